From an optimization exercise on the open Yosys and OpenROAD flow, aimed at small area; shortcuts taken in it are not production practice. Function was checked by simulation only, so behaviour that the tests miss may differ from the original. The runs stand in the order in which they began. Some may have run side by side, so a run need not build on the results above it, and the first need not be the original design. Not every run is shown, and edits may drop behaviour that the tests do not exercise.

`flow/config.mk`:
```
export PLATFORM = sky130hd
export DESIGN_NAME = rsc
export DESIGN_NICKNAME = rsc
export VERILOG_FILES = /design/flow/design.v
export SDC_FILE = /design/flow/constraint.sdc
export NUM_CORES = 4
export LEC_CHECK = 0
export CAP_MARGIN = 20
export CORE_MARGIN = 2
export CORE_UTILIZATION = 40
export SLEW_MARGIN = 20
```
`flow/constraint.sdc`:
```
create_clock -name core_clock -period 200.0 [get_ports {clk}]
set_input_delay 40.0000 -clock core_clock [delete_from_list [all_inputs] [get_ports {clk}]]
set_output_delay 40.0000 -clock core_clock [all_outputs]
set_load 0.01 [all_outputs]
```
`flow/design.v`:
```
module rsc #(
    parameter NUM_PINS        = 16,
    parameter PIN_CONTROL_MIN = 9,
    parameter ADC_CHANNEL     = 0,
    parameter DISPATCH_CYCLES = 20,
    parameter ROM_DEPTH       = 64
) (
    input  wire                clk,
    input  wire                rst_n,
    input  wire [63:0]         rom_data,
    output reg                 adc_req,
    output wire [7:0]          adc_chan,
    input  wire                adc_ack,
    input  wire [9:0]          adc_data,
    output reg  [NUM_PINS-1:0] pwm_out,
    output reg  [1:0]          st_runstate,
    output reg  [3:0]          st_fault_code,
    output reg  [15:0]         st_fault_pc,
    output reg                 st_pw_oor,
    output reg  [15:0]         st_pc,
    output wire [15:0]         st_s,
    output wire [15:0]         st_a,
    output wire [15:0]         st_w
);
    localparam integer SAMPLE_READS     = 11;
    localparam integer SAMPLE_SETTLE_US = 1000;
    localparam integer REFRESH_US       = 20000;
    localparam integer MIN_PW_US        = 535;
    localparam integer MAX_PW_US        = 2350;
    localparam integer DEFAULT_PW_US    = 1500;
    localparam integer INIT_FRAMES      = 150;
    localparam integer INIT_SETTLE_US   = 2000000;
    localparam [1:0] RS_RESET = 2'd0, RS_RUN = 2'd1, RS_HALTED = 2'd2, RS_FAULTED = 2'd3;
    localparam [3:0] F_ILLEGAL_CMD  = 4'd1, F_PC_RANGE    = 4'd2, F_SAMPLE_UNSET = 4'd3,
                     F_MAP_BOUNDS   = 4'd4, F_MAP_DIV0    = 4'd5, F_BAD_PIN      = 4'd6,
                     F_BOUNDS_UNSET = 4'd7, F_EMIT_DIV0   = 4'd8, F_PW_NEGATIVE  = 4'd9,
                     F_PW_OVERRUN   = 4'd10;
    localparam [3:0] OP_SAMPLE = 4'h1, OP_MAP = 4'h2, OP_EMIT = 4'h3, OP_INIT = 4'h4,
                     OP_LDS = 4'h5, OP_JMP = 4'h6, OP_HALT = 4'h7;
    localparam [2:0] PH_IDLE     = 3'd0,    
                     PH_DISPATCH = 3'd1,    
                     PH_S_READ   = 3'd2,    
                     PH_S_SETTLE = 3'd3,    
                     PH_E_HIGH   = 3'd4,    
                     PH_E_LOW    = 3'd5,    
                     PH_I_SETTLE = 3'd6,    
                     PH_I_FRAME  = 3'd7;    
    assign adc_chan = ADC_CHANNEL[7:0];
    reg signed [15:0] S, A;
    reg        [15:0] W;
    reg               s_valid;
    reg signed [15:0] bnd_in_min, bnd_in_max, bnd_out_min, bnd_out_max;
    reg               bnd_valid;
    assign st_s = S;
    assign st_a = A;
    assign st_w = W;
    reg [2:0]  phase;
    reg [20:0] remaining;       
    reg [3:0]  k;               
    reg [13:0] sum;             
    reg [7:0]  cmd_pin;         
    reg [7:0]  init_end;        
    reg [7:0]  frame;           
    reg        init_high;       
    wire [3:0] op = rom_data[63:60];
    reg legal;
    always @(*) begin
        case (op)
            OP_SAMPLE: legal = (rom_data[59:0] == 60'd0);
            OP_MAP:    legal = (rom_data[11:0] == 12'd0);
            OP_EMIT:   legal = rom_data[51] ? (rom_data[50:16] == 35'd0)
                                            : (rom_data[51:0] == 52'd0);
            OP_INIT:   legal = (rom_data[51:0] == 52'd0);
            OP_LDS:    legal = (rom_data[59:16] == 44'd0);
            OP_JMP:    legal = (rom_data[59:16] == 44'd0);
            OP_HALT:   legal = (rom_data[59:0] == 60'd0);
            default:   legal = 1'b0;
        endcase
    end
    wire [7:0]         f_pin    = rom_data[59:52];
    wire               f_src    = rom_data[51];
    wire signed [15:0] f_imm    = rom_data[15:0];
    wire signed [15:0] f_in_min  = {{4{rom_data[59]}}, rom_data[59:48]};
    wire signed [15:0] f_in_max  = {{4{rom_data[47]}}, rom_data[47:36]};
    wire signed [15:0] f_out_min = {{4{rom_data[35]}}, rom_data[35:24]};
    wire signed [15:0] f_out_max = {{4{rom_data[23]}}, rom_data[23:12]};
    wire signed [16:0] in_span  = f_in_max - f_in_min;
    wire signed [16:0] out_span = f_out_max - f_out_min;
    wire signed [16:0] map_off  = S - f_in_min;
    wire map_below  = (S < f_in_min);
    wire map_above  = (S > f_in_max);
    wire map_bounds_bad = (f_in_min > f_in_max) || (f_out_min > f_out_max);
    wire map_wide   = (in_span > out_span);      
    wire [12:0] map_mul = map_wide ? out_span[12:0] + 13'd1 : out_span[12:0];
    wire [12:0] map_den = map_wide ? in_span[12:0]  + 13'd1 : in_span[12:0];
    wire [25:0] map_num = map_off[12:0] * map_mul;
    wire [25:0] map_q   = (map_den == 13'd0) ? 26'd0 : map_num / map_den;
    wire map_div0 = !map_below && !map_above && !map_wide && (in_span == 17'sd0);
    reg signed [15:0] map_r;
    always @(*) begin
        if (map_below)
            map_r = f_out_min;
        else if (map_above)
            map_r = f_out_max;
        else
            map_r = f_out_min + $signed({3'b000, map_q[12:0]});
    end
    wire signed [15:0] angle    = f_src ? f_imm : A;
    wire signed [17:0] e_diff   = angle - bnd_out_min;
    wire signed [16:0] e_span   = bnd_out_max - bnd_out_min;
    wire signed [28:0] e_num    = e_diff * $signed(29'd1815);    
    wire signed [28:0] e_q      = (e_span == 17'sd0) ? 29'sd0 : e_num / e_span;
    wire signed [28:0] e_w      = e_q + 29'sd535;
    wire e_neg     = (e_w < 0);
    wire e_overrun = (e_w > REFRESH_US);
    wire e_oor     = (e_w < MIN_PW_US) || (e_w > MAX_PW_US);
    wire [15:0] w_new = e_w[15:0];
    wire [13:0] sample_sum_next = sum + {4'd0, adc_data};
    wire [13:0] sample_avg      = sum / 14'd10;
    always @(posedge clk or negedge rst_n) begin
        if (!rst_n) begin
            st_runstate   <= RS_RESET;
            st_fault_code <= 4'd0;
            st_fault_pc   <= 16'd0;
            st_pw_oor     <= 1'b0;
            st_pc         <= 16'd0;
            pwm_out       <= {NUM_PINS{1'b0}};
            adc_req       <= 1'b0;
            S             <= 16'sd0;
            A             <= 16'sd0;
            W             <= 16'd0;
            s_valid       <= 1'b0;
            bnd_in_min    <= 16'sd0;
            bnd_in_max    <= 16'sd0;
            bnd_out_min   <= 16'sd0;
            bnd_out_max   <= 16'sd0;
            bnd_valid     <= 1'b0;
            phase         <= PH_IDLE;
            remaining     <= 21'd0;
            k             <= 4'd0;
            sum           <= 14'd0;
            cmd_pin       <= 8'd0;
            init_end      <= 8'd0;
            frame         <= 8'd0;
            init_high     <= 1'b0;
        end else begin
            adc_req <= 1'b0;
            if (st_runstate == RS_RESET) begin
                st_runstate <= RS_RUN;
                phase       <= PH_DISPATCH;
                remaining   <= DISPATCH_CYCLES - 1;
            end else begin
                case (phase)
                PH_DISPATCH: begin
                    if (remaining != 21'd0) begin
                        remaining <= remaining - 21'd1;
                    end else if (st_pc >= ROM_DEPTH) begin
                        raise_fault(F_PC_RANGE);
                    end else if (!legal) begin
                        raise_fault(F_ILLEGAL_CMD);
                    end else begin
                        case (op)
                        OP_SAMPLE: begin
                            adc_req <= 1'b1;
                            sum     <= 14'd0;
                            k       <= 4'd0;
                            phase   <= PH_S_READ;
                        end
                        OP_LDS: begin
                            S       <= f_imm;
                            s_valid <= 1'b1;
                            next_cmd(st_pc + 16'd1);
                        end
                        OP_MAP: begin
                            if (!s_valid)
                                raise_fault(F_SAMPLE_UNSET);
                            else if (map_bounds_bad)
                                raise_fault(F_MAP_BOUNDS);
                            else if (map_div0)
                                raise_fault(F_MAP_DIV0);
                            else begin
                                A           <= map_r;
                                bnd_in_min  <= f_in_min;
                                bnd_in_max  <= f_in_max;
                                bnd_out_min <= f_out_min;
                                bnd_out_max <= f_out_max;
                                bnd_valid   <= 1'b1;
                                next_cmd(st_pc + 16'd1);
                            end
                        end
                        OP_EMIT: begin
                            if (f_pin >= NUM_PINS)
                                raise_fault(F_BAD_PIN);
                            else if (!bnd_valid)
                                raise_fault(F_BOUNDS_UNSET);
                            else if (e_span == 17'sd0)
                                raise_fault(F_EMIT_DIV0);
                            else if (e_neg)
                                raise_fault(F_PW_NEGATIVE);
                            else if (e_overrun)
                                raise_fault(F_PW_OVERRUN);
                            else begin
                                W       <= w_new;
                                cmd_pin <= f_pin;
                                if (e_oor)
                                    st_pw_oor <= 1'b1;
                                if (w_new != 16'd0) begin
                                    pwm_out[f_pin[3:0]] <= 1'b1;
                                    remaining <= {5'd0, w_new} - 21'd1;
                                    phase     <= PH_E_HIGH;
                                end else begin
                                    remaining <= REFRESH_US - 1;
                                    phase     <= PH_E_LOW;
                                end
                            end
                        end
                        OP_INIT: begin
                            if (f_pin >= NUM_PINS)
                                raise_fault(F_BAD_PIN);
                            else begin
                                init_end  <= f_pin;
                                cmd_pin   <= PIN_CONTROL_MIN;
                                frame     <= 8'd0;
                                init_high <= 1'b0;
                                remaining <= INIT_SETTLE_US - 1;
                                phase     <= PH_I_SETTLE;
                            end
                        end
                        OP_JMP: begin
                            next_cmd(rom_data[15:0]);
                        end
                        default: begin   
                            st_runstate <= RS_HALTED;
                            phase       <= PH_IDLE;
                        end
                        endcase
                    end
                end
                PH_S_READ: begin
                    if (adc_ack) begin
                        sum       <= sample_sum_next;
                        remaining <= SAMPLE_SETTLE_US - 1;
                        phase     <= PH_S_SETTLE;
                    end
                end
                PH_S_SETTLE: begin
                    if (remaining != 21'd0) begin
                        remaining <= remaining - 21'd1;
                    end else if (k == SAMPLE_READS - 1) begin
                        S       <= $signed({2'b00, sample_avg});
                        s_valid <= 1'b1;
                        next_cmd(st_pc + 16'd1);
                    end else begin
                        k       <= k + 4'd1;
                        adc_req <= 1'b1;
                        phase   <= PH_S_READ;
                    end
                end
                PH_E_HIGH: begin
                    if (remaining != 21'd0) begin
                        remaining <= remaining - 21'd1;
                    end else begin
                        pwm_out[cmd_pin[3:0]] <= 1'b0;
                        if (W == REFRESH_US) begin
                            next_cmd(st_pc + 16'd1);
                        end else begin
                            remaining <= REFRESH_US - 1 - {5'd0, W};
                            phase     <= PH_E_LOW;
                        end
                    end
                end
                PH_E_LOW: begin
                    if (remaining != 21'd0)
                        remaining <= remaining - 21'd1;
                    else
                        next_cmd(st_pc + 16'd1);
                end
                PH_I_SETTLE: begin
                    if (remaining != 21'd0) begin
                        remaining <= remaining - 21'd1;
                    end else if (init_end < PIN_CONTROL_MIN) begin
                        next_cmd(st_pc + 16'd1);
                    end else begin
                        pwm_out[cmd_pin[3:0]] <= 1'b1;
                        init_high <= 1'b1;
                        remaining <= DEFAULT_PW_US - 1;
                        phase     <= PH_I_FRAME;
                    end
                end
                PH_I_FRAME: begin
                    if (remaining != 21'd0) begin
                        remaining <= remaining - 21'd1;
                    end else if (init_high) begin
                        pwm_out[cmd_pin[3:0]] <= 1'b0;
                        init_high <= 1'b0;
                        remaining <= REFRESH_US - DEFAULT_PW_US - 1;
                    end else if (frame == INIT_FRAMES - 1) begin
                        if (cmd_pin == init_end) begin
                            next_cmd(st_pc + 16'd1);
                        end else begin
                            cmd_pin <= cmd_pin + 8'd1;
                            frame   <= 8'd0;
                            pwm_out[cmd_pin[3:0] + 4'd1] <= 1'b1;
                            init_high <= 1'b1;
                            remaining <= DEFAULT_PW_US - 1;
                        end
                    end else begin
                        frame     <= frame + 8'd1;
                        pwm_out[cmd_pin[3:0]] <= 1'b1;
                        init_high <= 1'b1;
                        remaining <= DEFAULT_PW_US - 1;
                    end
                end
                default: ;   
                endcase
            end
        end
    end
    task next_cmd(input [15:0] new_pc);
        begin
            st_pc     <= new_pc;
            phase     <= PH_DISPATCH;
            remaining <= DISPATCH_CYCLES - 1;
        end
    endtask
    task raise_fault(input [3:0] code);
        begin
            st_runstate   <= RS_FAULTED;
            st_fault_code <= code;
            st_fault_pc   <= st_pc;
            phase         <= PH_IDLE;
            remaining     <= 21'd0;
        end
    endtask
endmodule
```
`flow/run.sh`:
```
#!/bin/bash
# synth_recipe.tcl (not shown) runs the flow's synth.tcl, then flattens the netlist and writes it again
# the make line also repeats each setting of config.mk as NAME=value (left out here)
make -C /OpenROAD-flow-scripts/flow DESIGN_CONFIG=/design/flow/config.mk WORK_HOME=/design/flow/orfs CLKGATE_MAP_FILE= SYNTH_SCRIPT=/design/flow/synth_recipe.tcl finish
```
==> impl_summary.log, run 1 <==
[metrics] final instance area: 68900 um^2
[metrics] number of hold violations in the final report: 0
[metrics] number of buffers and inverters on the critical path: 29
[metrics] type of the tightest min-delay check: reg2reg
[metrics] Hold Path End: bnd_out_min[11]$_DFFE_PN0P_
[metrics] final estimated routing congestion in global placement: 0.945
[metrics] number of top-level design ports: 189
[metrics] kind of start point of the critical path: input pin
[metrics] highest-delay cell along the critical path: sky130_fd_sc_hd__clkdlybuf4s50_1
[metrics] core area: 158000 um^2
[metrics] horizontal die dimension: 403 um
[metrics] unique cell type count in the Yosys netlist: 124
[metrics] chip height: 403 um
[metrics] full die area: 162000 um^2
[metrics] total negative slack: 0 ns
[metrics] number of buffers between clock root and the deepest sink: 2
[metrics] Num CTS Buffers: 17
[metrics] worst setup slack after layout: 44.69 ns
[metrics] Multi-input gate area: 55800 um^2
[metrics] net total in the final layout: 10100
[metrics] maximum operating frequency: 6.44 MHz
[metrics] cell count after synthesis: 8678
[metrics] normalized max-slew margin: 0.198
[metrics] sequential-to-total area share from yosys stat: 0.0772
[metrics] via count of the first global-routing pass: 60800
[metrics] wire length of the first global-routing pass: 339000 um
[metrics] Post-synth EDFFs: 0
[metrics] clock-pin transition on the worst setup and hold timing paths: 0.08 ns
[metrics] post-CTS resize count: 0
[metrics] total stage count of the critical path: 553
[metrics] nature of the critical path endpoint: flip-flop
[metrics] transition time at the pin with the least slew margin: 1.19 ns
[metrics] hpwl dp: 177000 um
[metrics] CTS Root Cell: sky130_fd_sc_hd__clkbuf_16
[metrics] largest clock skew in the final design: 0.0178 ns
[metrics] CTS sink count: 196
[metrics] hold_buf cts: 0
[metrics] number of levels in the clock H-tree: 4
[metrics] number of post-CTS setup repair buffers: 0
[metrics] startpoint of the most critical register-to-register path: A[0]$_DFFE_PN0P_
[metrics] Worst Setup Path Type: in2reg
[metrics] capture point of the critical path: remaining[15]$_DFFE_PN0P_
[metrics] share of flip-flops with an asynchronous set or reset after synthesis: 1.00
[metrics] worst setup path start: rom_data[51]
[metrics] required time of the critical path: 200.41 ns
[metrics] DRT Pass-1 Iters: 8
[metrics] clock latency (worst-skew pair): 0.47 ns
[metrics] average size of a mapped cell: 7.32 um^2
[metrics] sum of overflow across all layers after global routing: 0
[metrics] Tcrit/Tclk final: 0.777
[metrics] placed inst area: 68300 um^2
[metrics] count of antenna-violating nets left after detailed routing: 0
[metrics] num rows: 146
[metrics] I/O Buffers: 180
[metrics] critical path data arrival time: 155.72 ns
[metrics] post-detailed-route via-to-cell ratio: 5.90
[metrics] area occupied by registers: 4900 um^2
[metrics] total via count after detailed routing: 64400
[metrics] flop-to-flop setup slack: 84.93 ns
[metrics] top_reg_cell synth: sky130_fd_sc_hd__dfrtp_1
[metrics] Post-Syn Area: 63500 um^2
[metrics] DRC violations left: 0
[metrics] post-DR wirelength/cell: 19.8 um
[metrics] iteration-0 DRC count of the detailed router: 4754
[metrics] Worst path max stage delay: 1.02 ns
[metrics] capture instance of the worst register-to-register path: remaining[15]$_DFFE_PN0P_
[metrics] Final setup viols: 0
[metrics] path depth of the worst reg2reg path: 552
[metrics] Yosys Warn Count: 1
[metrics] CP top delay family: compound AO/OA/AOI/OAI gates
[metrics] MaxCap Viol Count: 0
[metrics] fraction of layout instances using a drive strength above 1: 0.0589
[metrics] Syn-to-layout area delta: 8.43%
[metrics] max-slew violation count: 0
[metrics] worst-case setup slack after placement: 45.40 ns
[metrics] total global-route track usage: 0.258
[metrics] CTS tree: done
[metrics] largest net degree at the start of global routing: 87
[metrics] minimum clock period: 155.31 ns
[metrics] antenna violations before repair: 10
[metrics] maximum fanout along the worst path: 36
[metrics] count of fill cells added during filler insertion: 16100
[metrics] final routed wirelength across all metal layers: 217000 um
[metrics] RSZ-0062 raised after global routing: no
[metrics] starting density of the core: 0.402
[metrics] flip-flop and latch count after synthesis: 196
[metrics] cell repeated most along the worst path: sky130_fd_sc_hd__o21a_1
[metrics] instance count along the most critical hold path: 2
[metrics] HP Start: bnd_out_min[11]$_DFFE_PN0P_
[metrics] result of the run: complete, no violations
-- flip-flops by register name (all words and copies together), names as in the netlist, 4 cells and up --
signal / flops
pwm_out: 16
cmd_pin: 8
frame: 8
bnd_out_min: 12
A: 15
st_fault_code: 4
init_end: 8
W: 16
st_pc: 16
remaining: 21
k: 4
bnd_out_max: 12
S: 16
st_fault_pc: 16
sum: 14
-- per-stage QoR --
step,instances,hold slack [ns],utilization
after floorplan,8820,0.445,-
after detailed placement,10900,0.471,0.432
after global routing,10900,0.514,0.436
after CTS,10900,0.490,0.436
after global placement,10900,0.464,0.432
final,10900,0.485,0.436
-- kinds of logic after synthesis --
logic type / after synthesis / share of synthesized area
AND/OR/NAND/NOR: 3129 / 0.237
other: 2 / 0.000118
adder cells (fa/ha/maj): 1199 / 0.257
multiplexers: 256 / 0.0442
flip-flops: 196 / 0.0772
XOR/XNOR: 470 / 0.0652
buffers and inverters: 923 / 0.0565
AO/OA/AOI/OAI: 2503 / 0.263
-- cell usage after synthesis, drive strengths merged (76+ instances only) --
cell	count	share of area
o21a	423	0.050
ha	1010	0.20
nand2b	101	0.0099
mux2	177	0.032
o31ai	184	0.022
fa	182	0.057
and2	76	0.0075
clkbuf	241	0.014
inv	623	0.037
a21o	186	0.022
nor3	480	0.038
dfrtp	196	0.077
nor2b	134	0.013
or3	144	0.014
a21oi	528	0.042
nor2	776	0.046
mux2i	79	0.013
or2	76	0.0075
xor2	158	0.022
nand3	179	0.014
nand2	849	0.050
xnor2	312	0.043
o21ai	521	0.041
a31oi	82	0.0082
-- how the worst max path moves through the flow --
stage                    start                            to  slack [ns]  depth (start not counted)
floorplan         rom_data[51]  st_fault_code[0]$_DFFE_PN0P_       56.03                        577
global placement  rom_data[51]    st_fault_pc[2]$_DFFE_PN0P_       48.78                        555
-- layout by cell type (no fill, tap or decap), drive strengths merged, types with 182 or more instances in the layout --
master  instances
nor2          776
a21o          186
o21ai         521
fa            182
ha           1010
o31ai         184
xnor2         312
nand2         849
dfrtp         196
inv           629
a21oi         528
nor3          480
o21a          423
-- final cells by class --
class                           instances  share of cell area
Tap cell                             2072              0.0376
Timing Repair Buffer                  293              0.0386
Clock inverter                         12             0.00173
Sequential cell                       196              0.0712
Inverter                              625              0.0340
Multi-Input combinational cell       7701               0.810
Clock buffer                           20             0.00648
Antenna cell                            4            0.000145
-- layer usage --
layer,GRT usage,up-vias,routed length (um)
met5,0,-,83
met4,0.0685,14,5720
met3,0.0401,297,14500
met2,0.426,1760,97800
met1,0.350,30600,98400
li1,-,31700,-
Power of run 1 is not shown: the default activity estimate is doubtful for this run.
==> run 2: changes to the inputs <==
==> flow/design.v (replaced) <==
module rsc #(
    parameter NUM_PINS        = 16,
    parameter PIN_CONTROL_MIN = 9,
    parameter ADC_CHANNEL     = 0,
    parameter DISPATCH_CYCLES = 20,
    parameter ROM_DEPTH       = 64
) (
    input  wire                clk,
    input  wire                rst_n,
    input  wire [63:0]         rom_data,
    output reg                 adc_req,
    output wire [7:0]          adc_chan,
    input  wire                adc_ack,
    input  wire [9:0]          adc_data,
    output wire [NUM_PINS-1:0] pwm_out,
    output reg  [1:0]          st_runstate,
    output reg  [3:0]          st_fault_code,
    output wire [15:0]         st_fault_pc,
    output reg                 st_pw_oor,
    output reg  [15:0]         st_pc,
    output wire [15:0]         st_s,
    output wire [15:0]         st_a,
    output wire [15:0]         st_w
);
    localparam [1:0] RS_RESET = 2'd0, RS_RUN = 2'd1, RS_HALTED = 2'd2, RS_FAULTED = 2'd3;
    localparam [3:0] F_ILLEGAL_CMD  = 4'd1, F_PC_RANGE    = 4'd2, F_SAMPLE_UNSET = 4'd3,
                     F_MAP_BOUNDS   = 4'd4, F_MAP_DIV0    = 4'd5, F_BAD_PIN      = 4'd6,
                     F_BOUNDS_UNSET = 4'd7, F_EMIT_DIV0   = 4'd8, F_PW_NEGATIVE  = 4'd9,
                     F_PW_OVERRUN   = 4'd10;
    localparam [3:0] OP_SAMPLE = 4'h1, OP_MAP = 4'h2, OP_EMIT = 4'h3, OP_INIT = 4'h4,
                     OP_LDS = 4'h5, OP_JMP = 4'h6, OP_HALT = 4'h7;
    localparam [1:0] PH_DISP = 2'd0,     
                     PH_SREAD = 2'd1,    
                     PH_SSET = 2'd2,     
                     PH_FRAME = 2'd3;    
    assign adc_chan = ADC_CHANNEL[7:0];
    reg signed [15:0] S;
    reg        [11:0] A;           
    reg        [14:0] W;           
    reg               s_valid;
    reg        [11:0] omin;        
    reg        [11:0] ospan;       
    reg               bnd_valid;
    assign st_s = S;
    assign st_a = {{4{A[11]}}, A};
    assign st_w = {1'b0, W};
    assign st_fault_pc = (st_runstate == RS_FAULTED) ? st_pc : 16'd0;
    reg [1:0]  phase;
    reg [14:0] cnt;         
    reg [3:0]  k;           
    reg [3:0]  pin;         
    reg [3:0]  iend;        
    reg [7:0]  frame;       
    reg        emitf;       
    reg        hi;          
    reg [15:0] R;           
    reg [15:0] Q;           
    assign pwm_out = hi ? (16'd1 << pin) : 16'd0;
    wire [3:0] op = rom_data[63:60];
    reg legal;
    always @(*) begin
        case (op)
            OP_SAMPLE: legal = (rom_data[59:0] == 60'd0);
            OP_MAP:    legal = (rom_data[11:0] == 12'd0);
            OP_EMIT:   legal = rom_data[51] ? (rom_data[50:16] == 35'd0)
                                            : (rom_data[51:0] == 52'd0);
            OP_INIT:   legal = (rom_data[51:0] == 52'd0);
            OP_LDS:    legal = (rom_data[59:16] == 44'd0);
            OP_JMP:    legal = (rom_data[59:16] == 44'd0);
            OP_HALT:   legal = (rom_data[59:0] == 60'd0);
            default:   legal = 1'b0;
        endcase
    end
    wire               is_emit  = (op == OP_EMIT);
    wire               bad_pin  = (rom_data[59:56] != 4'd0);
    wire [3:0]         f_pin    = rom_data[55:52];
    wire signed [15:0] f_imm    = rom_data[15:0];
    wire signed [11:0] f_in_min  = rom_data[59:48];
    wire signed [11:0] f_in_max  = rom_data[47:36];
    wire signed [11:0] f_out_min = rom_data[35:24];
    wire signed [11:0] f_out_max = rom_data[23:12];
    wire signed [12:0] in_span  = f_in_max - f_in_min;
    wire signed [12:0] out_span = f_out_max - f_out_min;
    wire signed [16:0] map_off  = S - f_in_min;
    wire map_below  = map_off[16];
    wire map_above  = (S > f_in_max);
    wire map_bounds_bad = in_span[12] | out_span[12];
    wire map_wide   = (in_span[11:0] > out_span[11:0]);
    wire map_div0   = (in_span[11:0] == 12'd0);    
    wire [12:0] map_mul = {1'b0, out_span[11:0]} + {12'd0, map_wide};
    wire signed [15:0] angle  = rom_data[51] ? f_imm : {{4{A[11]}}, A};
    wire signed [16:0] e_d    = angle - $signed(omin);
    wire               e_sgn  = e_d[16];
    wire [16:0]        e_x    = e_d ^ {17{e_sgn}};           
    wire               e_big  = ({1'b0, e_x} + {17'd0, e_sgn}) >= {2'b0, ospan, 4'd0};
    wire       st_last  = (phase == PH_SSET) && (k == 4'd10);
    wire [4:0] c5       = cnt[4:0];
    wire       win      = (cnt[14:5] == 10'd0) && (c5 >= 5'd5) && (c5 <= 5'd19);
    wire       clr      = (cnt[14:5] == 10'd0) && (c5 < 5'd5);
    wire [3:0] idx      = 5'd19 - c5;
    localparam [14:0] K_EMIT_MUL = 15'd29040;    
    localparam [14:0] K_535      = 15'd535;
    wire [14:0] omin_x = {{3{f_out_min[11]}}, f_out_min};
    reg         b, cin_x, c_inj, p, dneg;
    reg  [16:0] X;
    reg  [15:0] D;
    always @(*) begin
        if (phase != PH_DISP) begin              
            b = Q[14]; X = 17'd1; cin_x = 1'b0; D = 16'd10; p = 1'b0;
            c_inj = 1'b0; dneg = 1'b0;
        end else if (is_emit) begin
            b = K_EMIT_MUL[idx]; X = e_x; cin_x = e_sgn; D = {ospan, 4'd0}; p = 1'b0;
            c_inj = K_535[idx]; dneg = e_sgn;
        end else begin
            b = (idx <= 4'd12) ? map_mul[idx] : 1'b0;
            X = {5'd0, map_off[11:0]}; cin_x = 1'b0; D = {4'd0, in_span[11:0]}; p = map_wide;
            c_inj = omin_x[idx]; dneg = 1'b0;
        end
    end
    wire [17:0] T   = {1'b0, R, 1'b0} + (b ? {1'b0, X} : 18'd0) + {17'd0, b & cin_x};
    wire [18:0] s1  = {1'b0, T} - {3'd0, D} - {18'd0, p};
    wire        ge1 = ~s1[18];
    wire [17:0] U   = ge1 ? s1[17:0] : T;
    wire [18:0] s2  = {1'b0, U} - {3'd0, D} - {18'd0, p};
    wire        ge2 = ~s2[18];
    wire [17:0] V   = ge2 ? s2[17:0] : U;
    wire [1:0]  dig = {ge1 & ge2, ge1 ^ ge2};
    wire [15:0] dq  = dneg ? -{14'd0, dig} : {14'd0, dig};
    wire [15:0] Qn  = {Q[14:0], 1'b0} + dq + {15'd0, c_inj};
    wire        w_neg  = e_big ? e_sgn  : Q[15];
    wire        w_over = e_big ? ~e_sgn : (!Q[15] && Q[14:0] > 15'd20000);
    wire        w_oor  = (Q[14:0] < 15'd535) || (Q[14:0] > 15'd2350);
    wire run      = (st_runstate == RS_RUN);
    wire t0       = run && (phase == PH_DISP) && (cnt[4:0] == 5'd20);
    wire at_1000  = (cnt == 15'd1000);
    wire at_20000 = (cnt == 15'd20000);
    wire at_low   = emitf ? (cnt == W) : (cnt == 15'd1500);
    reg        fault;       
    reg [3:0]  fcode;
    reg        done;        
    reg [15:0] npc;
    reg        do_halt, do_lds, do_map, do_emit, do_init, do_samp;
    always @(*) begin
        fault = 1'b0; fcode = 4'd0; done = 1'b0; npc = st_pc + 16'd1;
        do_halt = 1'b0; do_lds = 1'b0; do_map = 1'b0; do_emit = 1'b0;
        do_init = 1'b0; do_samp = 1'b0;
        if (st_runstate == RS_RESET) begin
            done = 1'b1; npc = 16'd0;
        end else if (t0) begin
            if (st_pc[15:6] != 10'd0) begin
                fault = 1'b1; fcode = F_PC_RANGE;
            end else if (!legal) begin
                fault = 1'b1; fcode = F_ILLEGAL_CMD;
            end else begin
                case (op)
                OP_SAMPLE: do_samp = 1'b1;
                OP_LDS: begin do_lds = 1'b1; done = 1'b1; end
                OP_MAP: begin
                    if (!s_valid) begin
                        fault = 1'b1; fcode = F_SAMPLE_UNSET;
                    end else if (map_bounds_bad) begin
                        fault = 1'b1; fcode = F_MAP_BOUNDS;
                    end else if (!map_below && !map_above && map_div0) begin
                        fault = 1'b1; fcode = F_MAP_DIV0;
                    end else begin
                        do_map = 1'b1; done = 1'b1;
                    end
                end
                OP_EMIT: begin
                    if (bad_pin) begin
                        fault = 1'b1; fcode = F_BAD_PIN;
                    end else if (!bnd_valid) begin
                        fault = 1'b1; fcode = F_BOUNDS_UNSET;
                    end else if (ospan == 12'd0) begin
                        fault = 1'b1; fcode = F_EMIT_DIV0;
                    end else if (w_neg) begin
                        fault = 1'b1; fcode = F_PW_NEGATIVE;
                    end else if (w_over) begin
                        fault = 1'b1; fcode = F_PW_OVERRUN;
                    end else
                        do_emit = 1'b1;
                end
                OP_INIT: begin
                    if (bad_pin) begin
                        fault = 1'b1; fcode = F_BAD_PIN;
                    end else
                        do_init = 1'b1;
                end
                OP_JMP: begin done = 1'b1; npc = rom_data[15:0]; end
                default: do_halt = 1'b1;
                endcase
            end
        end else if (run && phase == PH_SSET && at_1000 && k == 4'd10) begin
            done = 1'b1;
        end else if (run && phase == PH_FRAME && at_20000 && frame == 8'd149 && pin >= iend) begin
            done = 1'b1;
        end
    end
    always @(posedge clk or negedge rst_n) begin
        if (!rst_n) begin
            st_runstate   <= RS_RESET;
            st_fault_code <= 4'd0;
            st_pw_oor     <= 1'b0;
            st_pc         <= 16'd0;
            adc_req       <= 1'b0;
            S             <= 16'sd0;
            A             <= 12'd0;
            W             <= 15'd0;
            s_valid       <= 1'b0;
            bnd_valid     <= 1'b0;
            hi            <= 1'b0;
        end else begin
            adc_req <= do_samp || (run && phase == PH_SSET && at_1000 && k != 4'd10);
            if (st_runstate == RS_RESET) st_runstate <= RS_RUN;
            if (do_halt) st_runstate <= RS_HALTED;
            if (fault) begin
                st_runstate   <= RS_FAULTED;
                st_fault_code <= fcode;
            end
            if (done) st_pc <= npc;
            if (do_lds) S <= f_imm;
            if (run && phase == PH_SSET && at_1000 && k == 4'd10) S <= {5'd0, Q[10:0]};
            if (do_lds || (run && phase == PH_SSET && at_1000 && k == 4'd10)) s_valid <= 1'b1;
            if (do_map) begin
                A         <= map_below ? f_out_min : map_above ? f_out_max : Q[11:0];
                bnd_valid <= 1'b1;
            end
            if (do_emit) begin
                W <= Q[14:0];
                if (w_oor) st_pw_oor <= 1'b1;
            end
            if (done)
                hi <= 1'b0;
            else if (do_emit)
                hi <= (Q[14:0] != 15'd0);
            else if (run && phase == PH_FRAME) begin
                if (at_20000)
                    hi <= (frame == 8'd149) ? 1'b1 : (pin != 4'd8);
                else if (at_low)
                    hi <= 1'b0;
            end
        end
    end
    always @(posedge clk) begin
        if (do_map) begin
            omin  <= f_out_min;
            ospan <= out_span[11:0];
        end
        if (clr) begin
            R <= 16'd0;
            if (phase == PH_DISP) Q <= 16'd0;
        end else if (win && (phase == PH_DISP || st_last)) begin
            R <= V[15:0];
            Q <= Qn;
        end
        if (do_samp) Q <= 16'd0;
        if (run && phase == PH_SREAD && adc_ack) Q <= Q + {6'd0, adc_data};
        if (done)
            cnt <= 15'd1;
        else if (run && (phase == PH_SREAD ? adc_ack :
                         phase == PH_FRAME ? at_20000 : (do_emit || do_init)))
            cnt <= 15'd1;
        else
            cnt <= cnt + 15'd1;
        if (done)
            phase <= PH_DISP;
        else if (do_samp)
            phase <= PH_SREAD;
        else if (do_emit || do_init)
            phase <= PH_FRAME;
        else if (run && phase == PH_SREAD && adc_ack)
            phase <= PH_SSET;
        else if (run && phase == PH_SSET && at_1000)
            phase <= PH_SREAD;
        if (do_samp) k <= 4'd0;
        else if (run && phase == PH_SSET && at_1000) k <= k + 4'd1;
        if (do_emit) begin
            pin <= f_pin; iend <= f_pin; frame <= 8'd149; emitf <= 1'b1;
        end else if (do_init) begin
            pin <= 4'd8; iend <= f_pin; frame <= 8'd50; emitf <= 1'b0;
        end else if (run && phase == PH_FRAME && at_20000) begin
            if (frame == 8'd149) begin
                pin   <= pin + 4'd1;
                frame <= 8'd0;
            end else
                frame <= frame + 8'd1;
        end
    end
endmodule
==> run 2 against run 1 <==
Net effect: worst setup slack better by 98 ns; worst hold slack worse by 0.020 ns; first-iteration DRC count fell by 70%; count of clock-buffer cells in the layout down 1; die area shrank 70%.
==> impl_summary.log, run 2 <==
[metrics] flip-flop and latch count after synthesis: 164
[metrics] mux cell area share after synthesis: 0.0450
[metrics] number of hold violations in the final report: 0
[metrics] DRC violations left: 0
[metrics] post-DR wirelength/cell: 22.0 um
[metrics] max-slew violation count: 0
[metrics] cell repeated most along the worst path: sky130_fd_sc_hd__ha_1
[metrics] path depth of the worst reg2reg path: 66
[metrics] sum of overflow across all layers after global routing: 0
[metrics] nature of the critical path endpoint: flip-flop
[metrics] instance count along the most critical hold path: 1
[metrics] CTS tree: done
[metrics] Worst path max stage delay: 1.02 ns
[metrics] Tcrit/Tclk final: 0.285
[metrics] post-synth top area share: 0.149
[metrics] hold_buf cts: 0
[metrics] top_reg_cell synth: sky130_fd_sc_hd__dfrtp_1
[metrics] unique cell type count in the Yosys netlist: 102
[metrics] Hold Worst Slack: 0.465 ns
[metrics] transition time at the pin with the least slew margin: 1.07 ns
[metrics] number of levels in the clock H-tree: 4
[metrics] starting density of the core: 0.407
[metrics] commonest cells after routing, fill and taps aside: 234 x sky130_fd_sc_hd__inv_1, 221 x sky130_fd_sc_hd__ha_1, 178 x sky130_fd_sc_hd__clkdlybuf4s50_1
[metrics] iteration-0 DRC count of the detailed router: 1423
[metrics] startpoint of the most critical register-to-register path: A[0]$_DFFE_PN0P_
[metrics] simple-gate share of the synthesized area: 0.205
[metrics] normalized max-slew margin: 0.286
[metrics] arithmetic-cell share of the synthesized area counting full adders, half adders and majority gates: 0.162
[metrics] number of top-level design ports: 189
[metrics] worst setup path start: rom_data[51]
[metrics] # diodes: 0
[metrics] highest-delay cell along the critical path: sky130_fd_sc_hd__clkdlybuf4s50_1
[metrics] post-detailed-route via-to-cell ratio: 5.91
[metrics] top cells by area, synth: sky130_fd_sc_hd__ha_1 15%, sky130_fd_sc_hd__dfrtp_1 9.5%, sky130_fd_sc_hd__edfxtp_1 7.8%
[metrics] MaxCap Viol Count: 0
[metrics] num rows: 78
[metrics] core area: 45500 um^2
[metrics] leading cell type in the layout, fill and taps excluded: sky130_fd_sc_hd__inv_1
[metrics] CTS sink count: 164
[metrics] number of post-CTS setup repair buffers: 0
[metrics] via count of the first global-routing pass: 17500
[metrics] area share of xor/xnor cells in the synthesized design: 0.0663
[metrics] HP Start: st_pw_oor$_DFFE_PN0P_
[metrics] net total in the final layout: 2784
[metrics] CTS Root Cell: sky130_fd_sc_hd__clkbuf_16
[metrics] clock-pin transition on the worst setup and hold timing paths: 0.07 ns
[metrics] cell count after synthesis: 2338
[metrics] required time of the critical path: 200.22 ns
[metrics] largest net degree at the start of global routing: 71
[metrics] total negative slack: 0 ns
[metrics] average size of a mapped cell: 7.92 um^2
[metrics] kind of start point of the critical path: input pin
[metrics] Final setup viols: 0
[metrics] final design utilization: 0.471
[metrics] capture instance of the worst register-to-register path: Q[15]$_DFFE_PP_
[metrics] count of antenna-violating nets left after detailed routing: 0
[metrics] minimum clock period: 56.91 ns
[metrics] final estimated routing congestion in global placement: 0.978
[metrics] compound-gate portion of the synthesized area: 0.228
[metrics] most common cell in the synthesized netlist: sky130_fd_sc_hd__inv_1
[metrics] Num CTS Buffers: 17
[metrics] number of buffers between clock root and the deepest sink: 2
[metrics] DRT Pass-1 Iters: 6
[metrics] sequential-to-total area share from yosys stat: 0.222
[metrics] result of the run: complete, no violations
[metrics] post-CTS resize count: 0
[metrics] wire length of the first global-routing pass: 103000 um
[metrics] largest family of logic cells by synthesized area: compound AO/OA/AOI/OAI gates
[metrics] total global-route track usage: 0.283
[metrics] chip height: 219 um
[metrics] I/O Buffers: 179
[metrics] hpwl dp: 54400 um
[metrics] commonest cells in the synthesized netlist: 234 x sky130_fd_sc_hd__inv_1, 221 x sky130_fd_sc_hd__ha_1, 178 x sky130_fd_sc_hd__a21oi_1
[metrics] total via count after detailed routing: 18300
[metrics] final routed wirelength across all metal layers: 67900 um
[metrics] horizontal die dimension: 219 um
[metrics] RSZ-0062 raised after global routing: no
[metrics] clock latency (worst-skew pair): 0.50 ns
[metrics] Post-Syn Area: 18500 um^2
[metrics] type of the tightest min-delay check: reg2reg
[metrics] maximum operating frequency: 17.6 MHz
[metrics] Hold Path End: st_pw_oor$_DFFE_PN0P_
[metrics] maximum fanout along the worst path: 28
[metrics] flop-to-flop setup slack: 185.90 ns
[metrics] cell taking the most area after synthesis: sky130_fd_sc_hd__ha_1
[metrics] Worst Setup Path Type: in2reg
[metrics] Syn-to-layout area delta: 15.9%
[metrics] full die area: 48000 um^2
[metrics] Yosys Warn Count: 1
[metrics] largest clock skew in the final design: 0.0232 ns
[metrics] Post-synth EDFFs: 48
[metrics] share of flip-flops with an asynchronous set or reset after synthesis: 0.427
[metrics] fraction of layout instances using a drive strength above 1: 0.0527
[metrics] antenna violations before repair: 2
[metrics] critical path data arrival time: 57.13 ns
run 2: metrics by stage:
step | worst slack (ns) | instance area, um^2 | instances
CTS | 143.31 | 21400 | 3088
floorplan | 145.81 | 18500 | 2346
detailed placement | 142.81 | 20800 | 3056
global placement | 143.36 | 20800 | 3056
finish | 143.09 | 21400 | 3088
global route | 141.68 | 21400 | 3088
run 2: worst max-delay path by stage:
stage | endpoint | slack, ns | cells after the start
2_1_floorplan | Q[15]$_DFFE_PP_ | 145.81 | 75
3_3_place_gp | Q[15]$_DFFE_PP_ | 143.36 | 77
3_5_place_dp | Q[15]$_DFFE_PP_ | 142.81 | 77
4_1_cts | Q[15]$_DFFE_PP_ | 143.31 | 77
5_1_grt | Q[15]$_DFFE_PP_ | 141.68 | 77
6_report | Q[15]$_DFFE_PP_ | 143.09 | 79
run 2: kinds of logic after synthesis:
group / Yosys count
XOR/XNOR: 140
flip-flops: 164
adder cells (fa/ha/maj): 234
AND/OR/NAND/NOR: 745
buffers and inverters: 327
other: 1
AO/OA/AOI/OAI: 647
multiplexers: 80
run 2: cell type report:
| class | count | area [um^2] |
|---|---|---|
| inverters | 239 | 900 |
| fillers | 4605 | 24000 |
| flip-flops and latches | 164 | 4110 |
| multi-input cells | 1855 | 13100 |
| clock buffers | 19 | 443 |
| repair buffers | 198 | 1930 |
| clock inverters | 13 | 164 |
| well taps | 600 | 751 |
run 2: critical path: cells and delay by family:
kind,cells,cell delay [ns]
AND/OR/NAND/NOR,13,1.87
XOR/XNOR,2,0.49
adder cells (fa/ha/maj),14,4.41
AO/OA/AOI/OAI,40,7.69
buffers and inverters,10,2.63
run 2: layer usage:
layer  vias to the layer above  part of all wire  global-route usage
met5                         -           0.00034                   0
met4                         4             0.036               0.106
met1                      8696              0.44               0.371
met2                       665              0.46               0.457
li1                       8740                 -                   -
met3                       146             0.067              0.0582
Power of run 2 is not shown: the default activity estimate is doubtful for this run.
==> run 3: changes to the inputs <==
--- a/flow/design.v
+++ b/flow/design.v
@@ -36,2 +36,16 @@
     assign adc_chan = ADC_CHANNEL[7:0];
+    function automatic [20:0] radd(input [20:0] a, input [20:0] b, input ci);
+        integer i;
+        reg c;
+        begin
+            c = ci;
+            for (i = 0; i < 21; i = i + 1) begin
+                radd[i] = a[i] ^ b[i] ^ c;
+                c = (a[i] & b[i]) | (c & (a[i] ^ b[i]));
+            end
+        end
+    endfunction
+    function automatic [20:0] rsub(input [20:0] a, input [20:0] b);
+        rsub = radd(a, ~b, 1'b1);
+    endfunction
     reg signed [15:0] S;
@@ -49,7 +63,2 @@
     reg [14:0] cnt;         
-    reg [3:0]  k;           
-    reg [3:0]  pin;         
-    reg [3:0]  iend;        
-    reg [7:0]  frame;       
-    reg        emitf;       
     reg        hi;          
@@ -57,2 +66,8 @@
     reg [15:0] Q;           
+    reg        ovr;         
+    wire [3:0] pin   = R[3:0];
+    wire [3:0] iend  = R[7:4];
+    wire       emitf = R[8];
+    wire [3:0] k     = R[15:12];
+    wire [7:0] frame = Q[7:0];
     assign pwm_out = hi ? (16'd1 << pin) : 16'd0;
@@ -81,21 +96,30 @@
     wire signed [11:0] f_out_max = rom_data[23:12];
-    wire signed [12:0] in_span  = f_in_max - f_in_min;
-    wire signed [12:0] out_span = f_out_max - f_out_min;
-    wire signed [16:0] map_off  = S - f_in_min;
+    wire [20:0] in_span_w = rsub({{9{f_in_max[11]}}, f_in_max}, {{9{f_in_min[11]}}, f_in_min});
+    wire [12:0] in_span  = in_span_w[12:0];
+    wire [20:0] out_span_w = rsub({{9{f_out_max[11]}}, f_out_max}, {{9{f_out_min[11]}}, f_out_min});
+    wire [12:0] out_span = out_span_w[12:0];
+    wire [20:0] map_off_w = rsub({{5{S[15]}}, S}, {{9{f_in_min[11]}}, f_in_min});
+    wire [16:0] map_off  = map_off_w[16:0];
     wire map_below  = map_off[16];
-    wire map_above  = (S > f_in_max);
+    wire map_above  = ovr;       
     wire map_bounds_bad = in_span[12] | out_span[12];
-    wire map_wide   = (in_span[11:0] > out_span[11:0]);
+    wire [20:0] wide_w = rsub({9'd0, out_span[11:0]}, {9'd0, in_span[11:0]});
+    wire map_wide   = wide_w[20];
     wire map_div0   = (in_span[11:0] == 12'd0);    
-    wire [12:0] map_mul = {1'b0, out_span[11:0]} + {12'd0, map_wide};
+    wire [20:0] map_mul_w = radd({9'd0, out_span[11:0]}, 21'd0, map_wide);
+    wire [12:0] map_mul = map_mul_w[12:0];
     wire signed [15:0] angle  = rom_data[51] ? f_imm : {{4{A[11]}}, A};
-    wire signed [16:0] e_d    = angle - $signed(omin);
+    wire [20:0] e_d_w  = rsub({{5{angle[15]}}, angle}, {{9{omin[11]}}, omin});
+    wire [16:0] e_d    = e_d_w[16:0];
     wire               e_sgn  = e_d[16];
     wire [16:0]        e_x    = e_d ^ {17{e_sgn}};           
-    wire               e_big  = ({1'b0, e_x} + {17'd0, e_sgn}) >= {2'b0, ospan, 4'd0};
-    wire       st_last  = (phase == PH_SSET) && (k == 4'd10);
+    wire               e_big  = ovr;    
+    wire       st_last  = (phase == PH_SSET) && (k == 4'd0);
     wire [4:0] c5       = cnt[4:0];
-    wire       win      = (cnt[14:5] == 10'd0) && (c5 >= 5'd5) && (c5 <= 5'd19);
-    wire       clr      = (cnt[14:5] == 10'd0) && (c5 < 5'd5);
-    wire [3:0] idx      = 5'd19 - c5;
+    wire       c_hi0    = (cnt[14:5] == 10'd0);
+    wire       clr      = c_hi0 && (c5 == 5'd1 || c5 == 5'd2);
+    wire       cap      = c_hi0 && (c5 == 5'd2);
+    wire       win      = c_hi0 && (c5 >= 5'd3) && (c5 <= 5'd17);
+    wire [20:0] idx_w   = rsub(21'd17, {16'd0, c5});
+    wire [3:0] idx      = idx_w[3:0];
     localparam [14:0] K_EMIT_MUL = 15'd29040;    
@@ -111,7 +135,7 @@
         end else if (is_emit) begin
-            b = K_EMIT_MUL[idx]; X = e_x; cin_x = e_sgn; D = {ospan, 4'd0}; p = 1'b0;
+            b = cap | K_EMIT_MUL[idx]; X = e_x; cin_x = e_sgn; D = {ospan, 4'd0}; p = 1'b0;
             c_inj = K_535[idx]; dneg = e_sgn;
         end else begin
-            b = (idx <= 4'd12) ? map_mul[idx] : 1'b0;
-            X = {5'd0, map_off[11:0]}; cin_x = 1'b0; D = {4'd0, in_span[11:0]}; p = map_wide;
+            b = cap | ((idx <= 4'd12) ? map_mul[idx] : 1'b0);
+            X = {1'b0, map_off[15:0]}; cin_x = 1'b0; D = {4'd0, in_span[11:0]}; p = map_wide | cap;
             c_inj = omin_x[idx]; dneg = 1'b0;
@@ -119,7 +143,10 @@
     end
-    wire [17:0] T   = {1'b0, R, 1'b0} + (b ? {1'b0, X} : 18'd0) + {17'd0, b & cin_x};
-    wire [18:0] s1  = {1'b0, T} - {3'd0, D} - {18'd0, p};
+    wire [20:0] T_w = radd({4'd0, R, 1'b0}, b ? {4'd0, X} : 21'd0, b & cin_x);
+    wire [17:0] T   = T_w[17:0];
+    wire [20:0] s1_w = radd({3'd0, T}, ~{5'd0, D}, ~p);
+    wire [18:0] s1  = {s1_w[20], s1_w[17:0]};
     wire        ge1 = ~s1[18];
     wire [17:0] U   = ge1 ? s1[17:0] : T;
-    wire [18:0] s2  = {1'b0, U} - {3'd0, D} - {18'd0, p};
+    wire [20:0] s2_w = radd({3'd0, U}, ~{5'd0, D}, ~p);
+    wire [18:0] s2  = {s2_w[20], s2_w[17:0]};
     wire        ge2 = ~s2[18];
@@ -127,7 +154,18 @@
     wire [1:0]  dig = {ge1 & ge2, ge1 ^ ge2};
-    wire [15:0] dq  = dneg ? -{14'd0, dig} : {14'd0, dig};
-    wire [15:0] Qn  = {Q[14:0], 1'b0} + dq + {15'd0, c_inj};
+    wire [15:0] dq  = dneg ? {{14{dig != 2'd0}}, (~dig) + 2'd1} : {14'd0, dig};
+    wire [20:0] Qn_w = radd({5'd0, Q[14:0], 1'b0}, {5'd0, dq}, c_inj);
+    wire [15:0] Qn  = Qn_w[15:0];
     wire        w_neg  = e_big ? e_sgn  : Q[15];
-    wire        w_over = e_big ? ~e_sgn : (!Q[15] && Q[14:0] > 15'd20000);
-    wire        w_oor  = (Q[14:0] < 15'd535) || (Q[14:0] > 15'd2350);
+    wire [20:0] over_w = rsub(21'd20000, {6'd0, Q[14:0]});
+    wire        w_over = e_big ? ~e_sgn : (!Q[15] && over_w[20]);
+    wire [20:0] lo_w = rsub({6'd0, Q[14:0]}, 21'd535);
+    wire [20:0] hi_w = rsub(21'd2350, {6'd0, Q[14:0]});
+    wire        w_oor  = lo_w[20] || hi_w[20];
+    wire [20:0] pc_inc    = radd({5'd0, st_pc}, 21'd0, 1'b1);
+    wire [20:0] cnt_inc   = radd({6'd0, cnt}, 21'd0, 1'b1);
+    wire [20:0] k_dec     = radd({17'd0, k}, 21'h1fffff, 1'b0);
+    wire [20:0] pin_inc   = radd({17'd0, pin}, 21'd0, 1'b1);
+    wire [20:0] frame_inc = radd({13'd0, frame}, 21'd0, 1'b1);
+    wire [20:0] sum_w     = radd({5'd0, Q}, {11'd0, adc_data}, 1'b0);
+    wire [20:0] pin_lt    = rsub({17'd0, pin}, {17'd0, iend});
     wire run      = (st_runstate == RS_RUN);
@@ -143,3 +181,3 @@
     always @(*) begin
-        fault = 1'b0; fcode = 4'd0; done = 1'b0; npc = st_pc + 16'd1;
+        fault = 1'b0; fcode = 4'd0; done = 1'b0; npc = pc_inc[15:0];
         do_halt = 1'b0; do_lds = 1'b0; do_map = 1'b0; do_emit = 1'b0;
@@ -192,5 +230,5 @@
             end
-        end else if (run && phase == PH_SSET && at_1000 && k == 4'd10) begin
+        end else if (run && phase == PH_SSET && at_1000 && k == 4'd0) begin
             done = 1'b1;
-        end else if (run && phase == PH_FRAME && at_20000 && frame == 8'd149 && pin >= iend) begin
+        end else if (run && phase == PH_FRAME && at_20000 && frame == 8'd149 && !pin_lt[20]) begin
             done = 1'b1;
@@ -212,3 +250,3 @@
         end else begin
-            adc_req <= do_samp || (run && phase == PH_SSET && at_1000 && k != 4'd10);
+            adc_req <= do_samp || (run && phase == PH_SSET && at_1000 && k != 4'd0);
             if (st_runstate == RS_RESET) st_runstate <= RS_RUN;
@@ -221,4 +259,4 @@
             if (do_lds) S <= f_imm;
-            if (run && phase == PH_SSET && at_1000 && k == 4'd10) S <= {5'd0, Q[10:0]};
-            if (do_lds || (run && phase == PH_SSET && at_1000 && k == 4'd10)) s_valid <= 1'b1;
+            if (run && phase == PH_SSET && at_1000 && k == 4'd0) S <= {5'd0, Q[10:0]};
+            if (do_lds || (run && phase == PH_SSET && at_1000 && k == 4'd0)) s_valid <= 1'b1;
             if (do_map) begin
@@ -243,2 +281,3 @@
     end
+    wire fr_edge = run && phase == PH_FRAME && at_20000;
     always @(posedge clk) begin
@@ -248,11 +287,31 @@
         end
-        if (clr) begin
-            R <= 16'd0;
-            if (phase == PH_DISP) Q <= 16'd0;
-        end else if (win && (phase == PH_DISP || st_last)) begin
-            R <= V[15:0];
-            Q <= Qn;
+        if (cap && phase == PH_DISP) ovr <= ge1;
+        if (phase == PH_DISP || st_last) begin
+            if (clr) begin
+                R <= 16'd0;
+                if (phase == PH_DISP) Q <= 16'd0;
+            end else if (win) begin
+                R <= V[15:0];
+                Q <= Qn;
+            end
+        end
+        if (do_samp) begin
+            Q        <= 16'd0;
+            R[15:12] <= 4'd10;
+        end
+        if (run && phase == PH_SREAD && adc_ack) Q <= sum_w[15:0];
+        if (run && phase == PH_SSET && at_1000 && k != 4'd0) R[15:12] <= k_dec[3:0];
+        if (do_emit) begin
+            R[8:0] <= {1'b1, f_pin, f_pin};
+            Q[7:0] <= 8'd149;
+        end else if (do_init) begin
+            R[8:0] <= {1'b0, f_pin, 4'd8};
+            Q[7:0] <= 8'd50;
+        end else if (fr_edge) begin
+            if (frame == 8'd149) begin
+                R[3:0] <= pin_inc[3:0];
+                Q[7:0] <= 8'd0;
+            end else
+                Q[7:0] <= frame_inc[7:0];
         end
-        if (do_samp) Q <= 16'd0;
-        if (run && phase == PH_SREAD && adc_ack) Q <= Q + {6'd0, adc_data};
         if (done)
@@ -263,3 +322,3 @@
         else
-            cnt <= cnt + 15'd1;
+            cnt <= cnt_inc[14:0];
         if (done)
@@ -274,15 +333,2 @@
             phase <= PH_SREAD;
-        if (do_samp) k <= 4'd0;
-        else if (run && phase == PH_SSET && at_1000) k <= k + 4'd1;
-        if (do_emit) begin
-            pin <= f_pin; iend <= f_pin; frame <= 8'd149; emitf <= 1'b1;
-        end else if (do_init) begin
-            pin <= 4'd8; iend <= f_pin; frame <= 8'd50; emitf <= 1'b0;
-        end else if (run && phase == PH_FRAME && at_20000) begin
-            if (frame == 8'd149) begin
-                pin   <= pin + 4'd1;
-                frame <= 8'd0;
-            end else
-                frame <= frame + 8'd1;
-        end
     end
==> run 3 against run 2 <==
Net effect: area after synthesis is 29% lower; utilization is 2.0 points higher; non-clock buffer count is 1 lower; worst setup slack worse by 11 ns; fmax is 17% lower; synthesized cell count is 40% lower; largest cell class unchanged.
==> impl_summary.log, run 3 <==
[metrics] core area: 32500 um^2
[metrics] iteration-0 DRC count of the detailed router: 1158
[metrics] commonest cells after routing, fill and taps aside: 178 x sky130_fd_sc_hd__clkdlybuf4s50_1, 154 x sky130_fd_sc_hd__nand2_1, 151 x sky130_fd_sc_hd__inv_1
[metrics] critical path data arrival time: 68.36 ns
[metrics] MaxCap Viol Count: 0
[metrics] normalized max-slew margin: 0.294
[metrics] chip height: 186 um
[metrics] Syn-to-layout area delta: 21.0%
[metrics] minimum clock period: 68.18 ns
[metrics] type of the tightest min-delay check: reg2reg
[metrics] final routed wirelength across all metal layers: 44600 um
[metrics] count of fill cells added during filler insertion: 3057
[metrics] nature of the critical path endpoint: flip-flop
[metrics] clock latency (worst-skew pair): 0.45 ns
[metrics] total stage count of the critical path: 107
[metrics] CTS tree: done
[metrics] number of buffers and inverters on the critical path: 22
[metrics] capture instance of the worst register-to-register path: Q[15]$_DFFE_PP_
[metrics] kind of start point of the critical path: input pin
[metrics] wire length of the first global-routing pass: 67900 um
[metrics] RSZ-0062 raised after global routing: no
[metrics] hpwl dp: 35600 um
[metrics] maximum fanout along the worst path: 18
[metrics] total global-route track usage: 0.265
[metrics] share of flip-flops with an asynchronous set or reset after synthesis: 0.486
[metrics] capture point of the critical path: Q[15]$_DFFE_PP_
[metrics] commonest cells in the synthesized netlist: 154 x sky130_fd_sc_hd__nand2_1, 151 x sky130_fd_sc_hd__inv_1, 124 x sky130_fd_sc_hd__fa_1
[metrics] largest clock skew in the final design: 0.0166 ns
[metrics] Num CTS Buffers: 17
[metrics] post-DR wirelength/cell: 22.3 um
[metrics] startpoint of the most critical register-to-register path: A[0]$_DFFE_PN0P_
[metrics] Tcrit/Tclk final: 0.341
[metrics] leading cell type in the layout, fill and taps excluded: sky130_fd_sc_hd__clkdlybuf4s50_1
[metrics] unique cell type count in the Yosys netlist: 80
[metrics] CTS sink count: 144
[metrics] net total in the final layout: 1820
[metrics] via count of the first global-routing pass: 11200
[metrics] antenna violations before repair: 0
[metrics] number of buffers between clock root and the deepest sink: 2
[metrics] full die area: 34500 um^2
[metrics] flip-flop and latch count after synthesis: 144
[metrics] top_reg_cell synth: sky130_fd_sc_hd__dfrtp_1
[metrics] worst setup path start: rom_data[12]
[metrics] max-slew violation count: 0
[metrics] post-CTS resize count: 0
[metrics] Post-Syn Area: 13200 um^2
[metrics] Final setup viols: 0
[metrics] starting density of the core: 0.406
[metrics] number of top-level design ports: 189
[metrics] CTS Root Cell: sky130_fd_sc_hd__clkbuf_16
[metrics] maximum operating frequency: 14.7 MHz
[metrics] horizontal die dimension: 186 um
[metrics] Worst path max stage delay: 0.70 ns
[metrics] Post-synth EDFFs: 44
[metrics] count of antenna-violating nets left after detailed routing: 0
[metrics] hold_buf cts: 0
[metrics] fraction of layout instances using a drive strength above 1: 0.0565
[metrics] placed cell count: 1966
[metrics] I/O Buffers: 179
[metrics] num rows: 66
[metrics] sum of overflow across all layers after global routing: 0
[metrics] highest-delay cell along the critical path: sky130_fd_sc_hd__or3_1
[metrics] worst setup slack after layout: 131.83 ns
[metrics] CP top delay family: adder cells
[metrics] total via count after detailed routing: 11400
[metrics] transition time at the pin with the least slew margin: 1.03 ns
[metrics] clock-pin transition on the worst setup and hold timing paths: 0.06 ns
[metrics] largest net degree at the start of global routing: 71
[metrics] post-synth top area share: 0.188
[metrics] post-detailed-route via-to-cell ratio: 5.70
[metrics] # diodes: 0
[metrics] cell taking the most area after synthesis: sky130_fd_sc_hd__fa_1
[metrics] number of post-CTS setup repair buffers: 0
[metrics] DRT Pass-1 Iters: 5
[metrics] most common cell in the synthesized netlist: sky130_fd_sc_hd__nand2_1
[metrics] Yosys Warn Count: 1
[metrics] cell count after synthesis: 1401
[metrics] final estimated routing congestion in global placement: 0.899
[metrics] worst-case setup slack after placement: 131.57 ns
[metrics] required time of the critical path: 200.18 ns
[metrics] result of the run: complete, no violations
[metrics] flop-to-flop setup slack: 172.19 ns
[metrics] DRC violations left: 0
[metrics] average size of a mapped cell: 9.44 um^2
[metrics] number of hold violations in the final report: 0
[metrics] number of levels in the clock H-tree: 4
[metrics] top cells by area, synth: sky130_fd_sc_hd__fa_1 19%, sky130_fd_sc_hd__dfrtp_1 13%, sky130_fd_sc_hd__edfxtp_1 10%
[metrics] cell repeated most along the worst path: sky130_fd_sc_hd__fa_1
[metrics] sequential-to-total area share from yosys stat: 0.278
[metrics] non-filler cells, final: 1999
[metrics] path depth of the worst reg2reg path: 95
[metrics] total negative slack: 0 ns
[metrics] Worst Setup Path Type: in2reg
## run 3: area by class of cell
type	instances	area, um^2	share of cell area
clock buffers	21	482	0.0301
clock inverters	11	128	0.00798
inverters	151	567	0.0354
multi-input cells	1033	8650	0.541
flip-flops and latches	144	3670	0.230
well taps	442	553	0.0346
repair buffers	197	1940	0.122
## run 3: cells by family (layout without fill, tap and decap cells)
kind of cell	after synthesis	after routing	synth area share
compound gates	257	257	0.129
flops	144	144	0.278
mux	95	95	0.0740
other cells	1	9	0.000284
xor+xnor	34	34	0.0225
fa+ha+maj	202	202	0.261
simple gates	436	436	0.164
buf+inv	232	380	0.0714
## run 3: how the worst min path moves through the flow
stage,from,endpoint,slack [ns],cells past startpoint
after CTS,st_fault_code[3]$_DFFE_PN0P_,st_fault_code[3]$_DFFE_PN0P_,0.53,1
final,st_pw_oor$_DFFE_PN0P_,st_pw_oor$_DFFE_PN0P_,0.51,1
after detailed placement,st_fault_code[3]$_DFFE_PN0P_,st_fault_code[3]$_DFFE_PN0P_,0.50,1
after global routing,st_fault_code[0]$_DFFE_PN0P_,st_fault_code[0]$_DFFE_PN0P_,0.55,1
after floorplan,Q[6]$_SDFFE_PN0P_,S[6]$_DFFE_PN0P_,0.50,2
after global placement,st_fault_code[0]$_DFFE_PN0P_,st_fault_code[0]$_DFFE_PN0P_,0.51,1
## run 3: stage by stage
| step | utilization | cell area (um^2) | hold slack [ns] |
|---|---|---|---|
| 4_1_cts | 0.491 | 16000 | 0.529 |
| 2_1_floorplan | - | 13300 | 0.498 |
| 3_3_place_gp | 0.472 | 15400 | 0.507 |
| 5_1_grt | 0.492 | 16000 | 0.549 |
| 3_5_place_dp | 0.472 | 15400 | 0.504 |
| 6_report | 0.492 | 16000 | 0.509 |
## run 3: routing by layer
metal	GRT usage	routed length, um	vias up
met4	0.0765	1070	0
met3	0.0497	3540	67
met1	0.372	19200	5653
li1	-	-	5118
met2	0.418	20700	558
met5	0	0	-
## run 3: worst reg2reg max path, delay by kind of cell (launching register included)
family,cells,cell delay [ns]
AO/OA/AOI/OAI,3,0.49
XOR/XNOR,3,0.54
adder cells (fa/ha/maj),65,22.89
buffers and inverters,16,1.20
flip-flops,1,0.38
multiplexers,2,0.26
AND/OR/NAND/NOR,6,1.79
Power of run 3 is not shown: the default activity estimate is doubtful for this run.
==> run 4: changes to the inputs <==
--- a/flow/design.v
+++ b/flow/design.v
@@ -71,3 +71,4 @@
     wire [3:0] k     = R[15:12];
-    wire [7:0] frame = Q[7:0];
+    wire [7:0] frame = Q[7:0];    
+    localparam [7:0] F_0 = 8'd1, F_50 = 8'd5, F_LAST = 8'd169;    
     assign pwm_out = hi ? (16'd1 << pin) : 16'd0;
@@ -100,5 +101,8 @@
     wire [12:0] out_span = out_span_w[12:0];
-    wire [20:0] map_off_w = rsub({{5{S[15]}}, S}, {{9{f_in_min[11]}}, f_in_min});
-    wire [16:0] map_off  = map_off_w[16:0];
-    wire map_below  = map_off[16];
+    wire [15:0] sub_a  = !is_emit ? S : rom_data[51] ? f_imm : {{4{A[11]}}, A};
+    wire [11:0] sub_b  = !is_emit ? f_in_min : omin;
+    wire [20:0] dsub_w = rsub({{5{sub_a[15]}}, sub_a}, {{9{sub_b[11]}}, sub_b});
+    wire        d_sgn  = dsub_w[16];
+    wire [15:0] map_off = dsub_w[15:0];
+    wire map_below  = d_sgn;
     wire map_above  = ovr;       
@@ -110,7 +114,3 @@
     wire [12:0] map_mul = map_mul_w[12:0];
-    wire signed [15:0] angle  = rom_data[51] ? f_imm : {{4{A[11]}}, A};
-    wire [20:0] e_d_w  = rsub({{5{angle[15]}}, angle}, {{9{omin[11]}}, omin});
-    wire [16:0] e_d    = e_d_w[16:0];
-    wire               e_sgn  = e_d[16];
-    wire [16:0]        e_x    = e_d ^ {17{e_sgn}};           
+    wire               e_sgn  = d_sgn;
     wire               e_big  = ovr;    
@@ -128,3 +128,3 @@
     reg         b, cin_x, c_inj, p, dneg;
-    reg  [16:0] X;
+    reg         bx;
     reg  [15:0] D;
@@ -132,10 +132,10 @@
         if (phase != PH_DISP) begin              
-            b = Q[14]; X = 17'd1; cin_x = 1'b0; D = 16'd10; p = 1'b0;
+            b = Q[14]; bx = 1'b0; cin_x = 1'b1; D = 16'd10; p = 1'b0;
             c_inj = 1'b0; dneg = 1'b0;
         end else if (is_emit) begin
-            b = cap | K_EMIT_MUL[idx]; X = e_x; cin_x = e_sgn; D = {ospan, 4'd0}; p = 1'b0;
+            b = cap | K_EMIT_MUL[idx]; bx = b; cin_x = e_sgn; D = {ospan, 4'd0}; p = 1'b0;
             c_inj = K_535[idx]; dneg = e_sgn;
         end else begin
-            b = cap | ((idx <= 4'd12) ? map_mul[idx] : 1'b0);
-            X = {1'b0, map_off[15:0]}; cin_x = 1'b0; D = {4'd0, in_span[11:0]}; p = map_wide | cap;
+            b = cap | (!map_below && ((idx <= 4'd12) ? map_mul[idx] : 1'b0));
+            bx = b; cin_x = 1'b0; D = {4'd0, in_span[11:0]}; p = map_wide | cap | map_below;
             c_inj = omin_x[idx]; dneg = 1'b0;
@@ -143,3 +143,4 @@
     end
-    wire [20:0] T_w = radd({4'd0, R, 1'b0}, b ? {4'd0, X} : 21'd0, b & cin_x);
+    wire [15:0] X   = map_off ^ {16{is_emit & d_sgn}};
+    wire [20:0] T_w = radd({4'd0, R, 1'b0}, bx ? {5'd0, X} : 21'd0, b & cin_x);
     wire [17:0] T   = T_w[17:0];
@@ -163,3 +164,3 @@
     wire        w_oor  = lo_w[20] || hi_w[20];
-    wire [20:0] pc_inc    = radd({5'd0, st_pc}, 21'd0, 1'b1);
+    wire [20:0] pc_inc    = radd({15'd0, st_pc[5:0]}, 21'd0, 1'b1);
     wire [20:0] cnt_inc   = radd({6'd0, cnt}, 21'd0, 1'b1);
@@ -167,4 +168,4 @@
     wire [20:0] pin_inc   = radd({17'd0, pin}, 21'd0, 1'b1);
-    wire [20:0] frame_inc = radd({13'd0, frame}, 21'd0, 1'b1);
-    wire [20:0] sum_w     = radd({5'd0, Q}, {11'd0, adc_data}, 1'b0);
+    wire [7:0]  frame_nx  = {frame[6:0], frame[7] ^ frame[5] ^ frame[4] ^ frame[3]};
+    wire [20:0] sum_w     = radd({7'd0, Q[13:0]}, {11'd0, adc_data}, 1'b0);    
     wire [20:0] pin_lt    = rsub({17'd0, pin}, {17'd0, iend});
@@ -232,3 +233,3 @@
             done = 1'b1;
-        end else if (run && phase == PH_FRAME && at_20000 && frame == 8'd149 && !pin_lt[20]) begin
+        end else if (run && phase == PH_FRAME && at_20000 && frame == F_LAST && !pin_lt[20]) begin
             done = 1'b1;
@@ -262,3 +263,3 @@
             if (do_map) begin
-                A         <= map_below ? f_out_min : map_above ? f_out_max : Q[11:0];
+                A         <= (map_above && !map_below) ? f_out_max : Q[11:0];
                 bnd_valid <= 1'b1;
@@ -275,3 +276,3 @@
                 if (at_20000)
-                    hi <= (frame == 8'd149) ? 1'b1 : (pin != 4'd8);
+                    hi <= (frame == F_LAST) ? 1'b1 : (pin != 4'd8);
                 else if (at_low)
@@ -301,3 +302,3 @@
         end
-        if (run && phase == PH_SREAD && adc_ack) Q <= sum_w[15:0];
+        if (run && phase == PH_SREAD && adc_ack) Q <= {2'b00, sum_w[13:0]};
         if (run && phase == PH_SSET && at_1000 && k != 4'd0) R[15:12] <= k_dec[3:0];
@@ -305,12 +306,12 @@
             R[8:0] <= {1'b1, f_pin, f_pin};
-            Q[7:0] <= 8'd149;
+            Q[7:0] <= F_LAST;
         end else if (do_init) begin
             R[8:0] <= {1'b0, f_pin, 4'd8};
-            Q[7:0] <= 8'd50;
+            Q[7:0] <= F_50;
         end else if (fr_edge) begin
-            if (frame == 8'd149) begin
+            if (frame == F_LAST) begin
                 R[3:0] <= pin_inc[3:0];
-                Q[7:0] <= 8'd0;
+                Q[7:0] <= F_0;
             end else
-                Q[7:0] <= frame_inc[7:0];
+                Q[7:0] <= frame_nx;
         end
==> run 4 against run 3 <==
Net effect: area after synthesis is 4.6% lower; non-clock buffer count is 4 lower; final cell count is 4.4% lower; flip-flop and latch count stayed put; worst hold slack worse by 0.035 ns; register-to-register slack better by 0.50 ns; via count decreased by 3.1%; wire length is 3.1% lower; final area is 4.5% lower; die area down 4.5%.
==> impl_summary.log, run 4 <==
[metrics] result of the run: complete, no violations
[metrics] minimum clock period: 67.82 ns
[metrics] max-slew violation count: 0
[metrics] Post-Syn Area: 12600 um^2
[metrics] area occupied by registers: 3650 um^2
[metrics] share of flip-flops with an asynchronous set or reset after synthesis: 0.486
[metrics] maximum fanout along the worst path: 64
[metrics] sum of overflow across all layers after global routing: 0
[metrics] placed inst area: 14600 um^2
[metrics] cell taking the most area after synthesis: sky130_fd_sc_hd__fa_1
[metrics] antenna violations before repair: 0
[metrics] count of antenna-violating nets left after detailed routing: 0
[metrics] critical path data arrival time: 68.15 ns
[metrics] Num CTS Buffers: 17
[metrics] count of fill cells added during filler insertion: 2937
[metrics] RSZ-0062 raised after global routing: no
[metrics] maximum operating frequency: 14.7 MHz
[metrics] horizontal die dimension: 182 um
[metrics] GR met2 Demand/Resource: 0.430
[metrics] number of top-level design ports: 189
[metrics] Tcrit/Tclk final: 0.339
[metrics] cell repeated most along the worst path: sky130_fd_sc_hd__fa_1
[metrics] largest net degree at the start of global routing: 71
[metrics] Final setup viols: 0
[metrics] CTS tree: done
[metrics] final instance area: 15300 um^2
[metrics] DRC violations left: 0
[metrics] GR Util met3: 0.0505
[metrics] required time of the critical path: 200.33 ns
[metrics] largest clock skew in the final design: 0.0103 ns
[metrics] full die area: 33000 um^2
[metrics] sequential-to-total area share from yosys stat: 0.290
[metrics] nature of the critical path endpoint: flip-flop
[metrics] final routed wirelength across all metal layers: 43200 um
[metrics] CP top delay family: adder cells
[metrics] type of the tightest min-delay check: reg2reg
[metrics] number of hold violations in the final report: 0
[metrics] number of levels in the clock H-tree: 4
[metrics] top_reg_cell synth: sky130_fd_sc_hd__dfrtp_1
[metrics] DRT Pass-1 Iters: 5
[metrics] cell count after synthesis: 1359
[metrics] global-route track usage on met1: 0.357
[metrics] total global-route track usage: 0.266
[metrics] I/O Buffers: 179
[metrics] Post-synth EDFFs: 42
[metrics] MaxCap Viol Count: 0
[metrics] post-DR wirelength/cell: 22.6 um
[metrics] post-CTS resize count: 0
[metrics] iteration-0 DRC count of the detailed router: 1126
[metrics] hpwl dp: 33500 um
[metrics] flip-flop and latch count after synthesis: 144
[metrics] top cells by area, synth: sky130_fd_sc_hd__fa_1 17%, sky130_fd_sc_hd__dfrtp_1 14%, sky130_fd_sc_hd__edfxtp_1 10%
[metrics] post-synth top area share: 0.173
[metrics] starting density of the core: 0.403
[metrics] wire length of the first global-routing pass: 66700 um
[metrics] total negative slack: 0 ns
[metrics] Multi-input gate area: 8030 um^2
[metrics] CTS Root Cell: sky130_fd_sc_hd__clkbuf_16
[metrics] post-detailed-route via-to-cell ratio: 5.78
[metrics] transition time at the pin with the least slew margin: 1.06 ns
[metrics] normalized max-slew margin: 0.290
[metrics] unique cell type count in the Yosys netlist: 93
[metrics] CTS sink count: 144
[metrics] clock-pin transition on the worst setup and hold timing paths: 0.07 ns
[metrics] number of buffers and inverters on the critical path: 17
[metrics] commonest cells after routing, fill and taps aside: 178 x sky130_fd_sc_hd__clkdlybuf4s50_1, 145 x sky130_fd_sc_hd__inv_1, 124 x sky130_fd_sc_hd__nand2_1
[metrics] leading cell type in the layout, fill and taps excluded: sky130_fd_sc_hd__clkdlybuf4s50_1
[metrics] Yosys Warn Count: 1
[metrics] number of post-CTS setup repair buffers: 0
[metrics] total via count after detailed routing: 11000
[metrics] highest-delay cell along the critical path: sky130_fd_sc_hd__nor2_2
[metrics] hold_buf cts: 0
[metrics] commonest cells in the synthesized netlist: 145 x sky130_fd_sc_hd__inv_1, 124 x sky130_fd_sc_hd__nand2_1, 109 x sky130_fd_sc_hd__fa_1
[metrics] Syn-to-layout area delta: 21.0%
[metrics] chip height: 182 um
[metrics] # diodes: 0
[metrics] average size of a mapped cell: 9.29 um^2
[metrics] final estimated routing congestion in global placement: 0.904
[metrics] kind of start point of the critical path: input pin
[metrics] core area: 31300 um^2
[metrics] Worst Setup Path Type: in2reg
[metrics] fraction of layout instances using a drive strength above 1: 0.0643
[metrics] most common cell in the synthesized netlist: sky130_fd_sc_hd__inv_1
[metrics] via count of the first global-routing pass: 11100
[metrics] highest-utilization routing layer at the global route stage: met2
[metrics] Worst path max stage delay: 0.86 ns
[metrics] net total in the final layout: 1736
[metrics] num rows: 65
[metrics] clock latency (worst-skew pair): 0.44 ns
[metrics] number of buffers between clock root and the deepest sink: 2
run 4: cell types whose count changed in the layout (fill, tap and decap cells not counted), sizes merged, moves of 10 or more:
cell    before  now
nand2      154  125
ha          75   54
mux2i       73   53
o21ai       80   63
fa         124  109
and2        26   12
nor2        85   99
and3        24   37
o211ai      20    8
a21oi       56   67
nand2b      11   22
o22ai        4   15
xor2        12   22
run 4: path summary, 6_finish.rpt:
path,startpoint,end,slack [ns],cells past startpoint
worst min register to register,st_pw_oor$_DFFE_PN0P_,st_pw_oor$_DFFE_PN0P_,0.47,1
max in group asynchronous,rst_n,A[10]$_DFFE_PN0P_,159.67,1
worst max register to register,A[0]$_DFFE_PN0P_,Q[15]$_SDFFE_PN0P_,172.69,95
worst min-delay path,st_pw_oor$_DFFE_PN0P_,st_pw_oor$_DFFE_PN0P_,0.47,1
worst max-delay path,rom_data[62],Q[15]$_SDFFE_PN0P_,132.18,98
min in group asynchronous,rst_n,W[9]$_DFFE_PN0P_,39.69,1
run 4: worst reg2reg max path, delay by kind of cell (launching register included):
family | cells | cell delay (ns)
AO/OA/AOI/OAI | 3 | 0.50
XOR/XNOR | 3 | 0.47
adder cells (fa/ha/maj) | 64 | 22.19
buffers and inverters | 15 | 1.54
flip-flops | 1 | 0.41
multiplexers | 1 | 0.14
AND/OR/NAND/NOR | 9 | 1.97
run 4: logic make-up (layout without fill, tap and decap cells):
| family | Yosys count | after routing | synth area share |
|---|---|---|---|
| and+or+nand+nor | 440 | 440 | 0.177 |
| adders and majority gates | 165 | 165 | 0.228 |
| muxes | 74 | 74 | 0.0611 |
| DFF | 144 | 144 | 0.290 |
| other | 1 | 9 | 0.000297 |
| buffers and inverters | 231 | 373 | 0.0777 |
| AOI/OAI and AO/OA | 267 | 267 | 0.141 |
| xor gates and xnor gates | 37 | 37 | 0.0257 |
run 4: layer usage:
metal  wire (um)  up-vias
li1            -     4966
met1       18700     5541
met2       20200      474
met3        2830       67
met4        1520        0
met5           0        -
run 4: layout make-up:
class,count,share of cell area
multi-input combinational,992,0.526
sequential,144,0.239
timing repair buffer,193,0.124
inverter,148,0.0364
tap,402,0.0329
clock buffer,20,0.0320
clock inverter,12,0.00942
run 4: through the flow:
stage / worst slack [ns] / util / hold WS [ns] / std cells
after CTS: 132.38 / 0.488 / 0.479 / 1911
after global placement: 132.39 / 0.468 / 0.452 / 1879
after global routing: 130.83 / 0.488 / 0.510 / 1911
after detailed placement: 131.96 / 0.468 / 0.462 / 1879
final: 132.18 / 0.488 / 0.475 / 1911
after floorplan: 132.38 / - / 0.477 / 1367
Power of run 4 is not shown: the default activity estimate is doubtful for this run.
==> run 5: changes to the inputs <==
--- a/flow/design.v
+++ b/flow/design.v
@@ -118,11 +118,16 @@
     wire [4:0] c5       = cnt[4:0];
-    wire       c_hi0    = (cnt[14:5] == 10'd0);
-    wire       clr      = c_hi0 && (c5 == 5'd1 || c5 == 5'd2);
-    wire       cap      = c_hi0 && (c5 == 5'd2);
-    wire       win      = c_hi0 && (c5 >= 5'd3) && (c5 <= 5'd17);
-    wire [20:0] idx_w   = rsub(21'd17, {16'd0, c5});
-    wire [3:0] idx      = idx_w[3:0];
+    wire       clr      = (cnt[14:4] == 11'd0);
+    wire       cap      = clr && (cnt[3:0] == 4'd15);
+    wire       win      = (cnt[14:4] == 11'd1) && (cnt[3:0] != 4'd15);
+    wire [3:0] idx      = cnt[3:0];
+    function automatic [14:0] rev15(input [14:0] v);
+        integer i;
+        for (i = 0; i < 15; i = i + 1) rev15[i] = v[14 - i];
+    endfunction
     localparam [14:0] K_EMIT_MUL = 15'd29040;    
     localparam [14:0] K_535      = 15'd535;
-    wire [14:0] omin_x = {{3{f_out_min[11]}}, f_out_min};
+    wire [14:0] k_mul_r  = rev15(K_EMIT_MUL);
+    wire [14:0] k_535_r  = rev15(K_535);
+    wire [14:0] omin_r   = rev15({{3{f_out_min[11]}}, f_out_min});
+    wire [14:0] mul_r    = rev15({2'b00, map_mul});
     reg         b, cin_x, c_inj, p, dneg;
@@ -135,8 +140,8 @@
         end else if (is_emit) begin
-            b = cap | K_EMIT_MUL[idx]; bx = b; cin_x = e_sgn; D = {ospan, 4'd0}; p = 1'b0;
-            c_inj = K_535[idx]; dneg = e_sgn;
+            b = cap | k_mul_r[idx]; bx = b; cin_x = e_sgn; D = {ospan, 4'd0}; p = 1'b0;
+            c_inj = k_535_r[idx]; dneg = e_sgn;
         end else begin
-            b = cap | (!map_below && ((idx <= 4'd12) ? map_mul[idx] : 1'b0));
+            b = cap | (!map_below && mul_r[idx]);
             bx = b; cin_x = 1'b0; D = {4'd0, in_span[11:0]}; p = map_wide | cap | map_below;
-            c_inj = omin_x[idx]; dneg = 1'b0;
+            c_inj = omin_r[idx]; dneg = 1'b0;
         end
@@ -172,6 +177,6 @@
     wire run      = (st_runstate == RS_RUN);
-    wire t0       = run && (phase == PH_DISP) && (cnt[4:0] == 5'd20);
-    wire at_1000  = (cnt == 15'd1000);
-    wire at_20000 = (cnt == 15'd20000);
-    wire at_low   = emitf ? (cnt == W) : (cnt == 15'd1500);
+    wire t0       = run && (phase == PH_DISP) && (&cnt[4:0]);             
+    wire at_1000  = &{cnt[9:5], cnt[3]};                                  
+    wire at_20000 = &{cnt[14], cnt[11:9], cnt[5]};                        
+    wire at_low   = emitf ? (cnt == W) : &{cnt[10], cnt[8:6], cnt[4:2]};
     reg        fault;       
@@ -318,3 +323,3 @@
         if (done)
-            cnt <= 15'd1;
+            cnt <= 15'd12;
         else if (run && (phase == PH_SREAD ? adc_ack :
==> flow/flow/run.sh (new file) <==
#!/bin/bash
# Layout flow: the standard ORFS flow (standard.sh, its synthesis unchanged) with two
# changes that only make the layout smaller:
#  - the port buffers that buffer_ports inserts on every input and output are buf_1 cells
#    instead of the default clkdlybuf4s50_1;
#  - clock tree synthesis uses clkbuf_8 buffers and no dummy loads.
# The make output goes to make.log; each ORFS step keeps its own log under orfs/logs/.
set -euo pipefail
WORK="$(cd "$(dirname "${BASH_SOURCE[0]}")/.." && pwd)"
cd "$WORK"
bash "$WORK/standard.sh" \
  "BUFFER_PORTS_ARGS=-buffer_cell sky130_fd_sc_hd__buf_1" \
  "CTS_ARGS=-sink_clustering_enable -repair_clock_nets -buf_list sky130_fd_sc_hd__clkbuf_8 -dont_use_dummy_load" \
  finish > "$WORK/make.log" 2>&1
test -s "$WORK/out/final.def"
==> flow/standard.sh (new file) <==
#!/bin/bash
# synth_recipe.tcl (not shown) runs the flow's synth.tcl, then flattens the netlist and writes it again
# the make line also repeats each setting of config.mk as NAME=value (left out here)
make -C /OpenROAD-flow-scripts/flow DESIGN_CONFIG=/design/flow/config.mk WORK_HOME=/design/flow/orfs CLKGATE_MAP_FILE= SYNTH_SCRIPT=/design/flow/synth_recipe.tcl "${@:-finish}"
removed: flow/run.sh
==> run 5 against run 4 <==
Net effect: count of clock-buffer cells in the layout fell by 3; first-iteration DRC count fell by 19%; synthesized cell count fell by 1.8%.
==> impl_summary.log, run 5 <==
[metrics] arithmetic-cell share of the synthesized area counting full adders, half adders and majority gates: 0.231
[metrics] Tcrit/Tclk final: 0.335
[metrics] cell repeated most along the worst path: sky130_fd_sc_hd__fa_1
[metrics] share of flip-flops with an asynchronous set or reset after synthesis: 0.486
[metrics] required time of the critical path: 200.35 ns
[metrics] leading cell type in the layout, fill and taps excluded: sky130_fd_sc_hd__buf_1
[metrics] most common cell in the synthesized netlist: sky130_fd_sc_hd__inv_1
[metrics] net total in the final layout: 1712
[metrics] area share of xor/xnor cells in the synthesized design: 0.0309
[metrics] total negative slack: 0 ns
[metrics] result of the run: complete, no violations
[metrics] CTS sink count: 144
[metrics] hpwl dp: 31900 um
[metrics] routed length on met3: 2400 um
[metrics] total via count after detailed routing: 10500
[metrics] simple-gate share of the synthesized area: 0.179
[metrics] starting density of the core: 0.407
[metrics] wire length of the first global-routing pass: 61800 um
[metrics] DRT Pass-1 Iters: 5
[metrics] # diodes: 0
[metrics] Final setup viols: 0
[metrics] worst setup path start: rom_data[63]
[metrics] minimum clock period: 66.97 ns
[metrics] largest family of logic cells by synthesized area: adder cells
[metrics] number of post-CTS setup repair buffers: 0
[metrics] Num CTS Buffers: 17
[metrics] MaxCap Viol Count: 0
[metrics] clock latency (worst-skew pair): 0.47 ns
[metrics] final routed wirelength across all metal layers: 40300 um
[metrics] horizontal die dimension: 181 um
[metrics] number of levels in the clock H-tree: 4
[metrics] post-CTS resize count: 0
[metrics] number of hold violations in the final report: 0
[metrics] flop-to-flop setup slack: 173.26 ns
[metrics] commonest cells in the synthesized netlist: 135 x sky130_fd_sc_hd__inv_1, 132 x sky130_fd_sc_hd__nand2_1, 109 x sky130_fd_sc_hd__fa_1
[metrics] path depth of the worst reg2reg path: 96
[metrics] post-detailed-route via-to-cell ratio: 5.64
[metrics] hold_buf cts: 0
[metrics] transition time at the pin with the least slew margin: 1.18 ns
[metrics] top cells by area, synth: sky130_fd_sc_hd__fa_1 18%, sky130_fd_sc_hd__dfrtp_1 14%, sky130_fd_sc_hd__edfxtp_1 10%
[metrics] antenna violations before repair: 0
[metrics] full die area: 32600 um^2
[metrics] cell taking the most area after synthesis: sky130_fd_sc_hd__fa_1
[metrics] critical path data arrival time: 67.31 ns
[metrics] I/O Buffers: 179
[metrics] Post-Route M1 WL: 16800 um
[metrics] capture point of the critical path: Q[15]$_SDFFE_PN0P_
[metrics] Worst Setup Path Type: in2reg
[metrics] kind of start point of the critical path: input pin
[metrics] highest-delay cell along the critical path: sky130_fd_sc_hd__nor2_2
[metrics] flip-flop and latch count after synthesis: 144
[metrics] number of buffers between clock root and the deepest sink: 2
[metrics] Post-synth EDFFs: 42
[metrics] maximum fanout along the worst path: 62
[metrics] post-synth top area share: 0.175
[metrics] largest clock skew in the final design: 0.0343 ns
[metrics] via count of the first global-routing pass: 10500
[metrics] post-DR wirelength/cell: 21.6 um
[metrics] count of antenna-violating nets left after detailed routing: 0
[metrics] Worst path max stage delay: 0.88 ns
[metrics] clock-pin transition on the worst setup and hold timing paths: 0.08 ns
[metrics] core area: 30700 um^2
[metrics] CTS tree: done
[metrics] RSZ-0062 raised after global routing: no
[metrics] iteration-0 DRC count of the detailed router: 912
[metrics] normalized max-slew margin: 0.209
[metrics] nature of the critical path endpoint: flip-flop
[metrics] startpoint of the most critical register-to-register path: A[0]$_DFFE_PN0P_
[metrics] commonest cells after routing, fill and taps aside: 178 x sky130_fd_sc_hd__buf_1, 135 x sky130_fd_sc_hd__inv_1, 132 x sky130_fd_sc_hd__nand2_1
[metrics] Syn-to-layout area delta: 9.35%
[metrics] DRC violations left: 0
[metrics] sequential-to-total area share from yosys stat: 0.293
[metrics] average size of a mapped cell: 9.34 um^2
[metrics] max-slew violation count: 0
[metrics] HP Start: st_pw_oor$_DFFE_PN0P_
[metrics] cell count after synthesis: 1335
[metrics] Post-Syn Area: 12500 um^2
[metrics] mux cell area share after synthesis: 0.0597
[metrics] capture instance of the worst register-to-register path: Q[15]$_SDFFE_PN0P_
[metrics] number of top-level design ports: 189
[metrics] compound-gate portion of the synthesized area: 0.132
[metrics] Yosys Warn Count: 1
[metrics] num rows: 64
[metrics] fraction of layout instances using a drive strength above 1: 0.0469
[metrics] top_reg_cell synth: sky130_fd_sc_hd__dfrtp_1
[metrics] CTS Root Cell: sky130_fd_sc_hd__clkbuf_8
[metrics] largest net degree at the start of global routing: 71
[metrics] maximum operating frequency: 14.9 MHz
[metrics] unique cell type count in the Yosys netlist: 87
[metrics] chip height: 181 um
[metrics] sum of overflow across all layers after global routing: 0
[metrics] total global-route track usage: 0.248
[metrics] final estimated routing congestion in global placement: 0.933
[metrics] top layer used by detailed routing: met4
[metrics] type of the tightest min-delay check: reg2reg
[metrics] count of fill cells added during filler insertion: 2991
[metrics] met2 WL post-DR: 19500 um
## run 5: cell count changes in the layout (fill, tap and decap cells not counted), sizes merged, moves of 11 or more
cell	delta
a21oi	+16
buf	+177
clkdlybuf4s50	-178
inv	-16
mux2	-12
nand3	-11
o31ai	-12
xnor2	+15
## run 5: per-layer routing
layer	vias to the layer above	GRT usage
met4	0	0.102
met3	80	0.0352
met1	5196	0.325
met5	-	0
li1	4848	-
met2	408	0.414
## run 5: final cells by class
class	count	area (um^2)	share of cell area
timing repair buffer	192	773	0.0567
inverter	135	507	0.0372
clock buffer	17	234	0.0172
tap	396	495	0.0363
multi-input combinational	983	7970	0.585
sequential	144	3650	0.268
## run 5: worst min path at each step
| stage | end | slack [ns] | cells past startpoint |
|---|---|---|---|
| floorplan | Q[15]$_SDFFE_PN0P_ | 0.43 | 2 |
| global placement | st_pw_oor$_DFFE_PN0P_ | 0.45 | 1 |
| detailed placement | st_pw_oor$_DFFE_PN0P_ | 0.45 | 1 |
| CTS | st_pw_oor$_DFFE_PN0P_ | 0.47 | 1 |
| global route | Q[15]$_SDFFE_PN0P_ | 0.51 | 2 |
| finish | st_pw_oor$_DFFE_PN0P_ | 0.47 | 1 |
## run 5: worst max-delay path, delay by kind of cell
kind	cells	cell delay, ns
XOR/XNOR	3	0.50
AO/OA/AOI/OAI	4	0.65
adder cells (fa/ha/maj)	64	21.68
buffers and inverters	20	2.71
AND/OR/NAND/NOR	8	1.75
## run 5: cells by family (layout without fill, tap and decap cells)
| group | after synthesis | in the layout |
|---|---|---|
| xor gates and xnor gates | 44 | 44 |
| DFF | 144 | 144 |
| muxes | 72 | 72 |
| adders and majority gates | 166 | 166 |
| AOI/OAI and AO/OA | 256 | 256 |
| and+or+nand+nor | 436 | 436 |
| buffers and inverters | 216 | 344 |
| other | 1 | 9 |
## run 5: per-stage QoR
stage / utilization / hold WS, ns / instance area [um^2] / worst slack (ns) / instances
4_1_cts: 0.445 / 0.473 / 13600 / 133.14 / 1867
3_5_place_dp: 0.437 / 0.455 / 13400 / 132.66 / 1850
5_1_grt: 0.445 / 0.508 / 13600 / 131.88 / 1867
2_1_floorplan: - / 0.426 / 12500 / 132.67 / 1343
6_report: 0.445 / 0.467 / 13600 / 133.03 / 1867
3_3_place_gp: 0.437 / 0.453 / 13400 / 133.23 / 1850
Power of run 5 is not shown: the default activity estimate is doubtful for this run.
==> run 6: changes to the inputs <==
==> flow/flow/run.sh (replaced) <==
#!/bin/bash
# Layout flow: the standard ORFS flow (standard.sh) with changes that only make the
# layout smaller, none that changes what is laid out or measured:
#  - synthesis is the standard flow's own script (synth_recipe.tcl, which sources ORFS's synth.tcl)
#    with one change: ABC maps the combinational logic with flow/abc_area.script
#    (strash, dc2, dch -f, then ABC's area mapper amap; no buffering or up-sizing)
#    instead of abc_speed.script. Everything before ABC, the flip-flop mapping included, is unchanged,
#    so the registers are the standard synthesis's, with the same names and cells;
#  - the port buffers that buffer_ports puts on every input and output are buf_1 cells
#    instead of the default clkdlybuf4s50_1;
#  - clock tree synthesis uses clkbuf_8 buffers and no dummy loads.
# make's output goes to make.log; each ORFS step keeps its own log under orfs/logs/.
set -euo pipefail
WORK="$(cd "$(dirname "${BASH_SOURCE[0]}")/.." && pwd)"
cd "$WORK"
FLOWDIR="${FLOW_HOME:-/OpenROAD-flow-scripts/flow}"

# ORFS's synth.tcl, with the ABC script replaced right after the preamble sets abc_args
awk -v abc="$WORK/flow/abc_area.script" '
  { print }
  /^source \$::env\(SCRIPTS_DIR\)\/synth_preamble.tcl$/ { print "lset abc_args 1 " abc; n++ }
  END { if (n != 1) exit 1 }' "$FLOWDIR/scripts/synth.tcl" > "$WORK/synth_body.tcl"
# The standard flow's synthesis script, sourcing that copy instead of ORFS's synth.tcl
awk -v body="$WORK/synth_body.tcl" '
  $0 == "source $::env(SCRIPTS_DIR)/synth.tcl" { print "source " body; n++; next }
  { print }
  END { if (n != 1) exit 1 }' "$WORK/synth_recipe.tcl" > "$WORK/area_synth.tcl"

bash "$WORK/standard.sh" \
  "SYNTH_SCRIPT=$WORK/area_synth.tcl" \
  "BUFFER_PORTS_ARGS=-buffer_cell sky130_fd_sc_hd__buf_1" \
  "CTS_ARGS=-sink_clustering_enable -repair_clock_nets -buf_list sky130_fd_sc_hd__clkbuf_8 -dont_use_dummy_load" \
  finish > "$WORK/make.log" 2>&1
test -s "$WORK/out/final.def"
==> flow/flow/abc_area.script (new file) <==
strash
dc2
dch -f
amap
==> run 6 against run 5 <==
Net effect: fmax fell by 2.1%; first-iteration DRC count up 31%; synthesized cell count down 6.6%; still clean on timing, DRC and antenna; register-to-register slack worse by 1.8 ns; critical path depth grew 3; highest routed layer unchanged; flip-flop and latch count did not move; worst hold slack improved by 0.026 ns.
==> impl_summary.log, run 6 <==
[metrics] largest clock skew in the final design: 0.0455 ns
[metrics] share of flip-flops with an asynchronous set or reset after synthesis: 0.486
[metrics] MaxCap Viol Count: 0
[metrics] CTS sink count: 144
[metrics] number of hold violations in the final report: 0
[metrics] most common cell in the synthesized netlist: sky130_fd_sc_hd__clkinv_1
[metrics] core area: 28500 um^2
[metrics] net total in the final layout: 1696
[metrics] top cells by area, synth: sky130_fd_sc_hd__fa_1 19%, sky130_fd_sc_hd__dfrtp_1 15%, sky130_fd_sc_hd__edfxtp_1 11%
[metrics] CTS tree: done
[metrics] Post-Syn Area: 11500 um^2
[metrics] num rows: 62
[metrics] result of the run: complete, no violations
[metrics] final routed wirelength across all metal layers: 43300 um
[metrics] # diodes: 0
[metrics] Syn-to-layout area delta: 12.8%
[metrics] fraction of layout instances using a drive strength above 1: 0.0268
[metrics] total global-route track usage: 0.290
[metrics] path depth of the worst reg2reg path: 100
[metrics] cell taking the most area after synthesis: sky130_fd_sc_hd__fa_1
[metrics] capture instance of the worst register-to-register path: Q[15]$_SDFFE_PN0P_
[metrics] post-synth top area share: 0.190
[metrics] Yosys Warn Count: 1
[metrics] count of fill cells added during filler insertion: 2928
[metrics] type of the tightest min-delay check: reg2reg
[metrics] sum of overflow across all layers after global routing: 0
[metrics] Num CTS Buffers: 17
[metrics] CP top delay family: adder cells
[metrics] nature of the critical path endpoint: flip-flop
[metrics] max-slew violation count: 0
[metrics] top_reg_cell synth: sky130_fd_sc_hd__dfrtp_1
[metrics] I/O Buffers: 179
[metrics] flip-flop and latch count after synthesis: 144
[metrics] maximum operating frequency: 14.6 MHz
[metrics] DRC violations left: 0
[metrics] number of post-CTS setup repair buffers: 0
[metrics] horizontal die dimension: 174 um
[metrics] critical path data arrival time: 68.80 ns
[metrics] starting density of the core: 0.403
[metrics] post-CTS resize count: 0
[metrics] post-detailed-route via-to-cell ratio: 6.05
[metrics] leading cell type in the layout, fill and taps excluded: sky130_fd_sc_hd__clkinv_1
[metrics] startpoint of the most critical register-to-register path: A[0]$_DFFE_PN0P_
[metrics] transition time at the pin with the least slew margin: 0.997 ns
[metrics] flop-to-flop setup slack: 171.44 ns
[metrics] instance count along the most critical hold path: 1
[metrics] sequential-to-total area share from yosys stat: 0.317
[metrics] Hold Path End: st_pw_oor$_DFFE_PN0P_
[metrics] cell repeated most along the worst path: sky130_fd_sc_hd__fa_1
[metrics] final estimated routing congestion in global placement: 0.940
[metrics] required time of the critical path: 200.37 ns
[metrics] cell count after synthesis: 1247
[metrics] Post-synth EDFFs: 42
[metrics] total negative slack: 0 ns
[metrics] number of levels in the clock H-tree: 4
[metrics] maximum fanout along the worst path: 19
[metrics] commonest cells after routing, fill and taps aside: 262 x sky130_fd_sc_hd__clkinv_1, 178 x sky130_fd_sc_hd__buf_1, 121 x sky130_fd_sc_hd__nor2_1
[metrics] commonest cells in the synthesized netlist: 262 x sky130_fd_sc_hd__clkinv_1, 123 x sky130_fd_sc_hd__nor2_1, 109 x sky130_fd_sc_hd__fa_1
[metrics] minimum clock period: 68.44 ns
[metrics] total via count after detailed routing: 11100
[metrics] count of antenna-violating nets left after detailed routing: 0
[metrics] CTS Root Cell: sky130_fd_sc_hd__clkbuf_8
[metrics] RSZ-0062 raised after global routing: no
[metrics] wire length of the first global-routing pass: 66500 um
[metrics] DRT Pass-1 Iters: 7
[metrics] number of top-level design ports: 189
[metrics] unique cell type count in the Yosys netlist: 54
[metrics] normalized max-slew margin: 0.333
[metrics] Final setup viols: 0
[metrics] hold_buf cts: 0
[metrics] average size of a mapped cell: 9.23 um^2
[metrics] highest-delay cell along the critical path: sky130_fd_sc_hd__nor2_1
[metrics] post-DR wirelength/cell: 23.5 um
[metrics] clock latency (worst-skew pair): 0.48 ns
[metrics] HP Start: st_pw_oor$_DFFE_PN0P_
[metrics] Worst path max stage delay: 0.76 ns
[metrics] kind of start point of the critical path: input pin
[metrics] hpwl dp: 34400 um
[metrics] largest net degree at the start of global routing: 71
[metrics] full die area: 30100 um^2
[metrics] worst setup path start: rom_data[51]
[metrics] number of buffers between clock root and the deepest sink: 2
[metrics] Worst Setup Path Type: in2reg
[metrics] via count of the first global-routing pass: 10800
[metrics] number of buffers and inverters on the critical path: 22
[metrics] clock-pin transition on the worst setup and hold timing paths: 0.08 ns
[metrics] antenna violations before repair: 1
[metrics] Tcrit/Tclk final: 0.342
[metrics] chip height: 174 um
[metrics] iteration-0 DRC count of the detailed router: 1199
## run 6: cell families (layout without fill, tap and decap cells)
kind of cell / Yosys count / in the layout / share of synthesized area
and+or+nand+nor: 321 / 321 / 0.130
adders and majority gates: 162 / 162 / 0.247
buffers and inverters: 275 / 475 / 0.0939
DFF: 144 / 144 / 0.317
AOI/OAI and AO/OA: 344 / 344 / 0.211
other: 1 / 9 / 0.000326
## run 6: worst register-to-register path, delay by kind of cell, from the launching register on
| kind | cells | cell delay, ns |
|---|---|---|
| buf+inv | 20 | 2.78 |
| flops | 1 | 0.40 |
| fa+ha+maj | 64 | 21.79 |
| compound gates | 8 | 1.53 |
| simple gates | 8 | 1.99 |
## run 6: area by class of cell
class,count,area [um^2],area share
timing repair buffer,196,803,0.0619
inverter,262,983,0.0758
sequential,144,3650,0.281
clock buffer,17,234,0.0180
tap,384,480,0.0370
multi-input combinational,836,6830,0.526
## run 6: per-layer routing
metal	track usage	vias to the layer above	share of wire
li1	-	4894	-
met1	0.403	5529	0.41
met2	0.470	625	0.48
met3	0.0434	73	0.090
met4	0.0921	0	0.026
met5	0	-	0
## run 6: worst max path at each step
stage	end	cells past startpoint
after detailed placement	Q[15]$_SDFFE_PN0P_	100
after global routing	Q[15]$_SDFFE_PN0P_	98
after global placement	Q[15]$_SDFFE_PN0P_	98
after floorplan	Q[15]$_SDFFE_PN0P_	97
final	Q[15]$_SDFFE_PN0P_	102
after CTS	Q[15]$_SDFFE_PN0P_	100
## run 6: through the flow
step                cells  setup slack [ns]  hold slack [ns]  area (um^2)   util
finish               1839            131.57            0.493        13000  0.455
global route         1839            130.27            0.544        13000  0.455
CTS                  1839            131.87            0.500        13000  0.455
detailed placement   1822            131.43            0.469        12700  0.446
global placement     1822            131.93            0.483        12700  0.446
floorplan            1255            130.34            0.452        11500      -
Power of run 6 is not shown: the default activity estimate is doubtful for this run.

==> afterwards: timing with drivers on the ports <==
How much do the figures lean on ideal ports? The routed layouts below were timed once more, with nothing changed but the port constraints.
Step 1, drivers: a clkbuf_16 drives clk and a buf_2 each remaining input, both assumed.
Step 2 adds t to the input delays and takes it off the output delays; t is the mean of the earliest and latest rising clock arrival at the registers after step 1. Input paths then give back, and output paths get back, about the clock's delay inside the block.
Three values: ideal, step 1, step 2; two values: the first two.
run | shift t [ns] | setup WS [ns] | latest minus earliest clock arrival (ns) | worst register clock-pin slew, ns | pins driven straight from the clock port
run 1 | 0.538 | 44.692 / 44.693 / 44.155 | 0.018 / 0.018 | 0.08 / 0.08 | 1
run 2 | 0.548 | 143.094 / 143.097 / 142.549 | 0.023 / 0.023 | 0.09 / 0.09 | 1
run 3 | 0.497 | 131.825 / 131.850 / 131.352 | 0.017 / 0.017 | 0.07 / 0.07 | 1
run 4 | 0.486 | 132.184 / 132.201 / 131.714 | 0.011 / 0.011 | 0.07 / 0.07 | 1
run 5 | 0.506 | 133.034 / 133.060 / 132.554 | 0.034 / 0.035 | 0.09 / 0.09 | 1
run 6 | 0.500 | 131.565 / 131.571 / 131.071 | 0.046 / 0.046 | 0.11 / 0.11 | 1
After both steps every run listed still meets setup and hold. For run 2, which loses most, drivers alone change the setup slack by +0.003 ns; drivers and shift together by -0.545 ns.
